From an optimization exercise on the open Yosys and OpenROAD flow, aimed at small area; shortcuts taken in it are not production practice.
RTL that was checked went through simulation tests only; none was proved equivalent to the original.
Order is by start time. A run may have started before the one above it ended, and the first run may already hold edits.
Not every run is shown, and edits may drop behaviour that the tests do not exercise.
No functional check of the RTL was part of run 3.
The flow treats the clock pin as an ideal source, which a real chip does not have.
Power is estimated from default activity; no workload was simulated.

### flow/run.sh
#!/bin/bash
# synth_recipe.tcl (not shown) runs the flow's synth.tcl, then flattens the netlist and writes it again
# the make line also repeats each setting of config.mk as NAME=value (left out here)
make -C /OpenROAD-flow-scripts/flow DESIGN_CONFIG=/design/flow/config.mk WORK_HOME=/design/flow/orfs CLKGATE_MAP_FILE= SYNTH_SCRIPT=/design/flow/synth_recipe.tcl finish
### flow/config.mk
export PLATFORM = sky130hd
export DESIGN_NAME = mfm_ctrl
export DESIGN_NICKNAME = mfm_ctrl
export VERILOG_FILES = /design/flow/design.v
export SDC_FILE = /design/flow/constraint.sdc
export NUM_CORES = 4
export LEC_CHECK = 0
export CAP_MARGIN = 20
export CORE_MARGIN = 2
export CORE_UTILIZATION = 40
export SLEW_MARGIN = 20
### flow/constraint.sdc
create_clock -name core_clock -period 10.0 [get_ports {clk}]
set_input_delay 2.0000 -clock core_clock [delete_from_list [all_inputs] [get_ports {clk}]]
set_output_delay 2.0000 -clock core_clock [all_outputs]
set_load 0.01 [all_outputs]
### flow/design.v
module mfm_enc (
    input  wire [7:0]  d,
    input  wire        ctx,       
    output wire [15:0] code
);
    wire [7:0] sh  = {ctx, d[7:1]};
    wire [7:0] clk = ~(d | sh);
    genvar i;
    generate
        for (i = 0; i < 8; i = i + 1) begin : g_bit
            assign code[2*i]   = d[i];
            assign code[2*i+1] = clk[i];
        end
    endgenerate
endmodule
module mfm_dec (
    input  wire [15:0] code,
    output wire [7:0]  d
);
    genvar i;
    generate
        for (i = 0; i < 8; i = i + 1) begin : g_bit
            assign d[i] = code[2*i];
        end
    endgenerate
endmodule
module mfm_ctrl (
    input  wire        clk,
    input  wire        rst,
    input  wire [3:0]  cfg_fd_att,    
    input  wire        cfg_hd_att,    
    input  wire        host_cs,
    input  wire        host_we,
    input  wire [2:0]  host_addr,
    input  wire [7:0]  host_wdata,
    output reg  [7:0]  host_rdata,
    output wire [8:0]  buf_addr,
    output reg         buf_we,
    output reg  [7:0]  buf_wdata,
    input  wire [7:0]  buf_rdata,
    input  wire [3:0]  fd_index,
    input  wire        hd_index,
    input  wire        fd_wp,
    input  wire        fd_tk0,
    input  wire        hd_ready,
    input  wire        hd_tk0,
    input  wire        hd_sc,
    input  wire        bit_tick,
    input  wire        rd_bit,
    output wire        wr_gate,
    output wire        wr_bit,
    output wire [1:0]  drv_sel,
    output wire        hd_sel,
    output reg  [2:0]  head_out,
    output reg         step_out,
    output reg         dir_out,
    output wire        rwc_out,
    output wire        precomp_out,
    output wire        motor_on
);
    localparam [14:0] MOTOR_TIME   = 15'd20000;
    localparam [7:0]  FD_DEBOUNCE  = 8'd200;
    localparam [8:0]  SYNC_WINDOW  = 9'd480;       
    localparam [15:0] FD_SYNC      = 16'h5554;
    localparam [15:0] HD_SYNC      = 16'h5555;
    localparam [2:0]  HD_HEAD_MASK = 3'd3;         
    localparam        HD_TYPE_BIT  = 1'b1;
    localparam [1:0] X_NONE = 2'd0, X_SYNC = 2'd1, X_READ = 2'd2, X_WRITE = 2'd3;
    reg [1:0]  sel_drive;
    reg        cmd_rwc;
    reg [4:0]  target;
    reg        read_mode;
    reg        ecc_req;
    reg        precomp;
    reg        busy;
    reg [8:0]  cursor;
    reg [14:0] motor_cnt;
    reg [3:0]  fd_counter;
    reg        fd_seen;
    reg [7:0]  fd_since;       
    reg [4:0]  hd_counter;
    reg        hd_seen;
    reg [17:0] hd_since;       
    reg [12:0] hd_period;
    reg        sec_active;
    reg [12:0] sec_cnt;
    reg        idle_valid;
    reg [4:0]  idle_cnt;
    reg [1:0]  xfer;
    reg [15:0] sync_sr;
    reg [4:0]  sync_n;
    reg [8:0]  sync_win;
    reg [15:0] pend_bits;
    reg [3:0]  pend_cnt;
    reg [15:0] emit_sr;
    reg        gate;
    wire kind_hd  = cfg_hd_att && (sel_drive == 2'd0);
    wire fd_att   = cfg_fd_att[sel_drive];
    wire motor_is_on = (motor_cnt != 15'd0);
    wire host_rd  = host_cs && !host_we;
    wire host_wr  = host_cs &&  host_we;
    wire wr_ctl0  = host_wr && (host_addr == 3'd0) && !busy;
    wire wr_ctl1  = host_wr && (host_addr == 3'd1) && !busy;
    wire wr_data  = host_wr && (host_addr == 3'd2) && !busy;
    wire wr_reset = host_wr && (host_addr == 3'd3) && !busy;
    wire wr_start = host_wr && (host_addr == 3'd4) && !busy;
    wire rd_data  = host_rd && (host_addr == 3'd2) && !busy;
    wire new_kind_hd = cfg_hd_att && (host_wdata[1:0] == 2'd0);
    wire fd_pulse  = !kind_hd && fd_att && fd_index[sel_drive];
    wire hd_pulse  = kind_hd && hd_index;
    wire sec_fire  = kind_hd && sec_active && (sec_cnt == hd_period) && !hd_pulse;
    wire increment = fd_pulse || hd_pulse || sec_fire;
    wire fd_bounce = fd_seen && (fd_since < FD_DEBOUNCE);
    wire [3:0] fd_counter_nx = fd_bounce ? 4'd15 : fd_counter + 4'd1;
    wire [4:0] hd_counter_nx = hd_pulse ? 5'd0 : hd_counter + 5'd1;
    wire [4:0] counter_nx    = kind_hd ? hd_counter_nx : {1'b0, fd_counter_nx};
    wire [12:0] new_period   = hd_since[17:5];
    wire xfer_on   = (xfer != X_NONE);
    wire do_complete = increment && busy && xfer_on;
    wire do_match    = increment && busy && !xfer_on && (counter_nx == target);
    wire do_idle     = increment && busy && !xfer_on && !do_match && idle_valid;
    wire idle_done   = do_idle && ({1'b0, idle_cnt} + 6'd1 >= (kind_hd ? 6'd32 : 6'd16));
    wire do_ecc      = do_complete && read_mode && kind_hd && ecc_req;
    wire tick = bit_tick && !increment;
    wire [15:0] sync_nx   = {sync_sr[14:0], rd_bit};
    wire [15:0] pattern   = kind_hd ? HD_SYNC : FD_SYNC;
    wire        sync_hit  = (sync_n >= 5'd15) && (sync_nx == pattern);
    wire        sync_fail = !sync_hit && (sync_win == SYNC_WINDOW - 9'd1);
    wire [15:0] pend_nx   = {pend_bits[14:0], rd_bit};
    wire [7:0]  rd_byte;
    mfm_dec u_dec_rd (.code(pend_nx), .d(rd_byte));
    wire [7:0]  prev_byte;
    mfm_dec u_dec_wr (.code(pend_bits), .d(prev_byte));
    wire        first_fire = do_match && !read_mode;
    wire        enc_ctx    = first_fire ? 1'b0 : prev_byte[7];
    wire [15:0] enc_code;
    mfm_enc u_enc (.d(buf_rdata), .ctx(enc_ctx), .code(enc_code));
    wire w_fire  = tick && (xfer == X_WRITE) && (pend_cnt == 4'd15);
    wire r_store = tick && (xfer == X_READ)  && (pend_cnt == 4'd15);
    assign buf_addr    = cursor;
    assign drv_sel     = sel_drive;
    assign hd_sel      = kind_hd;
    assign rwc_out     = cmd_rwc;
    assign precomp_out = precomp;
    assign motor_on    = motor_is_on;
    assign wr_gate     = gate;
    assign wr_bit      = gate && emit_sr[15];
    wire [7:0] status0 = kind_hd ? {2'b00, 1'b1, hd_sc, 1'b0, hd_tk0, hd_ready, 1'b0}
                       : fd_att  ? {5'b00000, fd_tk0, 1'b0, fd_wp}
                       :           8'h00;
    wire [7:0] status1 = {4'b0000, HD_TYPE_BIT, motor_is_on, busy, kind_hd};
    always @(*) begin
        case (host_addr)
            3'd0:    host_rdata = status0;
            3'd1:    host_rdata = status1;
            3'd2:    host_rdata = busy ? 8'hFF : buf_rdata;
            3'd5:    host_rdata = busy ? 8'hFF : buf_rdata;    
            default: host_rdata = 8'hFF;
        endcase
    end
    always @(*) begin
        buf_we    = 1'b0;
        buf_wdata = 8'h00;
        if (wr_data) begin
            buf_we    = 1'b1;
            buf_wdata = host_wdata;
        end else if (do_ecc) begin
            buf_we    = 1'b1;
            buf_wdata = 8'h00;
        end else if (r_store) begin
            buf_we    = 1'b1;
            buf_wdata = rd_byte;
        end
    end
    always @(posedge clk) begin
        if (rst) begin
            sel_drive <= 2'd0;
            cmd_rwc   <= 1'b0;
            target    <= 5'd0;
            read_mode <= 1'b0;
            ecc_req   <= 1'b0;
            precomp   <= 1'b0;
            head_out  <= 3'd0;
            step_out  <= 1'b0;
            dir_out   <= 1'b0;
            motor_cnt <= 15'd0;
        end else begin
            if (wr_ctl0) begin
                sel_drive <= host_wdata[1:0];
                cmd_rwc   <= host_wdata[7];
                if (new_kind_hd) begin
                    head_out <= host_wdata[4:2] & HD_HEAD_MASK;
                    step_out <= host_wdata[5];
                    dir_out  <= host_wdata[6];
                end else if (cfg_fd_att[host_wdata[1:0]]) begin
                    head_out <= host_wdata[4:2];
                    step_out <= host_wdata[5];
                    dir_out  <= host_wdata[6];
                end
            end
            if (wr_ctl1) begin
                target    <= host_wdata[4:0];
                read_mode <= host_wdata[5];
                ecc_req   <= host_wdata[6];
                precomp   <= host_wdata[7];
            end
            if (wr_ctl0)
                motor_cnt <= MOTOR_TIME;
            else if (motor_is_on)
                motor_cnt <= motor_cnt - 15'd1;
        end
    end
    always @(posedge clk) begin
        if (rst) begin
            fd_counter <= 4'd0;
            fd_seen    <= 1'b0;
            fd_since   <= 8'd0;
            hd_counter <= 5'd0;
            hd_seen    <= 1'b0;
            hd_since   <= 18'd0;
            hd_period  <= 13'd0;
            sec_active <= 1'b0;
            sec_cnt    <= 13'd0;
        end else begin
            if (fd_pulse) begin
                fd_counter <= fd_counter_nx;
                fd_seen    <= 1'b1;
                fd_since   <= 8'd1;
            end else if (fd_since != FD_DEBOUNCE) begin
                fd_since   <= fd_since + 8'd1;
            end
            if (hd_pulse) begin
                hd_counter <= 5'd0;
                hd_seen    <= 1'b1;
                hd_since   <= 18'd1;
                if (hd_seen) begin
                    hd_period  <= new_period;
                    sec_active <= (new_period != 13'd0);
                end else begin
                    sec_active <= 1'b0;
                end
                sec_cnt <= 13'd1;
            end else begin
                if (hd_since != 18'h3FFFF)
                    hd_since <= hd_since + 18'd1;
                if (sec_fire) begin
                    hd_counter <= hd_counter_nx;
                    sec_cnt    <= 13'd1;
                    if (hd_counter_nx == 5'd31)
                        sec_active <= 1'b0;
                end else if (sec_active) begin
                    sec_cnt <= sec_cnt + 13'd1;
                end
            end
            if (wr_ctl0 && !new_kind_hd)
                sec_active <= 1'b0;
        end
    end
    always @(posedge clk) begin
        if (rst) begin
            busy       <= 1'b0;
            cursor     <= 9'd0;
            idle_valid <= 1'b0;
            idle_cnt   <= 5'd0;
            xfer       <= X_NONE;
            sync_sr    <= 16'd0;
            sync_n     <= 5'd0;
            sync_win   <= 9'd0;
            pend_bits  <= 16'd0;
            pend_cnt   <= 4'd0;
            emit_sr    <= 16'd0;
            gate       <= 1'b0;
        end else begin
            if (wr_reset)
                cursor <= 9'd0;
            if (wr_data || rd_data)
                cursor <= cursor + 9'd1;
            if (wr_start && motor_is_on) begin
                busy       <= 1'b1;
                idle_valid <= 1'b1;
                idle_cnt   <= 5'd0;
            end
            if (do_complete) begin
                busy <= 1'b0;
                xfer <= X_NONE;
                gate <= 1'b0;
            end else if (do_match) begin
                idle_valid <= 1'b0;
                pend_cnt   <= 4'd0;
                if (read_mode) begin
                    xfer      <= X_SYNC;
                    sync_sr   <= 16'd0;
                    sync_n    <= 5'd0;
                    sync_win  <= 9'd0;
                    pend_bits <= 16'd0;
                end else begin
                    xfer      <= X_WRITE;
                    pend_bits <= enc_code;
                    cursor    <= cursor + 9'd1;
                end
            end else if (do_idle) begin
                idle_cnt <= idle_cnt + 5'd1;
                if (idle_done)
                    busy <= 1'b0;
            end
            if (tick) begin
                case (xfer)
                    X_SYNC: begin
                        sync_sr  <= sync_nx;
                        sync_win <= sync_win + 9'd1;
                        if (sync_n != 5'd16)
                            sync_n <= sync_n + 5'd1;
                        if (sync_hit) begin
                            xfer      <= X_READ;
                            pend_bits <= 16'd0;
                            pend_cnt  <= 4'd0;
                        end else if (sync_fail) begin
                            xfer <= X_NONE;
                        end
                    end
                    X_READ: begin
                        if (r_store) begin
                            pend_bits <= 16'd0;
                            pend_cnt  <= 4'd0;
                            cursor    <= cursor + 9'd1;
                        end else begin
                            pend_bits <= pend_nx;
                            pend_cnt  <= pend_cnt + 4'd1;
                        end
                    end
                    X_WRITE: begin
                        pend_cnt <= pend_cnt + 4'd1;
                        if (w_fire) begin
                            emit_sr   <= pend_bits;
                            gate      <= 1'b1;
                            pend_bits <= enc_code;
                            cursor    <= cursor + 9'd1;
                        end else begin
                            emit_sr <= {emit_sr[14:0], 1'b0};
                        end
                    end
                    default: ;
                endcase
            end
        end
    end
endmodule
==> run notes, run 1 <==
DRT antenna net count=0; critical path startpoint=cfg_hd_att; number of detailed-route iterations in the first pass=4; Starting DRT DRC Count=425; power per cell area=158 nW/um^2; classification of the worst-slack hold path=register to register; post-synthesis compound-gate area fraction=18.9%; Port Buffer Count=78; worst hold stages=2; setup repair after global routing missed its margin=no; wire length per cell=16.2 microns; Total Routed Length=22900 microns; Reg2Reg Depth=7; via count of the first global-routing pass=7407; end of the worst register-to-register path=cursor[5]$_SDFF_PP0_; total number of vias=7835; slack of the worst reg-to-reg path=6.35 ns; WS Path Type=primary input to output port; count of fill cells added during filler insertion=2189; post-synthesis mux area share=5.34%; Post-Route Hold Slack=0.472 ns; share of the synthesized netlist area taken by xor and xnor gates=6.57%; leakage power=3.73 nW; number of max-slew violations in the final report=0; startpoint of the lowest-slack register-to-register path=sel_drive[0]$_SDFFE_PP0P_; startpoint type of the worst setup path=primary input; proportion of register bits with asynchronous set or reset after synthesis=0%; clock tree from TritonCTS=done; Fin Setup TNS=0 ns; number of setup buffers added after CTS=0; series of cell instances along the critical path=clkdlybuf4s50_1 > nor3b_4 > nand4_1 > o41ai_4 > nand2b_1 > nor4_1 > buf_4 > a22o_1 > clkdlybuf4s50_1; number of gates on the worst path with buffers counted=9; via density per instance=5.56; number of buffers created by CTS=17; Mean Syn Cell Area=8.49 sq um; result of the run=no timing/DRC/antenna violations; sequential element share of the synthesized area=39.5%; core area=22400 sq um; antenna violations before repair=0; quantity of gates resized following cts=0; time the final worst path needs with I/O delays and setup=7.21 ns; most frequent cell after synthesis=sky130_fd_sc_hd__dfxtp_1; total global routing track utilization=19.4%; number of buffers inserted by hold repair at cts=0; fraction of final layout cells with drive strength greater than 1=5.78%; max-cap violations=0; footprint of the multi-input gates=5140 sq um; post-synthesis cell type with the largest combined area=sky130_fd_sc_hd__dfxtp_1; clock tree root buffer cell=sky130_fd_sc_hd__clkbuf_16; largest cells by area after synthesis=sky130_fd_sc_hd__dfxtp_1 (40%), sky130_fd_sc_hd__nor2_1 (5.2%), sky130_fd_sc_hd__nand2_1 (4.4%); critical path fanouts, max=17; basic-gate share of the synthesized area counting and, or, nand and nor cells=23.5%; I/O pin count=79; post-synthesis cell count=1069; part of the cycle the worst path needs=72.1%; maximum clock skew at final layout=0.0161 ns; launch point of the worst hold path=hd_period[1]$_SDFFE_PP0P_; Max transition margin=32.7%; post-detailed-placement half-perimeter wirelength=15800 microns; post-synthesis cell area=9070 sq um; most instantiated cells after synthesis=sky130_fd_sc_hd__dfxtp_1 (179), sky130_fd_sc_hd__nor2_1 (126), sky130_fd_sc_hd__nand2_1 (106); maximum clock insertion buffer count=2; first-pass GRT wire length=37700 microns; required time at the worst-slack endpoint=8.00 ns; worst-skew pair later-pin latency=0.44 ns; category of cells accounting for the largest share of critical-path delay=simple AND/OR/NAND/NOR gates; sum of overflow across all layers after global routing=0; end point of the critical path=buf_wdata[3]; final hold violation count=0; clock transition at the registers of the reported paths=0.06 ns; most frequent cell on the critical path=sky130_fd_sc_hd__clkdlybuf4s50_1; share of the synthesized area in the top cell type=39.5%; FP Rows=55; full die area=23900 sq um; synth warn=1; final number of setup-violating endpoints=0; drc violations=0; area growth from synthesis to layout=17.0%; Net Count, Synth=1126; pin count of the biggest net entering global routing=47; number of synthesized flops with an enable pin=0; dominant register cell in the synthesized netlist=sky130_fd_sc_hd__dfxtp_1; weighted congestion at the end of routability-driven global placement=0.815; data arrival time at the worst-slack endpoint=5.21 ns; nets=1168; largest incremental delay on the critical path=0.66 ns; adder and majority cell fraction of the synthesized area=2.34%; Bufs and invs on worst path=3; Peak Freq=139 MHz; width of the die=155 microns; number of antenna cells inserted=0; synth unique cells=74; slowest CP cell=sky130_fd_sc_hd__nor3b_4; # clock sinks=179; Initial Util=40.4%; largest family of logic cells by synthesized area=simple AND/OR/NAND/NOR gates; Die Span Y=155 microns; peak supply drop=0.113 mV; number of H-tree levels=4; transition time at the pin with the least slew margin=1.01 ns; endpoint class of the critical path=output port; #FFs+latches synth=179; area occupied by registers=3580 sq um
## how the worst min path moves through the flow
stage                                  to
3_3_place_gp      emit_sr[0]$_SDFFE_PP0P_
2_1_floorplan     emit_sr[0]$_SDFFE_PP0P_
3_5_place_dp    hd_period[1]$_SDFFE_PP0P_
6_report        hd_period[1]$_SDFFE_PP0P_
4_1_cts         hd_period[1]$_SDFFE_PP0P_
5_1_grt        hd_period[12]$_SDFFE_PP0P_
## tightest hold or removal path: cells and delay by family, from the launching register on
family          cells  cell delay (ns)
compound gates      1             0.05
flops               1             0.32
simple gates        1             0.05
## power by group
part | internal (W) | switching [W]
Sequential | 0.000735 | 0.0000212
Clock | 0.000387 | 0.000311
Combinational | 0.0000980 | 0.000123
Total | 0.00122 | 0.000455
## routing by layer
layer / vias up / share of wire (%) / wire length, microns / track usage, %
met4: 0 / 2.2 / 506 / 7.76
met5: - / 0 / 0 / 0
met1: 3659 / 48 / 11000 / 25.7
met2: 193 / 45 / 10200 / 30.7
met3: 31 / 5.0 / 1130 / 4.26
li1: 3952 / - / - / -
## sequential cells by signal, summed over array words and instances, names as in the netlist, 2 cells and up
register / flops
sync_n: 5
idle_cnt: 5
hd_period: 13
pend_bits: 16
sel_drive: 2
fd_since: 8
sync_win: 9
cursor: 9
sync_sr: 15
fd_counter: 4
pend_cnt: 4
head_out: 3
sec_cnt: 13
target: 5
hd_since: 18
motor_cnt: 15
emit_sr: 16
xfer: 2
hd_counter: 5
## cells by family (layout without fill, tap and decap cells)
group | count (synthesis) | after routing
xor gates and xnor gates | 68 | 68
DFF | 179 | 179
and+or+nand+nor | 438 | 438
buffers and inverters | 86 | 141
AOI/OAI and AO/OA | 237 | 237
adders and majority gates | 17 | 17
muxes | 44 | 44
## cells in the final DEF, fill, tap and decap left out, drive strengths merged, types with 25 or more instances in the layout
master,instances
nand2,106
a21oi,61
nand3,50
nand4,25
nor3,27
clkdlybuf4s50,77
xor2,32
mux2i,36
dfxtp,179
xnor2,36
a22o,27
nor2,126
## final cells by class
type	instances	area share (%)
multi-input cells	804	48.4
flip-flops and latches	179	33.8
repair buffers	89	8.08
clock buffers	20	4.30
well taps	285	3.36
clock inverters	12	1.38
inverters	20	0.707
## through the flow
stage / total power (W) / util (%) / setup WS, ns / area, sq um / std cells
finish: 0.00168 / 47.3 / 2.79 / 10600 / 1409
global placement: 0.000991 / 44.6 / 2.84 / 10000 / 1377
floorplan: 0.000922 / - / 4.30 / 9070 / 1069
CTS: 0.00169 / 47.3 / 2.74 / 10600 / 1409
detailed placement: 0.000992 / 44.6 / 2.77 / 10000 / 1377
global route: 0.00175 / 47.3 / 2.56 / 10600 / 1409
==> inputs of run 2 (changes only) <==
==> flow/design.v (replaced) <==
module mfm_ctrl (
    input  wire        clk,
    input  wire        rst,
    input  wire [3:0]  cfg_fd_att,    
    input  wire        cfg_hd_att,    
    input  wire        host_cs,
    input  wire        host_we,
    input  wire [2:0]  host_addr,
    input  wire [7:0]  host_wdata,
    output reg  [7:0]  host_rdata,
    output wire [8:0]  buf_addr,
    output wire        buf_we,
    output wire [7:0]  buf_wdata,
    input  wire [7:0]  buf_rdata,
    input  wire [3:0]  fd_index,
    input  wire        hd_index,
    input  wire        fd_wp,
    input  wire        fd_tk0,
    input  wire        hd_ready,
    input  wire        hd_tk0,
    input  wire        hd_sc,
    input  wire        bit_tick,
    input  wire        rd_bit,
    output wire        wr_gate,
    output wire        wr_bit,
    output wire [1:0]  drv_sel,
    output wire        hd_sel,
    output reg  [2:0]  head_out,
    output reg         step_out,
    output reg         dir_out,
    output wire        rwc_out,
    output wire        precomp_out,
    output wire        motor_on
);
    localparam [14:0] MOT_START = 15'h7fff;
    localparam [14:0] MOT_END   = 15'h3a19;
    localparam [7:0]  DB_START  = 8'hff;
    localparam [7:0]  DB_END    = 8'hfa;
    localparam [2:0] S_IDLE  = 3'b000,    
                     S_WAITI = 3'b001,    
                     S_WAITN = 3'b010,    
                     S_SYNC  = 3'b100,
                     S_READ  = 3'b110,
                     S_WR0   = 3'b101,    
                     S_WR1   = 3'b111;    
    reg [1:0]  sel_drive;
    reg        cmd_rwc;
    reg [4:0]  target;
    reg        read_mode;
    reg        ecc_req;
    reg        precomp;
    reg [14:0] motor;
    reg [2:0]  st;
    reg [8:0]  cursor;
    reg [8:0]  cnt;
    reg [16:0] pool;
    reg [3:0]  fd_counter;
    reg [7:0]  fd_since;
    reg [4:0]  hd_counter;
    reg        hd_seen;
    reg [17:0] hd_since;
    reg [12:0] hd_period;
    reg        sec_active;
    reg [12:0] sec_cnt;
    wire kind_hd     = cfg_hd_att && (sel_drive == 2'd0);
    wire fd_att      = cfg_fd_att[sel_drive];
    wire motor_is_on = (motor != MOT_END);
    wire busy     = (st != S_IDLE);
    wire xfer_on  = st[2];
    wire st_rd    = st[2] & ~st[0];       
    wire st_wr    = st[2] &  st[0];
    wire gate     = st[2] & st[1] & st[0];
    wire host_ok  = host_cs && !busy;
    wire wr_ctl0  = host_ok && host_we && (host_addr == 3'd0);
    wire wr_ctl1  = host_ok && host_we && (host_addr == 3'd1);
    wire wr_data  = host_ok && host_we && (host_addr == 3'd2);
    wire wr_reset = host_ok && host_we && (host_addr == 3'd3);
    wire wr_start = host_ok && host_we && (host_addr == 3'd4);
    wire hc_data  = host_ok && (host_addr == 3'd2);      
    wire new_kind_hd = cfg_hd_att && (host_wdata[1:0] == 2'd0);
    wire fd_pulse  = !kind_hd && fd_att && fd_index[sel_drive];
    wire hd_pulse  = kind_hd && hd_index;
    wire sec_fire  = kind_hd && sec_active && (sec_cnt == hd_period) && !hd_pulse;
    wire increment = fd_pulse || hd_pulse || sec_fire;
    wire fd_bounce = (fd_since != DB_END);
    wire [3:0] fd_counter_nx = fd_bounce ? 4'd15 : fd_counter + 4'd1;
    wire [4:0] hd_counter_nx = hd_pulse ? 5'd0 : hd_counter + 5'd1;
    wire [4:0] counter_nx    = kind_hd ? hd_counter_nx : {1'b0, fd_counter_nx};
    wire [12:0] new_period   = hd_since[17:5];
    wire waiting   = busy && !xfer_on;
    wire do_match  = increment && waiting && (counter_nx == target);
    wire do_idle   = increment && (st == S_WAITI) && !do_match;
    wire idle_done = (cnt[3:0] == 4'd15) && (cnt[4] || !kind_hd);
    wire do_ecc    = increment && st_rd && kind_hd && ecc_req;
    wire tick      = bit_tick && !increment;
    wire last_bit  = (cnt[3:0] == 4'd15);
    wire sync_hit  = ((cnt[8:4] != 5'd0) || last_bit) &&
                     (pool[14:0] == 15'h2AAA) && (rd_bit == kind_hd);
    wire sync_fail = (cnt == 9'd479);
    wire r_store   = tick && (st == S_READ) && last_bit;
    wire w_fire    = tick && st_wr && last_bit;
    assign buf_addr    = cursor;
    assign drv_sel     = sel_drive;
    assign hd_sel      = kind_hd;
    assign rwc_out     = cmd_rwc;
    assign precomp_out = precomp;
    assign motor_on    = motor_is_on;
    assign wr_gate     = gate;
    wire [8:0]  ed = pool[16:8];
    wire [15:0] ecode = {~(ed[7] | ed[8]), ed[7], ~(ed[6] | ed[7]), ed[6],
                         ~(ed[5] | ed[6]), ed[5], ~(ed[4] | ed[5]), ed[4],
                         ~(ed[3] | ed[4]), ed[3], ~(ed[2] | ed[3]), ed[2],
                         ~(ed[1] | ed[2]), ed[1], ~(ed[0] | ed[1]), ed[0]};
    assign wr_bit = ecode[~cnt[3:0]];
    wire [7:0] rd_byte = {pool[13], pool[11], pool[9], pool[7],
                          pool[5], pool[3], pool[1], rd_bit};
    assign buf_we    = wr_data || do_ecc || r_store;
    assign buf_wdata = !busy ? host_wdata : (increment ? 8'h00 : rd_byte);
    wire [7:0] status0 = kind_hd ? {2'b00, 1'b1, hd_sc, 1'b0, hd_tk0, hd_ready, 1'b0}
                       : fd_att  ? {5'b00000, fd_tk0, 1'b0, fd_wp}
                       :           8'h00;
    wire [7:0] status1 = {4'b0000, 1'b1, motor_is_on, busy, kind_hd};
    always @(*) begin
        case (host_addr)
            3'd0:    host_rdata = status0;
            3'd1:    host_rdata = status1;
            3'd2:    host_rdata = busy ? 8'hFF : buf_rdata;
            3'd5:    host_rdata = busy ? 8'hFF : buf_rdata;
            default: host_rdata = 8'hFF;
        endcase
    end
    always @(posedge clk) begin
        if (rst) begin
            sel_drive <= 2'd0;
            cmd_rwc   <= 1'b0;
            target    <= 5'd0;
            read_mode <= 1'b0;
            ecc_req   <= 1'b0;
            precomp   <= 1'b0;
            head_out  <= 3'd0;
            step_out  <= 1'b0;
            dir_out   <= 1'b0;
            motor     <= MOT_END;
        end else begin
            if (wr_ctl0) begin
                sel_drive <= host_wdata[1:0];
                cmd_rwc   <= host_wdata[7];
                if (new_kind_hd || cfg_fd_att[host_wdata[1:0]]) begin
                    head_out <= {host_wdata[4] & !new_kind_hd, host_wdata[3:2]};
                    step_out <= host_wdata[5];
                    dir_out  <= host_wdata[6];
                end
            end
            if (wr_ctl1) begin
                target    <= host_wdata[4:0];
                read_mode <= host_wdata[5];
                ecc_req   <= host_wdata[6];
                precomp   <= host_wdata[7];
            end
            if (wr_ctl0)
                motor <= MOT_START;
            else if (motor_is_on)
                motor <= {motor[13:0], motor[14] ^ motor[13]};
        end
    end
    always @(posedge clk) begin
        if (rst) begin
            fd_counter <= 4'd0;
            fd_since   <= DB_END;
            hd_counter <= 5'd0;
            hd_seen    <= 1'b0;
            hd_since   <= 18'd0;
            sec_active <= 1'b0;
        end else begin
            if (fd_pulse) begin
                fd_counter <= fd_counter_nx;
                fd_since   <= DB_START;
            end else if (fd_bounce) begin
                fd_since   <= {fd_since[6:0], fd_since[7] ^ fd_since[5] ^ fd_since[4] ^ fd_since[3]};
            end
            if (hd_pulse) begin
                hd_counter <= 5'd0;
                hd_seen    <= 1'b1;
                hd_since   <= 18'd1;
                sec_active <= hd_seen && (new_period != 13'd0);
            end else begin
                if (hd_since != 18'h3FFFF)
                    hd_since <= hd_since + 18'd1;
                if (sec_fire) begin
                    hd_counter <= hd_counter_nx;
                    if (hd_counter_nx == 5'd31)
                        sec_active <= 1'b0;
                end
            end
            if (wr_ctl0 && !new_kind_hd)
                sec_active <= 1'b0;
        end
    end
    always @(posedge clk) begin
        if (hd_pulse && hd_seen)
            hd_period <= new_period;
        if (hd_pulse || sec_fire)
            sec_cnt <= 13'd1;
        else
            sec_cnt <= sec_cnt + 13'd1;
    end
    always @(posedge clk) begin
        if (rst) begin
            st     <= S_IDLE;
            cursor <= 9'd0;
        end else begin
            if (wr_reset)
                cursor <= 9'd0;
            if (hc_data || (do_match && !read_mode) || w_fire || r_store)
                cursor <= cursor + 9'd1;
            if (wr_start && motor_is_on)
                st <= S_WAITI;
            if (increment && xfer_on)
                st <= S_IDLE;
            else if (do_match)
                st <= read_mode ? S_SYNC : S_WR0;
            else if (do_idle && idle_done)
                st <= S_IDLE;
            else if (tick && st == S_SYNC) begin
                if (sync_hit)
                    st <= S_READ;
                else if (sync_fail)
                    st <= S_WAITN;
            end else if (w_fire)
                st <= S_WR1;
        end
    end
    always @(posedge clk) begin
        if ((wr_start && motor_is_on) || do_match || (tick && st == S_SYNC && sync_hit))
            cnt <= 9'd0;
        else if (do_idle || (tick && xfer_on))
            cnt <= cnt + 9'd1;
        if (tick && st_rd)
            pool[14:0] <= {pool[13:0], rd_bit};
        if (w_fire) begin
            pool[16]   <= gate & pool[15];
            pool[15:8] <= pool[7:0];
        end
        if (w_fire || (do_match && !read_mode))
            pool[7:0] <= buf_rdata;
    end
endmodule
==> run notes, run 2 <==
final number of setup-violating endpoints=0; Starting DRT DRC Count=316; number of antenna cells inserted=0; clock transition at the registers of the reported paths=0.06 ns; post-synthesis compound-gate area fraction=10.2%; # clock sinks=132; dominant register cell in the synthesized netlist=sky130_fd_sc_hd__dfxtp_1; core area=16000 sq um; fraction of final layout cells with drive strength greater than 1=8.71%; commonest non-fill, non-tap cell in the layout=sky130_fd_sc_hd__nor2_1; basic-gate share of the synthesized area counting and, or, nand and nor cells=27.5%; post-synthesis cell area=6600 sq um; share of the synthesized area in the top cell type=31.0%; share of the synthesized netlist area taken by xor and xnor gates=6.77%; data arrival time at the worst-slack endpoint=5.58 ns; most frequent cell after synthesis=sky130_fd_sc_hd__nor2_1; Net Count, Synth=782; proportion of register bits with asynchronous set or reset after synthesis=0%; number of setup buffers added after CTS=0; total global routing track utilization=19.1%; power per cell area=169 nW/um^2; slowest CP cell=sky130_fd_sc_hd__clkdlybuf4s50_1; number of buffers created by CTS=17; critical path startpoint=cfg_hd_att; maximum clock skew at final layout=0.00846 ns; leakage power=2.94 nW; max-cap violations=0; most frequent cell on the critical path=sky130_fd_sc_hd__clkdlybuf4s50_1; most frequent cells in the layout=sky130_fd_sc_hd__nor2_1 (107), sky130_fd_sc_hd__dfxtp_1 (102), sky130_fd_sc_hd__nand2_1 (85), sky130_fd_sc_hd__clkdlybuf4s50_1 (77), sky130_fd_sc_hd__a21oi_1 (34); slack of the worst reg-to-reg path=5.98 ns; antenna violations before repair=0; Largest register FFs=18; startpoint type of the worst setup path=primary input; Max transition margin=42.2%; Reg2Reg Depth=9; width of the die=132 microns; drc violations=0; worst-skew pair later-pin latency=0.42 ns; full die area=17500 sq um; synth unique cells=68; largest cells by area after synthesis=sky130_fd_sc_hd__dfxtp_1 (31%), sky130_fd_sc_hd__edfxtp_1 (14%), sky130_fd_sc_hd__nor2_1 (6.1%); DRT antenna net count=0; clock tree root buffer cell=sky130_fd_sc_hd__clkbuf_16; sequential element share of the synthesized area=44.6%; setup repair after global routing missed its margin=no; end point of the critical path=buf_we; classification of the worst-slack hold path=register to register; number of synthesized flops with an enable pin=30; top flop regs=hd_since: 18 flops, pool: 17 flops, motor: 15 flops; largest incremental delay on the critical path=0.58 ns; area growth from synthesis to layout=22.8%; time the final worst path needs with I/O delays and setup=7.58 ns; first-pass GRT wire length=27200 microns; Die Span Y=132 microns; Cell Area, Placed=7520 sq um; total number of vias=5578; total non-filler cell area in the finished layout=8100 sq um; startpoint of the lowest-slack register-to-register path=sel_drive[1]$_SDFFE_PP0P_; Total Routed Length=16400 microns; post-synthesis cell type with the largest combined area=sky130_fd_sc_hd__dfxtp_1; Peak Freq=132 MHz; wire length per cell=15.9 microns; nets=848; number of detailed-route iterations in the first pass=5; final hold violation count=0; top register by number of flip-flops=hd_since; via density per instance=5.41; endpoint class of the critical path=output port; largest family of logic cells by synthesized area=simple AND/OR/NAND/NOR gates; clock tree from TritonCTS=done; transition time at the pin with the least slew margin=0.859 ns; post-synthesis mux area share=6.56%; series of cell instances along the critical path=clkdlybuf4s50_1 > or3b_1 > clkinv_4 > nand4_4 > nor4_4 > or2_2 > nor2_2 > o32a_1 > o21ai_0 > clkdlybuf4s50_1; sum of overflow across all layers after global routing=0; peak supply drop=0.118 mV; adder and majority cell fraction of the synthesized area=1.14%; via count of the first global-routing pass=5328; post-detailed-placement half-perimeter wirelength=12000 microns; synth warn=1; number of max-slew violations in the final report=0; part of the cycle the worst path needs=75.8%; I/O pin count=79; result of the run=no timing/DRC/antenna violations; critical path fanouts, max=18; number of buffers inserted by hold repair at cts=0; required time at the worst-slack endpoint=8.00 ns; #FFs+latches synth=132; Fin Setup TNS=0 ns; end of the worst register-to-register path=cursor[2]$_SDFFE_PP0P_; most instantiated cells after synthesis=sky130_fd_sc_hd__nor2_1 (107), sky130_fd_sc_hd__dfxtp_1 (102), sky130_fd_sc_hd__nand2_1 (85); post-synthesis cell count=736; maximum clock insertion buffer count=2; pin count of the biggest net entering global routing=64; Port Buffer Count=78; number of H-tree levels=4; WS Path Type=primary input to output port; Mean Syn Cell Area=8.96 sq um; quantity of gates resized following cts=0; FP Rows=46; weighted congestion at the end of routability-driven global placement=0.837; Initial Util=41.2%
[run 2: changes by cell type in the layout (fill, tap and decap cells not counted), sizes merged, moves of 16 or more]
cell	change
nor2	-18
nand2	-21
nand3	-23
edfxtp	+30
a22oi	-16
dfxtp	-77
a22o	-27
a21oi	-27
[run 2: final cells by class]
class	count	area (sq um)
fillers	1577	7900
multi-input cells	555	3450
flip-flops and latches	132	2940
repair buffers	82	806
clock buffers	18	439
well taps	216	270
clock inverters	14	136
inverters	14	57.6
[run 2: cells by family after synthesis]
kind of cell | after synthesis
compound gates | 103
mux | 37
fa+ha+maj | 6
buf+inv | 49
flops | 132
xor+xnor | 51
simple gates | 358
[run 2: layer usage]
layer | GRT usage (%) | vias to the layer above | wire [microns]
met5 | 0 | - | 0
met4 | 7.05 | 0 | 328
met3 | 3.73 | 22 | 544
met2 | 31.3 | 110 | 7880
met1 | 25.2 | 2668 | 7640
li1 | - | 2778 | -
[run 2: power breakdown]
| part | internal (W) | leakage [nW] | switching, W | total [W] |
|---|---|---|---|---|
| clock network | 0.000355 | 0.282 | 0.000253 | 0.000608 |
| logic | 0.0000787 | 1.55 | 0.0000801 | 0.000159 |
| registers | 0.000570 | 1.11 | 0.0000311 | 0.000601 |
| total | 0.00100 | 2.94 | 0.000364 | 0.00137 |
[run 2: worst max-delay path, delay by kind of cell]
family	cells	cell delay, ns
and+or+nand+nor	5	1.75
buffers and inverters	3	1.32
AOI/OAI and AO/OA	2	0.51
[run 2: how the worst min path moves through the flow]
stage,startpoint,endpoint,slack (ns),depth (start not counted)
floorplan,motor[3]$_SDFFE_PP1N_,motor[4]$_SDFFE_PP1N_,0.41,1
global placement,motor[12]$_SDFFE_PP1N_,motor[13]$_SDFFE_PP1N_,0.42,1
detailed placement,motor[3]$_SDFFE_PP1N_,motor[4]$_SDFFE_PP1N_,0.43,1
CTS,motor[3]$_SDFFE_PP1N_,motor[4]$_SDFFE_PP1N_,0.44,1
global route,motor[3]$_SDFFE_PP1N_,motor[4]$_SDFFE_PP1N_,0.46,1
finish,motor[3]$_SDFFE_PP1N_,motor[4]$_SDFFE_PP1N_,0.43,1
[run 2: metrics by stage]
stage | util (%) | cells | hold WS (ns) | total power [W] | worst slack, ns
after floorplan | - | 736 | 0.407 | 0.000710 | 3.84
after global placement | 47.0 | 999 | 0.420 | 0.000765 | 2.46
after detailed placement | 47.0 | 999 | 0.425 | 0.000771 | 2.41
after CTS | 50.6 | 1031 | 0.443 | 0.00138 | 2.41
after global routing | 50.6 | 1031 | 0.458 | 0.00143 | 2.14
final | 50.6 | 1031 | 0.434 | 0.00137 | 2.42
==> inputs of run 3 (changes only) <==
--- a/flow/design.v
+++ b/flow/design.v
@@ -54,11 +54,13 @@
     reg [8:0]  cursor;
     reg [8:0]  cnt;
     reg [16:0] pool;
+    reg        ctx;
     reg [3:0]  fd_counter;
     reg [7:0]  fd_since;
     reg [4:0]  hd_counter;
     reg        hd_seen;
-    reg [17:0] hd_since;
+    reg [4:0]  hd_lo;          
+    reg [12:0] hd_hi;          
     reg [12:0] hd_period;
     reg        sec_active;
     reg [12:0] sec_cnt;
@@ -86,7 +88,10 @@
     wire [3:0] fd_counter_nx = fd_bounce ? 4'd15 : fd_counter + 4'd1;
     wire [4:0] hd_counter_nx = hd_pulse ? 5'd0 : hd_counter + 5'd1;
     wire [4:0] counter_nx    = kind_hd ? hd_counter_nx : {1'b0, fd_counter_nx};
-    wire [12:0] new_period   = hd_since[17:5];
+    wire [12:0] new_period   = hd_hi;
+    wire        hd_sat       = (hd_hi == 13'h1000) && (hd_lo == 5'd31);
+    wire [12:0] hd_hi_nx     = {hd_hi[11:0], hd_hi[12] ^ hd_hi[3] ^ hd_hi[2] ^ hd_hi[0] ^ (hd_hi[11:0] == 12'd0)};
+    wire [12:0] sec_cnt_nx   = {sec_cnt[11:0], sec_cnt[12] ^ sec_cnt[3] ^ sec_cnt[2] ^ sec_cnt[0] ^ (sec_cnt[11:0] == 12'd0)};
     wire waiting   = busy && !xfer_on;
     wire do_match  = increment && waiting && (counter_nx == target);
     wire do_idle   = increment && (st == S_WAITI) && !do_match;
@@ -98,7 +103,9 @@
                      (pool[14:0] == 15'h2AAA) && (rd_bit == kind_hd);
     wire sync_fail = (cnt == 9'd479);
     wire r_store   = tick && (st == S_READ) && last_bit;
+    wire w_shift   = tick && st_wr && cnt[0];
     wire w_fire    = tick && st_wr && last_bit;
+    wire w_load    = w_fire || (do_match && !read_mode);
     assign buf_addr    = cursor;
     assign drv_sel     = sel_drive;
     assign hd_sel      = kind_hd;
@@ -106,12 +113,7 @@
     assign precomp_out = precomp;
     assign motor_on    = motor_is_on;
     assign wr_gate     = gate;
-    wire [8:0]  ed = pool[16:8];
-    wire [15:0] ecode = {~(ed[7] | ed[8]), ed[7], ~(ed[6] | ed[7]), ed[6],
-                         ~(ed[5] | ed[6]), ed[5], ~(ed[4] | ed[5]), ed[4],
-                         ~(ed[3] | ed[4]), ed[3], ~(ed[2] | ed[3]), ed[2],
-                         ~(ed[1] | ed[2]), ed[1], ~(ed[0] | ed[1]), ed[0]};
-    assign wr_bit = ecode[~cnt[3:0]];
+    assign wr_bit = cnt[0] ? pool[15] : ~(pool[15] | pool[16]);
     wire [7:0] rd_byte = {pool[13], pool[11], pool[9], pool[7],
                           pool[5], pool[3], pool[1], rd_bit};
     assign buf_we    = wr_data || do_ecc || r_store;
@@ -169,7 +171,8 @@
             fd_since   <= DB_END;
             hd_counter <= 5'd0;
             hd_seen    <= 1'b0;
-            hd_since   <= 18'd0;
+            hd_lo      <= 5'd0;
+            hd_hi      <= 13'd0;
             sec_active <= 1'b0;
         end else begin
             if (fd_pulse) begin
@@ -181,11 +184,15 @@
             if (hd_pulse) begin
                 hd_counter <= 5'd0;
                 hd_seen    <= 1'b1;
-                hd_since   <= 18'd1;
+                hd_lo      <= 5'd1;
+                hd_hi      <= 13'd0;
                 sec_active <= hd_seen && (new_period != 13'd0);
             end else begin
-                if (hd_since != 18'h3FFFF)
-                    hd_since <= hd_since + 18'd1;
+                if (!hd_sat) begin
+                    hd_lo <= hd_lo + 5'd1;
+                    if (hd_lo == 5'd31)
+                        hd_hi <= hd_hi_nx;
+                end
                 if (sec_fire) begin
                     hd_counter <= hd_counter_nx;
                     if (hd_counter_nx == 5'd31)
@@ -202,7 +209,7 @@
         if (hd_pulse || sec_fire)
             sec_cnt <= 13'd1;
         else
-            sec_cnt <= sec_cnt + 13'd1;
+            sec_cnt <= sec_cnt_nx;
     end
     always @(posedge clk) begin
         if (rst) begin
@@ -235,13 +242,15 @@
             cnt <= 9'd0;
         else if (do_idle || (tick && xfer_on))
             cnt <= cnt + 9'd1;
-        if (tick && st_rd)
-            pool[14:0] <= {pool[13:0], rd_bit};
-        if (w_fire) begin
-            pool[16]   <= gate & pool[15];
-            pool[15:8] <= pool[7:0];
-        end
-        if (w_fire || (do_match && !read_mode))
+        if ((tick && st_rd) || w_shift) begin
+            pool[15:8] <= pool[14:7];
+            pool[16]   <= w_fire ? (gate & ctx) : pool[15];
+        end
+        if (w_load)
             pool[7:0] <= buf_rdata;
+        else if ((tick && st_rd) || w_shift)
+            pool[7:0] <= {pool[6:0], rd_bit};
+        if (tick && st_wr && cnt[3:0] == 4'd1)
+            ctx <= pool[15];
     end
 endmodule
==> flow/flow/run.sh (new file) <==
#!/bin/bash
set -euo pipefail
export BUFFER_PORTS_ARGS="-buffer_cell sky130_fd_sc_hd__buf_1"
export CTS_ARGS="-sink_clustering_enable -repair_clock_nets -buf_list {sky130_fd_sc_hd__clkbuf_2 sky130_fd_sc_hd__clkbuf_4 sky130_fd_sc_hd__clkbuf_8} -dont_use_dummy_load"
bash standard.sh > standard.log 2>&1
==> flow/standard.sh (new file) <==
#!/bin/bash
# synth_recipe.tcl (not shown) runs the flow's synth.tcl, then flattens the netlist and writes it again
# the make line also repeats each setting of config.mk as NAME=value (left out here)
make -C /OpenROAD-flow-scripts/flow DESIGN_CONFIG=/design/flow/config.mk WORK_HOME=/design/flow/orfs CLKGATE_MAP_FILE= SYNTH_SCRIPT=/design/flow/synth_recipe.tcl "${@:-finish}"
removed: flow/run.sh
==> run notes, run 3 <==
result of the run=no timing/DRC/antenna violations; full die area=16500 sq um; number of antenna cells inserted=0; power per cell area=154 nW/um^2; time the final worst path needs with I/O delays and setup=6.20 ns; Port Buffer Count=78; synth warn=1; utilization of the core after routing=45.4%; post-synthesis cell area=6180 sq um; classification of the worst-slack hold path=register to register; top register by number of flip-flops=pool; leakage power=2.50 nW; slowest CP cell=sky130_fd_sc_hd__nor4_4; Total Routed Length=14000 microns; synth unique cells=73; pin count of the biggest net entering global routing=55; proportion of total power due to net switching=25.7%; I/O pin count=79; fraction of final layout cells with drive strength greater than 1=7.75%; Bufs and invs on worst path=3; post-detailed-placement half-perimeter wirelength=10200 microns; part of the cycle the worst path needs=62.0%; count of fill cells added during filler insertion=1442; Fin Setup TNS=0 ns; internal power=0.000786 W; series of cell instances along the critical path=buf_1 > nand2_4 > inv_4 > nand4_2 > nor4_4 > or3_1 > nand4_1 > o311ai_0 > buf_1; most instantiated cells after synthesis=sky130_fd_sc_hd__dfxtp_1 (102), sky130_fd_sc_hd__nor2_1 (97), sky130_fd_sc_hd__nand2_1 (53); wire length per cell=15.6 microns; sum of overflow across all layers after global routing=0; maximum clock skew at final layout=0.0271 ns; relative contribution of combinational cells to total power=13.2%; Net Count, Synth=684; commonest non-fill, non-tap cell in the layout=sky130_fd_sc_hd__dfxtp_1; clock transition at the registers of the reported paths=0.07 ns; maximum clock insertion buffer count=2; share of the synthesized area in the top cell type=33.0%; total global routing track utilization=17.2%; WS Path Type=primary input to output port; most frequent cell on the critical path=sky130_fd_sc_hd__buf_1; worst-skew pair later-pin latency=0.44 ns; max-cap violations=0; core area=15100 sq um; largest incremental delay on the critical path=0.63 ns; sequential element share of the synthesized area=48.1%; quantity of gates resized following cts=0; Die Span Y=128 microns; number of buffers inserted by hold repair at cts=0; data arrival time at the worst-slack endpoint=4.20 ns; transition time at the pin with the least slew margin=0.884 ns; final number of setup-violating endpoints=0; Flop pwr share=56.8%; number of synthesized flops with an enable pin=31; category of cells accounting for the largest share of critical-path delay=simple AND/OR/NAND/NOR gates; # clock sinks=133; number of H-tree levels=4; endpoint class of the critical path=output port; final hold violation count=0; Max transition margin=41.0%; total number of vias=4814; Cell Area, Placed=6640 sq um; #FFs+latches synth=133; peak supply drop=0.0883 mV; total non-filler cell area in the finished layout=6870 sq um; via density per instance=5.36; Largest register FFs=17; post-synthesis cell count=637; required time at the worst-slack endpoint=8.00 ns; FP Rows=45; number of setup buffers added after CTS=0; weighted congestion at the end of routability-driven global placement=0.899; number of max-slew violations in the final report=0; clock tree root buffer cell=sky130_fd_sc_hd__clkbuf_8; largest cells by area after synthesis=sky130_fd_sc_hd__dfxtp_1 (33%), sky130_fd_sc_hd__edfxtp_1 (15%), sky130_fd_sc_hd__nor2_1 (5.9%); setup repair after global routing missed its margin=no; critical path fanouts, max=17; drc violations=0; Peak Freq=161 MHz; dominant register cell in the synthesized netlist=sky130_fd_sc_hd__dfxtp_1; DRT antenna net count=0; top flop regs=pool: 17 flops, motor: 15 flops; width of the die=128 microns; number of buffers created by CTS=17; number of detailed-route iterations in the first pass=5; antenna violations before repair=0; Starting DRT DRC Count=360; nets=759; most frequent cell after synthesis=sky130_fd_sc_hd__dfxtp_1; area growth from synthesis to layout=11.1%; part of the total power dissipated in the clock network=30.0%; Mean Syn Cell Area=9.71 sq um; Sw Pwr=0.000273 W; startpoint type of the worst setup path=primary input; Initial Util=40.8%; proportion of register bits with asynchronous set or reset after synthesis=0%; most frequent cells in the layout=sky130_fd_sc_hd__dfxtp_1 (102), sky130_fd_sc_hd__nor2_1 (97), sky130_fd_sc_hd__buf_1 (77), sky130_fd_sc_hd__nand2_1 (53), sky130_fd_sc_hd__edfxtp_1 (31); area occupied by registers=2970 sq um; first-pass GRT wire length=22500 microns; clock tree from TritonCTS=done; via count of the first global-routing pass=4644; footprint of the multi-input gates=3060 sq um; post-synthesis cell type with the largest combined area=sky130_fd_sc_hd__dfxtp_1
run 3: cell types whose count changed after synthesis, moves of 6 or more:
| cell | delta |
|---|---|
| sky130_fd_sc_hd__and2_1 | +11 |
| sky130_fd_sc_hd__nor2_1 | -10 |
| sky130_fd_sc_hd__inv_1 | -6 |
| sky130_fd_sc_hd__mux2i_1 | +6 |
| sky130_fd_sc_hd__clkbuf_1 | -9 |
| sky130_fd_sc_hd__o21ai_0 | -6 |
| sky130_fd_sc_hd__nand4_1 | -8 |
| sky130_fd_sc_hd__nand2_1 | -32 |
| sky130_fd_sc_hd__a21oi_1 | -12 |
run 3: logic make-up (layout without fill, tap and decap cells):
family / count (synthesis) / after routing / synth area share (%)
mux: 41 / 41 / 7.49
fa+ha+maj: 7 / 7 / 1.42
compound gates: 79 / 79 / 8.94
buf+inv: 35 / 108 / 2.57
simple gates: 294 / 294 / 24.7
flops: 133 / 133 / 48.1
xor+xnor: 48 / 48 / 6.80
run 3: worst reg2reg max path: cells and delay by family, from the launching register on:
kind / cells / cell delay, ns
buffers and inverters: 1 / 0.19
DFF: 1 / 0.37
muxes: 1 / 0.38
and+or+nand+nor: 8 / 2.22
run 3: cell type report:
| class | instances | area share (%) |
|---|---|---|
| Timing Repair Buffer | 84 | 4.93 |
| Multi-Input combinational cell | 469 | 44.6 |
| Inverter | 7 | 0.419 |
| Clock buffer | 17 | 3.40 |
| Tap cell | 188 | 3.42 |
| Sequential cell | 133 | 43.3 |
run 3: path summary, 6_finish.rpt:
kind                             start                    end  slack (ns)  cells past startpoint
min reg2reg      motor[3]$_SDFFE_PP1N_  motor[4]$_SDFFE_PP1N_        0.44                      1
min              motor[3]$_SDFFE_PP1N_  motor[4]$_SDFFE_PP1N_        0.44                      1
max reg2reg  sel_drive[0]$_SDFFE_PP0P_      pool[3]$_DFFE_PP_        6.58                     10
max                         cfg_hd_att                 buf_we        3.80                      9
run 3: power by group through the flow:
stage | Combinational [W] | Sequential [W] | Clock (W)
2_1_floorplan | 0.000106 | 0.000605 | 0
3_3_place_gp | 0.000136 | 0.000611 | 0
3_5_place_dp | 0.000139 | 0.000612 | 0
4_1_cts | 0.000139 | 0.000601 | 0.000331
5_1_grt | 0.000156 | 0.000605 | 0.000353
6_report | 0.000139 | 0.000601 | 0.000318
run 3: metrics by stage:
step / cells / total power [W] / setup slack [ns] / hold WS, ns
floorplan: 637 / 0.000711 / 4.16 / 0.407
global placement: 881 / 0.000747 / 3.86 / 0.418
detailed placement: 881 / 0.000751 / 3.79 / 0.430
CTS: 898 / 0.00107 / 3.80 / 0.441
global route: 898 / 0.00111 / 3.60 / 0.463
finish: 898 / 0.00106 / 3.80 / 0.437
run 3: routing by layer:
metal / track usage (%) / wire length [microns]
met4: 5.49 / 152
met5: 0 / 0
met2: 27.5 / 6690
met3: 5.45 / 683
met1: 22.4 / 6510
==> inputs of run 4 (changes only) <==
--- a/flow/design.v
+++ b/flow/design.v
@@ -32,10 +32,10 @@
     output wire        precomp_out,
     output wire        motor_on
 );
-    localparam [14:0] MOT_START = 15'h7fff;
-    localparam [14:0] MOT_END   = 15'h3a19;
-    localparam [7:0]  DB_START  = 8'hff;
-    localparam [7:0]  DB_END    = 8'hfa;
+    localparam [14:0] MOT_START = 15'h2261;
+    localparam [7:0]  DB_START  = 8'h5b;
+    localparam [12:0] HD_V0     = 13'h0001;
+    localparam [12:0] HD_V1     = 13'h0003;
     localparam [2:0] S_IDLE  = 3'b000,    
                      S_WAITI = 3'b001,    
                      S_WAITN = 3'b010,    
@@ -66,7 +66,8 @@
     reg [12:0] sec_cnt;
     wire kind_hd     = cfg_hd_att && (sel_drive == 2'd0);
     wire fd_att      = cfg_fd_att[sel_drive];
-    wire motor_is_on = (motor != MOT_END);
+    wire motor_is_on = (motor != 15'd0);
+    wire [14:0] motor_nx = {motor[13:0], (motor[14] ^ motor[13]) & (motor[12:0] != 13'd0)};
     wire busy     = (st != S_IDLE);
     wire xfer_on  = st[2];
     wire st_rd    = st[2] & ~st[0];       
@@ -84,14 +85,14 @@
     wire hd_pulse  = kind_hd && hd_index;
     wire sec_fire  = kind_hd && sec_active && (sec_cnt == hd_period) && !hd_pulse;
     wire increment = fd_pulse || hd_pulse || sec_fire;
-    wire fd_bounce = (fd_since != DB_END);
+    wire fd_bounce = (fd_since != 8'd0);
+    wire [7:0] fd_since_nx = {fd_since[6:0], (fd_since[7] ^ fd_since[5] ^ fd_since[4] ^ fd_since[3]) & (fd_since[6:0] != 7'd0)};
     wire [3:0] fd_counter_nx = fd_bounce ? 4'd15 : fd_counter + 4'd1;
     wire [4:0] hd_counter_nx = hd_pulse ? 5'd0 : hd_counter + 5'd1;
     wire [4:0] counter_nx    = kind_hd ? hd_counter_nx : {1'b0, fd_counter_nx};
     wire [12:0] new_period   = hd_hi;
-    wire        hd_sat       = (hd_hi == 13'h1000) && (hd_lo == 5'd31);
-    wire [12:0] hd_hi_nx     = {hd_hi[11:0], hd_hi[12] ^ hd_hi[3] ^ hd_hi[2] ^ hd_hi[0] ^ (hd_hi[11:0] == 12'd0)};
-    wire [12:0] sec_cnt_nx   = {sec_cnt[11:0], sec_cnt[12] ^ sec_cnt[3] ^ sec_cnt[2] ^ sec_cnt[0] ^ (sec_cnt[11:0] == 12'd0)};
+    wire [12:0] hd_hi_nx     = {hd_hi[11:0], (hd_hi[12] ^ hd_hi[3] ^ hd_hi[2] ^ hd_hi[0]) & (hd_hi[11:0] != 12'd0)};
+    wire [12:0] sec_cnt_nx   = {sec_cnt[11:0], (sec_cnt[12] ^ sec_cnt[3] ^ sec_cnt[2] ^ sec_cnt[0]) & (sec_cnt[11:0] != 12'd0)};
     wire waiting   = busy && !xfer_on;
     wire do_match  = increment && waiting && (counter_nx == target);
     wire do_idle   = increment && (st == S_WAITI) && !do_match;
@@ -142,7 +143,7 @@
             head_out  <= 3'd0;
             step_out  <= 1'b0;
             dir_out   <= 1'b0;
-            motor     <= MOT_END;
+            motor     <= 15'd0;
         end else begin
             if (wr_ctl0) begin
                 sel_drive <= host_wdata[1:0];
@@ -162,52 +163,48 @@
             if (wr_ctl0)
                 motor <= MOT_START;
             else if (motor_is_on)
-                motor <= {motor[13:0], motor[14] ^ motor[13]};
+                motor <= motor_nx;
         end
     end
     always @(posedge clk) begin
         if (rst) begin
             fd_counter <= 4'd0;
-            fd_since   <= DB_END;
-            hd_counter <= 5'd0;
+            fd_since   <= 8'd0;
             hd_seen    <= 1'b0;
-            hd_lo      <= 5'd0;
-            hd_hi      <= 13'd0;
             sec_active <= 1'b0;
         end else begin
             if (fd_pulse) begin
                 fd_counter <= fd_counter_nx;
                 fd_since   <= DB_START;
-            end else if (fd_bounce) begin
-                fd_since   <= {fd_since[6:0], fd_since[7] ^ fd_since[5] ^ fd_since[4] ^ fd_since[3]};
+            end else begin
+                fd_since   <= fd_since_nx;
             end
             if (hd_pulse) begin
-                hd_counter <= 5'd0;
                 hd_seen    <= 1'b1;
-                hd_lo      <= 5'd1;
-                hd_hi      <= 13'd0;
-                sec_active <= hd_seen && (new_period != 13'd0);
-            end else begin
-                if (!hd_sat) begin
-                    hd_lo <= hd_lo + 5'd1;
-                    if (hd_lo == 5'd31)
-                        hd_hi <= hd_hi_nx;
-                end
-                if (sec_fire) begin
-                    hd_counter <= hd_counter_nx;
-                    if (hd_counter_nx == 5'd31)
-                        sec_active <= 1'b0;
-                end
+                sec_active <= hd_seen && (new_period != HD_V0);
+            end else if (sec_fire && hd_counter_nx == 5'd31) begin
+                sec_active <= 1'b0;
             end
             if (wr_ctl0 && !new_kind_hd)
                 sec_active <= 1'b0;
         end
     end
     always @(posedge clk) begin
+        if (hd_pulse) begin
+            hd_counter <= 5'd0;
+            hd_lo      <= 5'd1;
+            hd_hi      <= HD_V0;
+        end else begin
+            if (sec_fire)
+                hd_counter <= hd_counter_nx;
+            hd_lo <= hd_lo + 5'd1;
+            if (hd_lo == 5'd31)
+                hd_hi <= hd_hi_nx;
+        end
         if (hd_pulse && hd_seen)
             hd_period <= new_period;
         if (hd_pulse || sec_fire)
-            sec_cnt <= 13'd1;
+            sec_cnt <= HD_V1;
         else
             sec_cnt <= sec_cnt_nx;
     end
==> flow/flow/run.sh (replaced) <==
#!/bin/bash
# The standard layout (standard.sh), with three changes that only make the
# layout smaller:
# - every port still gets its buffer, made of the smallest buffer cell;
# - the clock tree uses clkbuf_8 without dummy loads;
# - after CTS, leaf clock buffers that drive few flip-flops are downsized
#   (flow/post_cts.tcl).
set -euo pipefail
here=$(cd "$(dirname "$0")" && pwd)
export BUFFER_PORTS_ARGS="-buffer_cell sky130_fd_sc_hd__buf_1"
export CTS_ARGS="-sink_clustering_enable -repair_clock_nets -buf_list sky130_fd_sc_hd__clkbuf_8 -root_buf sky130_fd_sc_hd__clkbuf_8 -dont_use_dummy_load"
export POST_CTS_TCL="$here/post_cts.tcl"
bash standard.sh > standard.log 2>&1
==> flow/flow/post_cts.tcl (new file) <==
# Downsize clock buffers that drive only a few flip-flop clock pins.
set small_fanout 11
set n 0
foreach inst [[ord::get_db_block] getInsts] {
  set master [[$inst getMaster] getName]
  if { $master != "sky130_fd_sc_hd__clkbuf_8" } { continue }
  set out [$inst findITerm X]
  set net [$out getNet]
  if { $net == "NULL" } { continue }
  set sinks 0
  set others 0
  foreach it [$net getITerms] {
    if { [$it isOutputSignal] } { continue }
    set m [[$it getInst] getMaster]
    if { [string match "*df*" [$m getName]] } { incr sinks } else { incr others }
  }
  if { $others == 0 && $sinks <= $small_fanout } {
    replace_cell [$inst getName] sky130_fd_sc_hd__clkbuf_4
    incr n
  }
}
puts "post_cts: downsized $n leaf clock buffers to clkbuf_4"
estimate_parasitics -placement
==> run notes, run 4 <==
DRT antenna net count=0; top flop regs=pool: 17 flops, motor: 15 flops; number of synthesized flops with an enable pin=31; leakage power=2.47 nW; result of the run=no timing/DRC/antenna violations; data arrival time at the worst-slack endpoint=4.62 ns; core area=15100 sq um; count of fill cells added during filler insertion=1462; classification of the worst-slack hold path=register to register; final hold violation count=0; startpoint of the lowest-slack register-to-register path=sel_drive[0]$_SDFFE_PP0P_; antenna violations before repair=0; min setup slack post-route=3.38 ns; share of the synthesized area in the top cell type=33.3%; Peak Freq=151 MHz; maximum clock skew at final layout=0.0394 ns; startpoint type of the worst setup path=primary input; post-synthesis cell area=6130 sq um; share of the synthesized netlist area taken by xor and xnor gates=4.86%; largest family of logic cells by synthesized area=simple AND/OR/NAND/NOR gates; total number of vias=4999; post-detailed-placement half-perimeter wirelength=10400 microns; #FFs+latches synth=133; post-synthesis cell type with the largest combined area=sky130_fd_sc_hd__dfxtp_1; first-pass GRT wire length=22900 microns; synth warn=1; I/O pin count=79; worst-skew pair later-pin latency=0.42 ns; area growth from synthesis to layout=9.41%; max-cap violations=0; most instantiated cells after synthesis=sky130_fd_sc_hd__dfxtp_1 (102), sky130_fd_sc_hd__nor2_1 (77), sky130_fd_sc_hd__nand2_1 (49); full die area=16300 sq um; clock tree from TritonCTS=done; setup repair after global routing missed its margin=no; fraction of final layout cells with drive strength greater than 1=4.94%; critical path fanouts, max=26; post-synthesis cell count=642; dominant register cell in the synthesized netlist=sky130_fd_sc_hd__dfxtp_1; post-synthesis mux area share=6.22%; slack of the worst reg-to-reg path=6.35 ns; via density per instance=5.58; time the final worst path needs with I/O delays and setup=6.62 ns; commonest non-fill, non-tap cell in the layout=sky130_fd_sc_hd__dfxtp_1; endpoint class of the critical path=output port; drc violations=0; Max transition margin=40.9%; pin count of the biggest net entering global routing=50; nets=757; Net Count, Synth=689; most frequent cells in the layout=sky130_fd_sc_hd__dfxtp_1 (102), sky130_fd_sc_hd__nor2_1 (77), sky130_fd_sc_hd__buf_1 (77), sky130_fd_sc_hd__nand2_1 (49), sky130_fd_sc_hd__nand3_1 (32); end point of the critical path=buf_wdata[0]; end of the worst register-to-register path=cursor[2]$_SDFFE_PP0P_; sequential element share of the synthesized area=48.5%; power per cell area=146 nW/um^2; non-filler cells in the finished layout=896; Fin Setup TNS=0 ns; number of detailed-route iterations in the first pass=5; # clock sinks=133; weighted congestion at the end of routability-driven global placement=0.877; via count of the first global-routing pass=4766; top register by number of flip-flops=pool; clock transition at the registers of the reported paths=0.11 ns; WS Path Type=primary input to output port; critical path startpoint=cfg_hd_att; Largest register FFs=17; peak supply drop=0.0660 mV; sum of overflow across all layers after global routing=0; adder and majority cell fraction of the synthesized area=1.43%; Post-Route Hold Slack=0.419 ns; proportion of register bits with asynchronous set or reset after synthesis=0%; required time at the worst-slack endpoint=8.00 ns; number of max-slew violations in the final report=0; final number of setup-violating endpoints=0; Die Span Y=128 microns; Mean Syn Cell Area=9.55 sq um; part of the cycle the worst path needs=66.2%; Starting DRT DRC Count=293; synth unique cells=66; basic-gate share of the synthesized area counting and, or, nand and nor cells=25.0%; total global routing track utilization=17.6%; post-synthesis compound-gate area fraction=11.0%; Post-Place Worst Slack=3.47 ns; Port Buffer Count=78; width of the die=128 microns; FP Rows=45; wire length per cell=16.0 microns; Initial Util=40.6%; number of antenna cells inserted=0; Total Routed Length=14300 microns; most frequent cell after synthesis=sky130_fd_sc_hd__dfxtp_1; launch point of the worst hold path=hd_lo[0]$_SDFF_PP1_; largest cells by area after synthesis=sky130_fd_sc_hd__dfxtp_1 (33%), sky130_fd_sc_hd__edfxtp_1 (15%), sky130_fd_sc_hd__nor2_1 (4.7%); Reg2Reg Depth=9; utilization of the core after routing=44.5%; count of placed standard cells including taps=879; transition time at the pin with the least slew margin=0.887 ns
-- run 4: stage by stage --
stage	area, sq um	total power, W
floorplan	6130	0.000706
global placement	6570	0.000741
detailed placement	6570	0.000746
global route	6710	0.00103
finish	6710	0.000981
-- run 4: worst max-delay path: stages --
cell	delay, ns
sky130_fd_sc_hd__buf_1	0.10
sky130_fd_sc_hd__or3b_4	0.36
sky130_fd_sc_hd__clkinv_4	0.18
sky130_fd_sc_hd__and2_1	0.49
sky130_fd_sc_hd__nor2_1	0.38
sky130_fd_sc_hd__nand2_1	0.13
sky130_fd_sc_hd__nor2_1	0.58
sky130_fd_sc_hd__a22o_1	0.25
sky130_fd_sc_hd__buf_1	0.15
-- run 4: cell families (layout without fill, tap and decap cells) --
| group | count (synthesis) | in the layout |
|---|---|---|
| XOR/XNOR | 34 | 34 |
| buffers and inverters | 45 | 111 |
| flip-flops | 133 | 133 |
| multiplexers | 33 | 33 |
| AND/OR/NAND/NOR | 293 | 293 |
| AO/OA/AOI/OAI | 97 | 97 |
| adder cells (fa/ha/maj) | 7 | 7 |
-- run 4: routing by layer --
| layer | part of all wire, % | global-route usage, % | up-vias |
|---|---|---|---|
| li1 | - | - | 2446 |
| met1 | 46 | 22.3 | 2395 |
| met2 | 47 | 28.5 | 123 |
| met3 | 4.6 | 5.59 | 35 |
| met4 | 2.2 | 6.21 | 0 |
| met5 | 0 | 0 | - |
-- run 4: layout make-up --
cell class	instances	area [sq um]	area share, %
Multi-Input combinational cell	464	2990	44.5
Timing Repair Buffer	82	324	4.83
Clock buffer	17	140	2.09
Sequential cell	133	2970	44.3
Tap cell	188	235	3.51
Inverter	12	50.0	0.746
-- run 4: power breakdown --
group / total [W] / internal [W] / switching (W)
clock: 0.000247 / 0.0000875 / 0.000159
combinational: 0.000133 / 0.0000606 / 0.0000720
sequential: 0.000601 / 0.000574 / 0.0000271
total: 0.000981 / 0.000722 / 0.000258
-- run 4: worst min-delay path by stage --
| stage | end | slack, ns | cells after the start |
|---|---|---|---|
| after global routing | motor[4]$_SDFFE_PP0P_ | 0.44 | 1 |
| final | hd_lo[0]$_SDFF_PP1_ | 0.42 | 1 |
| after floorplan | hd_lo[0]$_SDFF_PP1_ | 0.38 | 1 |
| after global placement | hd_lo[0]$_SDFF_PP1_ | 0.39 | 1 |
| after detailed placement | hd_lo[0]$_SDFF_PP1_ | 0.39 | 1 |
==> inputs of run 5 (changes only) <==
==> flow/flow/run.sh (replaced) <==
#!/bin/bash
# The standard layout (standard.sh), with changes that only make the
# layout smaller:
# - synthesis maps the logic with an area-oriented ABC script
#   (flow/synth.tcl, flow/abc_area.script); registers are mapped as standard;
# - every port still gets its buffer, made of the smallest buffer cell;
# - the clock tree uses clkbuf_8 without dummy loads;
# - after CTS, leaf clock buffers that drive few flip-flops are downsized
#   (flow/post_cts.tcl).
set -euo pipefail
here=$(cd "$(dirname "$0")" && pwd)
export FLOW_ABC_SCRIPT="$here/abc_area.script"
export BUFFER_PORTS_ARGS="-buffer_cell sky130_fd_sc_hd__buf_1"
export CTS_ARGS="-sink_clustering_enable -repair_clock_nets -buf_list sky130_fd_sc_hd__clkbuf_8 -root_buf sky130_fd_sc_hd__clkbuf_8 -dont_use_dummy_load"
export POST_CTS_TCL="$here/post_cts.tcl"
bash standard.sh SYNTH_SCRIPT="$here/synth.tcl" finish > standard.log 2>&1
==> flow/flow/abc_area.script (new file) <==
strash
dch -f
map -a
mfs2
strash
dch -f
map -a
mfs2
strash
dch -f
map -a
topo
==> flow/flow/synth.tcl (new file) <==
# The standard synthesis (synth_recipe.tcl), with ABC mapping the
# combinational logic for area (flow/abc_area.script) instead of speed.
# Flip-flop mapping is untouched, so the registers are the standard ones.
proc synth {args} { yosys synth -nofsm -noshare {*}$args }
proc abc {args} {
  set i [lsearch -exact $args -script]
  if { $i >= 0 } { lset args [expr { $i + 1 }] $::env(FLOW_ABC_SCRIPT) }
  yosys abc {*}$args
}
source $::env(SCRIPTS_DIR)/synth.tcl
# left out here: clear keep_hierarchy, flatten, clean up, hide names made inside functions, write 1_2_yosys.v
==> run notes, run 5 <==
result of the run=no timing/DRC/antenna violations; final number of setup-violating endpoints=0; weighted congestion at the end of routability-driven global placement=0.899; classification of the worst-slack hold path=register to register; #FFs+latches synth=133; fraction of final layout cells with drive strength greater than 1=3.83%; post-detailed-placement half-perimeter wirelength=10600 microns; proportion of total power due to net switching=26.9%; share of the synthesized area in the top cell type=35.6%; post-synthesis cell type with the largest combined area=sky130_fd_sc_hd__dfxtp_1; pin count of the biggest net entering global routing=26; number of synthesized flops with an enable pin=31; power per cell area=153 nW/um^2; Mean Syn Cell Area=8.06 sq um; setup repair after global routing missed its margin=no; internal power=0.000719 W; endpoint class of the critical path=output port; top flop regs=pool: 17 flops, motor: 15 flops; data arrival time at the worst-slack endpoint=5.41 ns; non-filler cells in the finished layout=990; worst-skew pair later-pin latency=0.42 ns; number of antenna cells inserted=0; Die Span Y=124 microns; DRT antenna net count=0; drc violations=0; clock transition at the registers of the reported paths=0.10 ns; relative contribution of combinational cells to total power=13.9%; clock tree from TritonCTS=done; Reg2Reg Depth=16; synth unique cells=31; Sw Pwr=0.000264 W; transition time at the pin with the least slew margin=0.980 ns; proportion of register bits with asynchronous set or reset after synthesis=0%; nets=859; Port Buffer Count=78; maximum clock skew at final layout=0.0248 ns; sequential element share of the synthesized area=51.8%; top register by number of flip-flops=pool; required time at the worst-slack endpoint=8.00 ns; via density per instance=5.11; post-synthesis cell area=5740 sq um; number of max-slew violations in the final report=0; Max transition margin=34.4%; core area=13900 sq um; most frequent cells in the layout=sky130_fd_sc_hd__nor2_1 (123), sky130_fd_sc_hd__clkinv_1 (102), sky130_fd_sc_hd__dfxtp_1 (102), sky130_fd_sc_hd__nand2_1 (91), sky130_fd_sc_hd__buf_1 (78); slack of the worst reg-to-reg path=4.25 ns; Largest register FFs=17; time the final worst path needs with I/O delays and setup=7.41 ns; commonest non-fill, non-tap cell in the layout=sky130_fd_sc_hd__nor2_1; number of detailed-route iterations in the first pass=8; Initial Util=41.2%; Peak Freq=135 MHz; count of placed standard cells including taps=973; # clock sinks=133; largest cells by area after synthesis=sky130_fd_sc_hd__dfxtp_1 (36%), sky130_fd_sc_hd__edfxtp_1 (16%), sky130_fd_sc_hd__nor2_1 (8.1%); end of the worst register-to-register path=cursor[0]$_SDFFE_PP0P_; share of the synthesized netlist area taken by xor and xnor gates=2.29%; adder and majority cell fraction of the synthesized area=1.53%; most instantiated cells after synthesis=sky130_fd_sc_hd__nor2_1 (124), sky130_fd_sc_hd__clkinv_1 (102), sky130_fd_sc_hd__dfxtp_1 (102); peak supply drop=0.0646 mV; WS Path Type=primary input to output port; via count of the first global-routing pass=4760; wire length per cell=14.0 microns; basic-gate share of the synthesized area counting and, or, nand and nor cells=22.9%; antenna violations before repair=0; total global routing track utilization=19.0%; full die area=15300 sq um; I/O pin count=79; Total Routed Length=13800 microns; most frequent cell after synthesis=sky130_fd_sc_hd__nor2_1; Net Count, Synth=759; Fin Setup TNS=0 ns; FP Rows=43; max-cap violations=0; dominant register cell in the synthesized netlist=sky130_fd_sc_hd__dfxtp_1; sum of overflow across all layers after global routing=0; post-synthesis compound-gate area fraction=14.2%; startpoint type of the worst setup path=primary input; post-synthesis mux area share=0.588%; critical path fanouts, max=18; Flop pwr share=60.9%; leakage power=2.26 nW; synth warn=1; post-synthesis cell count=712; startpoint of the lowest-slack register-to-register path=sel_drive[0]$_SDFFE_PP0P_; critical path startpoint=cfg_hd_att; total number of vias=5058; part of the total power dissipated in the clock network=25.2%; largest family of logic cells by synthesized area=simple AND/OR/NAND/NOR gates; area growth from synthesis to layout=12.0%; part of the cycle the worst path needs=74.1%; final hold violation count=0; width of the die=124 microns; end point of the critical path=buf_we; first-pass GRT wire length=22300 microns; Starting DRT DRC Count=338
[run 5: through the flow]
step / total power, W / area (sq um) / hold WS (ns) / utilization, % / worst slack, ns
3_3_place_gp: 0.000742 / 6280 / 0.404 / 45.1 / 2.35
3_5_place_dp: 0.000747 / 6280 / 0.399 / 45.1 / 2.07
6_report: 0.000983 / 6430 / 0.407 / 46.2 / 2.59
5_1_grt: 0.00104 / 6430 / 0.424 / 46.2 / 2.14
2_1_floorplan: 0.000702 / 5740 / 0.384 / - / 2.67
[run 5: layer usage]
layer  GRT usage, %  share of wire (%)  vias up
li1               -                  -     2604
met1           24.7                 47     2314
met2           29.7                 46      115
met3           4.76                5.4       25
met4           8.74                2.3        0
met5              0                  0        -
[run 5: cell type report]
cell class | instances | area, sq um
inverters | 102 | 383
fillers | 1400 | 7500
multi-input cells | 477 | 2390
well taps | 180 | 225
clock buffers | 17 | 146
repair buffers | 81 | 315
flip-flops and latches | 133 | 2970
[run 5: logic make-up after synthesis]
logic type                 after synthesis
and+or+nand+nor                        307
buffers and inverters                  102
xor gates and xnor gates                15
DFF                                    133
adders and majority gates                7
AOI/OAI and AO/OA                      145
muxes                                    3
[run 5: critical path, stage by stage]
cell                       delay [ns]
sky130_fd_sc_hd__buf_1           0.08
sky130_fd_sc_hd__clkinv_1        0.08
sky130_fd_sc_hd__nor3_1          0.14
sky130_fd_sc_hd__buf_4           0.20
sky130_fd_sc_hd__clkinv_1        0.29
sky130_fd_sc_hd__nor2_2          0.66
sky130_fd_sc_hd__clkinv_1        0.38
sky130_fd_sc_hd__nand2_1         0.56
sky130_fd_sc_hd__nor2_1          0.26
sky130_fd_sc_hd__nand3_1         0.24
sky130_fd_sc_hd__nor4_1          0.10
sky130_fd_sc_hd__a21oi_1         0.14
sky130_fd_sc_hd__o41ai_1         0.10
sky130_fd_sc_hd__buf_1           0.15
[run 5: power groups by stage]
stage,Clock [W],Combinational (W),Sequential (W)
finish,0.000248,0.000136,0.000599
global placement,0,0.000132,0.000610
floorplan,0,0.0000956,0.000606
detailed placement,0,0.000136,0.000610
global route,0.000282,0.000159,0.000602
[run 5: worst min path at each step]
stage	start	end	slack (ns)	depth (start not counted)
3_3_place_gp	hd_lo[0]$_SDFF_PP1_	hd_lo[0]$_SDFF_PP1_	0.40	1
3_5_place_dp	hd_lo[0]$_SDFF_PP1_	hd_lo[0]$_SDFF_PP1_	0.40	1
5_1_grt	motor[0]$_SDFFE_PP0P_	motor[1]$_SDFFE_PP0P_	0.42	2
2_1_floorplan	hd_lo[0]$_SDFF_PP1_	hd_lo[0]$_SDFF_PP1_	0.38	1
6_report	motor[0]$_SDFFE_PP0P_	motor[1]$_SDFFE_PP0P_	0.41	2
==> inputs of run 6 (changes only) <==
==> flow/flow/abc_area.script (replaced) <==
strash
&get -n
&deepsyn -T 20
&put
dch -f
map -a
mfs2
strash
&get -n
&deepsyn -T 20
&put
dch -f
map -a
mfs2
strash
dch -f
map -a
topo
==> flow/flow/synth.tcl (replaced) <==
# The standard synthesis (synth_recipe.tcl), with ABC mapping the
# combinational logic for area (flow/abc_area.script) instead of speed, and
# adders left to ABC instead of mapped to adder cells beforehand.
# Flip-flop mapping is untouched, so the registers are the standard ones.
proc synth {args} { yosys synth -nofsm -noshare {*}$args }
proc abc {args} {
  set i [lsearch -exact $args -script]
  if { $i >= 0 } { lset args [expr { $i + 1 }] $::env(FLOW_ABC_SCRIPT) }
  yosys abc {*}$args
}
set ::env(ADDER_MAP_FILE) ""
source $::env(SCRIPTS_DIR)/synth.tcl
# left out here: clear keep_hierarchy, flatten, clean up, hide names made inside functions, write 1_2_yosys.v
==> run notes, run 6 <==
maximum clock skew at final layout=0.0446 ns; count of placed standard cells including taps=937; FP Rows=42; proportion of register bits with asynchronous set or reset after synthesis=0%; most instantiated cells after synthesis=sky130_fd_sc_hd__clkinv_1 (131), sky130_fd_sc_hd__dfxtp_1 (102), sky130_fd_sc_hd__nor2_1 (102); top flop regs=pool: 17 flops, motor: 15 flops; core area=13300 sq um; post-synthesis cell count=681; series of cell instances along the critical path=buf_1 > clkinv_1 > nor3_1 > buf_4 > clkinv_1 > nor2_1 > clkinv_1 > nand2_1 > nor2_1 > nand3_1 > nor3_1 > o21ai_0 > nand2_1 > buf_1; number of synthesized flops with an enable pin=31; DRT antenna net count=0; share of the synthesized area in the top cell type=37.1%; total global routing track utilization=19.2%; data arrival time at the worst-slack endpoint=5.04 ns; count of fill cells added during filler insertion=1349; final number of setup-violating endpoints=0; number of max-slew violations in the final report=0; most frequent cell on the critical path=sky130_fd_sc_hd__clkinv_1; post-synthesis cell area=5510 sq um; utilization of the core after routing=46.3%; Total Routed Length=13600 microns; post-detailed-placement half-perimeter wirelength=10600 microns; time the final worst path needs with I/O delays and setup=7.04 ns; I/O pin count=79; antenna violations before repair=0; first-pass GRT wire length=21900 microns; Fin Setup TNS=0 ns; number of detailed-route iterations in the first pass=8; width of the die=121 microns; footprint of the multi-input gates=2040 sq um; slowest CP cell=sky130_fd_sc_hd__nand2_1; # clock sinks=133; post-synthesis cell type with the largest combined area=sky130_fd_sc_hd__dfxtp_1; Starting DRT DRC Count=387; drc violations=0; category of cells accounting for the largest share of critical-path delay=simple AND/OR/NAND/NOR gates; via density per instance=5.19; leakage power=2.15 nW; critical path fanouts, max=19; min setup slack post-route=2.96 ns; Net Count, Synth=721; final hold violation count=0; max-cap violations=0; clock transition at the registers of the reported paths=0.08 ns; synth unique cells=28; WS Path Type=primary input to output port; #FFs+latches synth=133; Max transition margin=27.1%; clock tree from TritonCTS=done; sequential element share of the synthesized area=54.0%; total number of vias=4953; pin count of the biggest net entering global routing=20; classification of the worst-slack hold path=register to register; dominant register cell in the synthesized netlist=sky130_fd_sc_hd__dfxtp_1; endpoint class of the critical path=output port; Port Buffer Count=78; Mean Syn Cell Area=8.09 sq um; worst-skew pair later-pin latency=0.43 ns; Power, Total=0.00106 W; largest cells by area after synthesis=sky130_fd_sc_hd__dfxtp_1 (37%), sky130_fd_sc_hd__edfxtp_1 (17%), sky130_fd_sc_hd__clkinv_1 (8.9%); via count of the first global-routing pass=4642; peak supply drop=0.102 mV; area growth from synthesis to layout=12.2%; Die Span Y=121 microns; number of antenna cells inserted=0; required time at the worst-slack endpoint=8.00 ns; Peak Freq=142 MHz; full die area=14700 sq um; Post-Place Worst Slack=3.01 ns; most frequent cell after synthesis=sky130_fd_sc_hd__clkinv_1; top register by number of flip-flops=pool; area occupied by registers=2970 sq um; largest incremental delay on the critical path=0.53 ns; startpoint type of the worst setup path=primary input; synth warn=1; most frequent cells in the layout=sky130_fd_sc_hd__clkinv_1 (131), sky130_fd_sc_hd__nor2_1 (102), sky130_fd_sc_hd__dfxtp_1 (102), sky130_fd_sc_hd__nand2_1 (85), sky130_fd_sc_hd__buf_1 (78); setup repair after global routing missed its margin=no; non-filler cells in the finished layout=954; Initial Util=41.3%; sum of overflow across all layers after global routing=0; commonest non-fill, non-tap cell in the layout=sky130_fd_sc_hd__clkinv_1; fraction of final layout cells with drive strength greater than 1=2.96%; result of the run=no timing/DRC/antenna violations; weighted congestion at the end of routability-driven global placement=0.954; Bufs and invs on worst path=6; transition time at the pin with the least slew margin=1.08 ns; nets=820; part of the cycle the worst path needs=70.4%; Largest register FFs=17; power per cell area=171 nW/um^2; wire length per cell=14.3 microns
==> run 6: changes by cell type after synthesis, moves of 3 or more <==
cell | previous run | this run
sky130_fd_sc_hd__a21oi_1 | 54 | 33
sky130_fd_sc_hd__a31oi_1 | 6 | 2
sky130_fd_sc_hd__clkinv_1 | 102 | 131
sky130_fd_sc_hd__ha_1 | 7 | 0
sky130_fd_sc_hd__nand2_1 | 91 | 85
sky130_fd_sc_hd__nand4_1 | 15 | 11
sky130_fd_sc_hd__nor2_1 | 124 | 102
sky130_fd_sc_hd__o21a_1 | 0 | 4
sky130_fd_sc_hd__o21ai_0 | 53 | 46
sky130_fd_sc_hd__o22ai_1 | 5 | 33
sky130_fd_sc_hd__xnor2_1 | 6 | 3
==> run 6: layer usage <==
metal  global-route usage [%]  wire (microns)
met3                     4.23             716
met1                     25.8            6340
met5                        0               0
met2                     29.6            6200
met4                     8.76             365
==> run 6: path summary, 6_finish.rpt <==
check | slack [ns] | startpoint | to | cells past startpoint
worst max register to register | 5.04 | sel_drive[1]$_SDFFE_PP0P_ | cursor[8]$_SDFFE_PP0P_ | 19
worst max-delay path | 2.96 | cfg_hd_att | buf_we | 14
worst min-delay path | 0.41 | hd_lo[0]$_SDFF_PP1_ | hd_lo[0]$_SDFF_PP1_ | 1
worst min register to register | 0.41 | hd_lo[0]$_SDFF_PP1_ | hd_lo[0]$_SDFF_PP1_ | 1
==> run 6: logic make-up after synthesis <==
kind of cell,Yosys count,synth area share [%]
AOI/OAI and AO/OA,136,14.3
xor gates and xnor gates,11,1.75
buffers and inverters,131,8.93
DFF,133,54.0
muxes,1,0.204
and+or+nand+nor,269,20.8
==> run 6: area by class of cell <==
type,count,share of cell area [%]
flip-flops and latches,133,48.1
clock buffers,17,2.37
multi-input cells,417,33.0
inverters,131,7.96
repair buffers,80,4.98
well taps,176,3.56
==> run 6: power breakdown <==
| part | internal, W | switching (W) | leakage (nW) | total [W] |
|---|---|---|---|---|
| clock | 0.0000916 | 0.000161 | 0.0860 | 0.000253 |
| sequential | 0.000593 | 0.0000329 | 1.11 | 0.000626 |
| combinational | 0.0000645 | 0.000114 | 0.955 | 0.000178 |
==> run 6: stage by stage <==
| stage | hold slack, ns | instance area (sq um) |
|---|---|---|
| global route | 0.441 | 6180 |
| global placement | 0.395 | 6030 |
| finish | 0.415 | 6180 |
| floorplan | 0.380 | 5510 |
| detailed placement | 0.397 | 6030 |
==> run 6: worst register-to-register path, cell delays in order (launching register included) <==
cell and delay (ns):
sky130_fd_sc_hd__dfxtp_1 0.39, sky130_fd_sc_hd__nor3_1 0.19, sky130_fd_sc_hd__buf_4 0.20, sky130_fd_sc_hd__clkinv_1 0.26, sky130_fd_sc_hd__nor2_1 0.34, sky130_fd_sc_hd__clkinv_1 0.28, sky130_fd_sc_hd__nand2_1 0.53, sky130_fd_sc_hd__nor2_1 0.31
sky130_fd_sc_hd__nand3_1 0.28, sky130_fd_sc_hd__nor2_1 0.10, sky130_fd_sc_hd__nand2_1 0.14, sky130_fd_sc_hd__o21a_1 0.48, sky130_fd_sc_hd__nand2_1 0.19, sky130_fd_sc_hd__nand2_1 0.25, sky130_fd_sc_hd__clkinv_1 0.18, sky130_fd_sc_hd__a21oi_1 0.20
sky130_fd_sc_hd__clkinv_1 0.10, sky130_fd_sc_hd__a21oi_1 0.19, sky130_fd_sc_hd__o21ai_0 0.12, sky130_fd_sc_hd__o21a_1 0.11
==> inputs of run 7 (changes only) <==
==> flow/flow/abc_area.script (replaced) <==
strash
&get -n
&deepsyn -T 20
&put
dch -f
map -a
mfs2
strash
&get -n
&deepsyn -T 20
&put
dch -f
map -a
mfs2
strash
&get -n
&st
&dch -f
&nf -R 1000 -p -F 8 -A 4
&put
topo
==> run notes, run 7 <==
transition time at the pin with the least slew margin=0.947 ns; Sw Pwr=0.000302 W; number of synthesized flops with an enable pin=31; post-synthesis cell count=563; weighted congestion at the end of routability-driven global placement=0.903; largest cells by area after synthesis=sky130_fd_sc_hd__dfxtp_1 (37%), sky130_fd_sc_hd__edfxtp_1 (17%), sky130_fd_sc_hd__a22o_1 (5.0%); critical path startpoint=cfg_hd_att; part of the total power dissipated in the clock network=23.9%; series of cell instances along the critical path=buf_1 > nor3b_2 > buf_4 > nand3_1 > nor3_1 > nand4b_1 > nand3_1 > nand3b_1 > nor2_1 > and2_0 > a41oi_1 > o21ai_0 > buf_1; top flop regs=pool: 17 flops, motor: 15 flops; endpoint class of the critical path=output port; classification of the worst-slack hold path=register to register; result of the run=no timing/DRC/antenna violations; Initial Util=41.2%; Total Routed Length=13300 microns; leakage power=2.21 nW; share of the synthesized area in the top cell type=37.3%; core area=13300 sq um; Largest register FFs=17; proportion of register bits with asynchronous set or reset after synthesis=0%; relative contribution of combinational cells to total power=15.9%; met3 wire len=636 microns; DRT antenna net count=0; startpoint of the lowest-slack register-to-register path=sec_cnt[4]$_SDFF_PP0_; first-pass GRT wire length=21700 microns; sum of overflow across all layers after global routing=0; launch point of the worst hold path=hd_lo[0]$_SDFF_PP1_; Die Span Y=121 microns; top register by number of flip-flops=pool; full die area=14600 sq um; count of fill cells added during filler insertion=1310; topmost layer with routed signal wires=met4; post-synthesis cell type with the largest combined area=sky130_fd_sc_hd__dfxtp_1; fraction of final layout cells with drive strength greater than 1=3.47%; WS Path Type=primary input to output port; post-synthesis cell area=5470 sq um; nets=704; #FFs+latches synth=133; clock tree from TritonCTS=done; Port Buffer Count=78; Flop pwr share=60.3%; area occupied by registers=2970 sq um; antenna violations before repair=0; startpoint type of the worst setup path=primary input; I/O pin count=79; width of the die=121 microns; via count of the first global-routing pass=4334; most frequent cell after synthesis=sky130_fd_sc_hd__dfxtp_1; synth warn=1; Peak Freq=155 MHz; slowest CP cell=sky130_fd_sc_hd__nand3_1; data arrival time at the worst-slack endpoint=4.47 ns; final number of setup-violating endpoints=0; most instantiated cells after synthesis=sky130_fd_sc_hd__dfxtp_1 (102), sky130_fd_sc_hd__nor2_1 (58), sky130_fd_sc_hd__a21oi_1 (42); required time at the worst-slack endpoint=8.00 ns; FP Rows=42; sequential element share of the synthesized area=54.3%; Net Count, Synth=603; total number of vias=4585; maximum clock skew at final layout=0.0383 ns; part of the cycle the worst path needs=64.7%; number of antenna cells inserted=0; Fin Setup TNS=0 ns; # clock sinks=133; utilization of the core after routing=46.4%; wire length per cell=15.9 microns; via density per instance=5.47; synth unique cells=45; met1 routed wirelength after detailed routing=6290 microns; Max transition margin=36.9%; pin count of the biggest net entering global routing=27; max-cap violations=0; final hold violation count=0; setup repair after global routing missed its margin=no; time the final worst path needs with I/O delays and setup=6.47 ns; proportion of total power due to net switching=28.6%; dominant register cell in the synthesized netlist=sky130_fd_sc_hd__dfxtp_1; largest incremental delay on the critical path=0.35 ns; area growth from synthesis to layout=12.7%; Starting DRT DRC Count=357; total global routing track utilization=19.0%; detailed-routed wire length on met2=6170 microns; footprint of the multi-input gates=2420 sq um; internal power=0.000754 W; peak supply drop=0.0965 mV; drc violations=0; clock transition at the registers of the reported paths=0.09 ns; number of max-slew violations in the final report=0; number of detailed-route iterations in the first pass=5; Mean Syn Cell Area=9.72 sq um; power per cell area=171 nW/um^2; critical path fanouts, max=17; most frequent cells in the layout=sky130_fd_sc_hd__dfxtp_1 (102), sky130_fd_sc_hd__buf_1 (78), sky130_fd_sc_hd__nor2_1 (58), sky130_fd_sc_hd__a21oi_1 (42), sky130_fd_sc_hd__nand2_1 (37); post-detailed-placement half-perimeter wirelength=10100 microns; worst-skew pair later-pin latency=0.43 ns; commonest non-fill, non-tap cell in the layout=sky130_fd_sc_hd__dfxtp_1
run 7: path summary, 6_finish.rpt:
| path | depth (start not counted) | endpoint | slack (ns) |
|---|---|---|---|
| setup / recovery | 13 | buf_we | 3.53 |
| hold reg to reg | 1 | hd_lo[0]$_SDFF_PP1_ | 0.45 |
| setup reg to reg | 15 | cursor[8]$_SDFFE_PP0P_ | 5.38 |
| hold / removal | 1 | hd_lo[0]$_SDFF_PP1_ | 0.45 |
run 7: final cells by class:
cell class	count	share of cell area, %
clock buffer	17	2.37
inverter	22	1.34
multi-input combinational	408	39.3
sequential	133	48.2
tap	176	3.57
timing repair buffer	82	5.23
run 7: power groups by stage:
| stage | registers (W) | logic, W | clock network [W] |
|---|---|---|---|
| final | 0.000637 | 0.000168 | 0.000252 |
| after global routing | 0.000644 | 0.000190 | 0.000282 |
| after detailed placement | 0.000647 | 0.000168 | 0 |
| after global placement | 0.000646 | 0.000167 | 0 |
| after floorplan | 0.000637 | 0.000118 | 0 |
run 7: critical path: cells and delay by family:
kind,cells,cell delay (ns)
and+or+nand+nor,8,1.63
buffers and inverters,3,0.55
AOI/OAI and AO/OA,2,0.27
run 7: logic make-up (layout without fill, tap and decap cells):
logic type | after synthesis | after routing | share of synthesized area (%)
compound gates | 140 | 140 | 16.5
xor+xnor | 22 | 22 | 3.52
buf+inv | 22 | 121 | 1.51
flops | 133 | 133 | 54.3
mux | 11 | 11 | 2.42
simple gates | 235 | 235 | 21.7
run 7: metrics by stage:
step	power [W]	worst slack (ns)	cells	hold WS, ns	cell area (sq um)
finish	0.00106	3.53	838	0.445	6170
global route	0.00112	3.20	838	0.475	6170
detailed placement	0.000816	3.52	821	0.417	6020
global placement	0.000813	3.67	821	0.409	6020
floorplan	0.000755	3.43	563	0.398	5470
run 7: routing by layer:
metal / up-vias / track usage, %
met1: 2188 / 25.4
li1: 2255 / -
met4: 0 / 7.85
met5: - / 0
met3: 21 / 4.04
met2: 121 / 29.8
==> inputs of run 8 (changes only) <==
==> flow/flow/run.sh (replaced) <==
#!/bin/bash
# The standard layout (standard.sh), with changes that only make the
# layout smaller:
# - synthesis maps the logic with an area-oriented ABC script, the best of
#   several seeds (flow/synth.tcl, flow/abc_area.script.in); registers are
#   mapped as standard;
# - every port still gets its buffer, made of the smallest buffer cell;
# - the clock tree uses clkbuf_8 without dummy loads;
# - after CTS, leaf clock buffers that drive few flip-flops are downsized
#   (flow/post_cts.tcl).
set -euo pipefail
here=$(cd "$(dirname "$0")" && pwd)
export FLOW_ABC_TEMPLATE="$here/abc_area.script.in"
export FLOW_ABC_SEEDS="1 2 3 4"
export BUFFER_PORTS_ARGS="-buffer_cell sky130_fd_sc_hd__buf_1"
export CTS_ARGS="-sink_clustering_enable -repair_clock_nets -buf_list sky130_fd_sc_hd__clkbuf_8 -root_buf sky130_fd_sc_hd__clkbuf_8 -dont_use_dummy_load"
export POST_CTS_TCL="$here/post_cts.tcl"
bash standard.sh SYNTH_SCRIPT="$here/synth.tcl" finish > standard.log 2>&1
==> flow/flow/abc_area.script.in (new file) <==
strash
&get -n
&deepsyn -T 20 -S @SEED@
&put
dch -f
map -a
mfs2
strash
&get -n
&deepsyn -T 20 -S @SEED@
&put
dch -f
map -a
mfs2
strash
&get -n
&st
&dch -f
&nf -R 1000 -p -F 8 -A 4
&put
topo
==> flow/flow/synth.tcl (replaced) <==
# The standard synthesis (synth_recipe.tcl), with ABC mapping the
# combinational logic for area instead of speed, and adders left to ABC
# instead of mapped to adder cells beforehand. The area script
# (flow/abc_area.script.in) is run with several random seeds for its
# &deepsyn steps (each limited to 20 s) and the
# smallest result is kept. Flip-flop mapping is untouched, so the registers
# are the standard ones.
proc synth {args} { yosys synth -nofsm -noshare {*}$args }
proc abc {args} {
  set si [lsearch -exact $args -script]
  set li [lsearch -exact $args -liberty]
  set lib [lindex $args [expr { $li + 1 }]]
  set tmpl [open $::env(FLOW_ABC_TEMPLATE)]
  set text [read $tmpl]
  close $tmpl
  yosys design -save my_pre_abc
  set best_area ""
  set best_seed ""
  foreach seed $::env(FLOW_ABC_SEEDS) {
    yosys design -load my_pre_abc
    set script $::env(OBJECTS_DIR)/abc_area_$seed.script
    set f [open $script w]
    puts -nonewline $f [string map [list @SEED@ $seed] $text]
    close $f
    set a $args
    lset a [expr { $si + 1 }] $script
    yosys abc {*}$a
    set rpt $::env(OBJECTS_DIR)/abc_area_$seed.stat
    yosys tee -q -o $rpt stat -liberty $lib
    set f [open $rpt]
    set area ""
    regexp {Chip area for module [^:]*:\s*([0-9.]+)} [read $f] -> area
    close $f
    puts "bench abc seed $seed: area $area"
    if { $area != "" && ($best_area == "" || $area < $best_area) } {
      set best_area $area
      set best_seed $seed
      yosys design -save my_best_abc
    }
  }
  puts "bench abc: keeping seed $best_seed, area $best_area"
  yosys design -load my_best_abc
}
set ::env(ADDER_MAP_FILE) ""
source $::env(SCRIPTS_DIR)/synth.tcl
# left out here: clear keep_hierarchy, flatten, clean up, hide names made inside functions, write 1_2_yosys.v
removed: flow/flow/abc_area.script
==> run notes, run 8 <==
clock transition at the registers of the reported paths=0.10 ns; full die area=14300 sq um; top flop regs=pool: 17 flops, motor: 15 flops; share of the synthesized netlist area taken by xor and xnor gates=3.27%; most frequent cell after synthesis=sky130_fd_sc_hd__dfxtp_1; result of the run=no timing/DRC/antenna violations; Net Count, Synth=568; Total Routed Length=12500 microns; wire length per cell=15.5 microns; antenna violations before repair=0; slack of the worst reg-to-reg path=5.25 ns; number of max-slew violations in the final report=0; Reg2Reg Depth=17; worst hold stages=2; largest cells by area after synthesis=sky130_fd_sc_hd__dfxtp_1 (38%), sky130_fd_sc_hd__edfxtp_1 (17%), sky130_fd_sc_hd__a22o_1 (5.7%); DRT antenna net count=0; post-synthesis compound-gate area fraction=17.2%; setup repair after global routing missed its margin=no; total non-filler cell area in the finished layout=6060 sq um; Largest register FFs=17; weighted congestion at the end of routability-driven global placement=0.885; critical path fanouts, max=15; end of the worst register-to-register path=cursor[8]$_SDFFE_PP0P_; total global routing track utilization=18.1%; leakage power=2.22 nW; maximum clock skew at final layout=0.0423 ns; number of detailed-route iterations in the first pass=4; peak supply drop=0.0797 mV; share of the synthesized area in the top cell type=38.1%; drc violations=0; final number of setup-violating endpoints=0; power per cell area=159 nW/um^2; width of the die=120 microns; dominant register cell in the synthesized netlist=sky130_fd_sc_hd__dfxtp_1; post-detailed-placement half-perimeter wirelength=9380 microns; via count of the first global-routing pass=4240; required time at the worst-slack endpoint=8.00 ns; data arrival time at the worst-slack endpoint=4.77 ns; Hold Crit Endpoint=fd_since[1]$_SDFF_PP0_; total number of vias=4290; critical path startpoint=cfg_hd_att; Peak Freq=148 MHz; Fin Setup TNS=0 ns; nets=669; most frequent cells in the layout=sky130_fd_sc_hd__dfxtp_1 (102), sky130_fd_sc_hd__buf_1 (78), sky130_fd_sc_hd__nor2_1 (59), sky130_fd_sc_hd__a21oi_1 (35), sky130_fd_sc_hd__a22o_1 (35); I/O pin count=79; pin count of the biggest net entering global routing=31; startpoint type of the worst setup path=primary input; endpoint class of the critical path=output port; area growth from synthesis to layout=12.9%; classification of the worst-slack hold path=register to register; commonest non-fill, non-tap cell in the layout=sky130_fd_sc_hd__dfxtp_1; min setup slack post-route=3.23 ns; Cell Area, Placed=5910 sq um; Mean Syn Cell Area=10.2 sq um; largest family of logic cells by synthesized area=simple AND/OR/NAND/NOR gates; sum of overflow across all layers after global routing=0; time the final worst path needs with I/O delays and setup=6.77 ns; number of synthesized flops with an enable pin=31; clock tree from TritonCTS=done; Initial Util=40.7%; Post-Place Worst Slack=3.24 ns; post-synthesis cell count=528; post-synthesis mux area share=2.94%; basic-gate share of the synthesized area counting and, or, nand and nor cells=19.7%; fraction of final layout cells with drive strength greater than 1=3.99%; post-synthesis cell type with the largest combined area=sky130_fd_sc_hd__dfxtp_1; post-synthesis cell area=5360 sq um; #FFs+latches synth=133; launch point of the worst hold path=fd_since[0]$_SDFF_PP0_; synth warn=1; first-pass GRT wire length=20400 microns; part of the cycle the worst path needs=67.7%; startpoint of the lowest-slack register-to-register path=sel_drive[0]$_SDFFE_PP0P_; # clock sinks=133; final hold violation count=0; FP Rows=42; Die Span Y=120 microns; Port Buffer Count=78; core area=13200 sq um; proportion of register bits with asynchronous set or reset after synthesis=0%; top register by number of flip-flops=pool; via density per instance=5.34; WS Path Type=primary input to output port; most instantiated cells after synthesis=sky130_fd_sc_hd__dfxtp_1 (102), sky130_fd_sc_hd__nor2_1 (59), sky130_fd_sc_hd__a21oi_1 (35), sky130_fd_sc_hd__a22o_1 (35); sequential element share of the synthesized area=55.4%; worst-skew pair later-pin latency=0.43 ns; transition time at the pin with the least slew margin=0.873 ns; max-cap violations=0; adder and majority cell fraction of the synthesized area=0%; Starting DRT DRC Count=271; number of antenna cells inserted=0; Max transition margin=41.2%; synth unique cells=43
[run 8: worst max-delay path by stage]
stage / endpoint / slack, ns
floorplan: buf_we / 3.22
detailed placement: buf_we / 3.24
global route: buf_we / 2.91
finish: buf_we / 3.23
global placement: buf_we / 3.32
[run 8: layout make-up]
class	instances	area, sq um
inverters	20	75.1
repair buffers	82	323
fillers	1282	7130
clock buffers	17	146
multi-input cells	375	2320
well taps	176	220
flip-flops and latches	133	2970
[run 8: metal layers]
layer  track usage, %  routed length, microns  up-vias
met3             5.18                     725       11
met2             29.5                    5910      108
met4             5.88                     137        0
met1             23.2                    5700     2020
met5                0                       0        -
li1                 -                       -     2151
[run 8: power by group]
group	internal (W)	leakage, nW	switching, W
clock network	0.0000918	0.0860	0.000163
registers	0.000574	1.11	0.0000249
logic	0.0000450	1.02	0.0000615
[run 8: cells by family (layout without fill, tap and decap cells)]
group / count (synthesis) / in the layout
xor+xnor: 20 / 20
mux: 11 / 11
compound gates: 134 / 134
simple gates: 210 / 210
flops: 133 / 133
buf+inv: 20 / 119
[run 8: stage by stage]
step           hold slack (ns)  std cells  utilization, %  power (W)
2_1_floorplan            0.398        528               -   0.000676
6_report                 0.425        803            45.9   0.000961
5_1_grt                  0.455        803            45.9    0.00101
3_5_place_dp             0.419        786            44.8   0.000719
3_3_place_gp             0.411        786            44.8   0.000715
[run 8: worst max-delay path, cell delays in order]
cell and delay (ns):
sky130_fd_sc_hd__buf_1 0.09, sky130_fd_sc_hd__nor3b_2 0.15, sky130_fd_sc_hd__buf_4 0.23, sky130_fd_sc_hd__nand3_1 0.10, sky130_fd_sc_hd__nor4_1 0.28, sky130_fd_sc_hd__nand4_1 0.36
sky130_fd_sc_hd__nand2_1 0.42, sky130_fd_sc_hd__clkinv_1 0.31, sky130_fd_sc_hd__nand4_1 0.26, sky130_fd_sc_hd__nor2_1 0.16, sky130_fd_sc_hd__a32oi_1 0.16, sky130_fd_sc_hd__o21ai_0 0.11
sky130_fd_sc_hd__buf_1 0.14

-- static timing again, ports no longer ideal --
Ports are ideal in the flow. The routed layouts listed here were re-timed in OpenROAD.
Step 1, drivers: a clkbuf_16 drives clk and a buf_2 each remaining input, both assumed.
Step 2 moves the port delays by t, midway between the first and last clock arrival at a register: inputs arrive t later, outputs are due t later. That takes back most of the time a late clock gives input paths.
a / b / c = ideal / step 1 / step 2; a / b = the first two.
| run | t (ns) | setup WS [ns] | hold slack, ns | latest minus earliest clock arrival (ns) |
|---|---|---|---|---|
| run 1 | 0.482 | 2.788 / 2.761 / 2.761 | 0.472 / 0.472 / 0.472 | 0.016 / 0.016 |
| run 2 | 0.461 | 2.416 / 2.388 / 2.388 | 0.434 / 0.434 / 0.434 | 0.009 / 0.008 |
| run 3 | 0.458 | 3.801 / 3.771 / 3.771 | 0.437 / 0.437 / 0.437 | 0.035 / 0.034 |
| run 4 | 0.442 | 3.377 / 3.355 / 3.355 | 0.419 / 0.419 / 0.419 | 0.039 / 0.039 |
| run 5 | 0.440 | 2.592 / 2.559 / 2.488 | 0.407 / 0.407 / 0.407 | 0.025 / 0.025 |
| run 6 | 0.443 | 2.962 / 2.937 / 2.937 | 0.415 / 0.415 / 0.415 | 0.045 / 0.045 |
| run 7 | 0.450 | 3.534 / 3.513 / 3.513 | 0.445 / 0.445 / 0.445 | 0.039 / 0.039 |
| run 8 | 0.444 | 3.232 / 3.208 / 3.208 | 0.425 / 0.425 / 0.425 | 0.042 / 0.043 |
After both steps setup and hold are still met in every run listed. The setup slack of run 5, which loses most, moves by -0.033 ns with the drivers and by -0.104 ns with both steps.
